Source: an optimization exercise on an open RTL-to-GDS flow (aim: small area, a short achievable clock period and few clock cycles per item). Production flows keep margins and buffers that such runs may drop. At most, simulation tests tie the RTL to the original design; equivalence was not proved. The runs stand in the order in which they began. Some may have run side by side, so a run need not build on the results above it, and the first need not be the original design. Some runs may be left out. An edit can pass the tests and still lose a function that they never use. No functional check of the RTL was part of runs 1 and 3. The clock cells of runs 6 to 10 come from the design's own scripts or RTL, not from TritonCTS. No driver is modelled on the clock port, so clock power and skew are understated where the tree is cut down; a real chip needs a root buffer or a tree. Power is estimated from default activity; no workload was simulated.

File: flow/config.mk
export PLATFORM = sky130hd
export DESIGN_NAME = pola_codec
export DESIGN_NICKNAME = pola_codec
export VERILOG_FILES = /design/flow/design.v
export SDC_FILE = /design/flow/constraint.sdc
export NUM_CORES = 4
export LEC_CHECK = 0
export CAP_MARGIN = 20
export CORE_MARGIN = 2
export CORE_UTILIZATION = 40
export SLEW_MARGIN = 20
File: flow/design.v
module fp32_mul (
    input  wire [31:0] a,
    input  wire [31:0] b,
    output reg  [31:0] y
);
    wire        sa = a[31];
    wire        sb = b[31];
    wire [7:0]  ea = a[30:23];
    wire [7:0]  eb = b[30:23];
    wire [22:0] fa = a[22:0];
    wire [22:0] fb = b[22:0];
    wire a_nan  = (ea == 8'hFF) && (fa != 0);
    wire b_nan  = (eb == 8'hFF) && (fb != 0);
    wire a_inf  = (ea == 8'hFF) && (fa == 0);
    wire b_inf  = (eb == 8'hFF) && (fb == 0);
    wire a_zero = (ea == 8'h00) && (fa == 0);
    wire b_zero = (eb == 8'h00) && (fb == 0);
    wire sy = sa ^ sb;
    wire [23:0] ma = {ea != 0, fa};
    wire [23:0] mb = {eb != 0, fb};
    wire [9:0]  xa = (ea == 0) ? 10'd1 : {2'b00, ea};
    wire [9:0]  xb = (eb == 0) ? 10'd1 : {2'b00, eb};
    wire [47:0] p = ma * mb;
    reg [5:0] lz;
    integer i;
    always @(*) begin
        lz = 6'd0;
        for (i = 0; i < 48; i = i + 1)
            if (p[i]) lz = 6'd47 - i[5:0];
    end
    wire [47:0] pn = p << lz;
    wire signed [10:0] be = $signed({1'b0, xa}) + $signed({1'b0, xb})
                            - 11'sd126 - $signed({5'b0, lz});
    wire signed [10:0] sh_full = 11'sd1 - be;
    wire [5:0]  sh = (be >= 1) ? 6'd0 : (sh_full > 11'sd50) ? 6'd50 : sh_full[5:0];
    wire [73:0] x  = {pn, 26'b0} >> sh;
    wire [23:0] mant = x[73:50];
    wire        g    = x[49];
    wire        s    = |x[48:0];
    wire        rnd  = g & (s | mant[0]);
    wire [7:0]  field = (be >= 1) ? be[7:0] : 8'd0;
    wire [30:0] mag   = {field, mant[22:0]} + {30'b0, rnd};
    always @(*) begin
        if (a_nan || b_nan || (a_inf && b_zero) || (b_inf && a_zero))
            y = 32'h7FC00000;
        else if (a_inf || b_inf)
            y = {sy, 8'hFF, 23'b0};
        else if (a_zero || b_zero)
            y = {sy, 31'b0};
        else if (be >= 11'sd255)
            y = {sy, 8'hFF, 23'b0};
        else
            y = {sy, mag};
    end
endmodule
module fp32_add (
    input  wire [31:0] a,
    input  wire [31:0] b,
    output reg  [31:0] y
);
    wire a_nan = (a[30:23] == 8'hFF) && (a[22:0] != 0);
    wire b_nan = (b[30:23] == 8'hFF) && (b[22:0] != 0);
    wire a_inf = (a[30:23] == 8'hFF) && (a[22:0] == 0);
    wire b_inf = (b[30:23] == 8'hFF) && (b[22:0] == 0);
    wire        swap = b[30:0] > a[30:0];
    wire [31:0] l = swap ? b : a;
    wire [31:0] r = swap ? a : b;
    wire [7:0]  el = l[30:23];
    wire [7:0]  er = r[30:23];
    wire [23:0] ml = {el != 0, l[22:0]};
    wire [23:0] mr = {er != 0, r[22:0]};
    wire [7:0]  xl = (el == 0) ? 8'd1 : el;
    wire [7:0]  xr = (er == 0) ? 8'd1 : er;
    wire [7:0]  d_full = xl - xr;
    wire [4:0]  d = (d_full > 8'd27) ? 5'd27 : d_full[4:0];
    wire [26:0] rx     = {mr, 3'b000};
    wire [26:0] rsh    = rx >> d;
    wire [26:0] lost   = rx & ~({27{1'b1}} << d);
    wire [26:0] ra     = {rsh[26:1], rsh[0] | (|lost)};
    wire [26:0] la     = {ml, 3'b000};
    wire        same = (l[31] == r[31]);
    wire [27:0] sum  = same ? ({1'b0, la} + {1'b0, ra}) : ({1'b0, la} - {1'b0, ra});
    reg [4:0] lz;
    integer i;
    always @(*) begin
        lz = 5'd27;
        for (i = 0; i < 27; i = i + 1)
            if (sum[i]) lz = 5'd26 - i[4:0];
    end
    wire [8:0] xl_m1 = {1'b0, xl} - 9'd1;
    reg [26:0] nm;      
    reg [8:0]  ne;      
    reg [4:0]  shl;
    always @(*) begin
        if (sum[27]) begin
            nm = {sum[27:2], sum[1] | sum[0]};
            ne = {1'b0, xl} + 9'd1;
            shl = 5'd0;
        end else begin
            shl = ({4'b0, lz} < xl_m1) ? lz : xl_m1[4:0];
            nm = sum[26:0] << shl;
            ne = {1'b0, xl} - {4'b0, shl};
        end
    end
    wire [23:0] mant  = nm[26:3];
    wire        g     = nm[2];
    wire        st    = nm[1] | nm[0];
    wire        rnd   = g & (st | mant[0]);
    wire [7:0]  field = mant[23] ? ne[7:0] : 8'd0;
    wire [30:0] mag   = {field, mant[22:0]} + {30'b0, rnd};
    always @(*) begin
        if (a_nan || b_nan || (a_inf && b_inf && (a[31] != b[31])))
            y = 32'h7FC00000;
        else if (a_inf)
            y = a;
        else if (b_inf)
            y = b;
        else if (sum == 28'd0)
            y = same ? {l[31], 31'b0} : 32'h00000000;
        else if (ne >= 9'd255)
            y = {l[31], 8'hFF, 23'b0};
        else
            y = {l[31], mag};
    end
endmodule
module fp32_div (
    input  wire [31:0] a,
    input  wire [31:0] b,
    output reg  [31:0] y
);
    wire [7:0]  ea = a[30:23];
    wire [7:0]  eb = b[30:23];
    wire [22:0] fa = a[22:0];
    wire [22:0] fb = b[22:0];
    wire a_nan  = (ea == 8'hFF) && (fa != 0);
    wire b_nan  = (eb == 8'hFF) && (fb != 0);
    wire a_inf  = (ea == 8'hFF) && (fa == 0);
    wire b_inf  = (eb == 8'hFF) && (fb == 0);
    wire a_zero = (ea == 8'h00) && (fa == 0);
    wire b_zero = (eb == 8'h00) && (fb == 0);
    wire sy = a[31] ^ b[31];
    wire [23:0] ma = {ea != 0, fa};
    wire [23:0] mb = {eb != 0, fb};
    reg [4:0] lza, lzb;
    integer i;
    always @(*) begin
        lza = 5'd0;
        lzb = 5'd0;
        for (i = 0; i < 24; i = i + 1) begin
            if (ma[i]) lza = 5'd23 - i[4:0];
            if (mb[i]) lzb = 5'd23 - i[4:0];
        end
    end
    wire [23:0] man = ma << lza;
    wire [23:0] mbn = mb << lzb;
    reg [26:0] q;
    reg [24:0] r;
    integer k;
    always @(*) begin
        r = {1'b0, man};
        for (k = 26; k >= 0; k = k - 1) begin
            if (r >= {1'b0, mbn}) begin
                q[k] = 1'b1;
                r = r - {1'b0, mbn};
            end else begin
                q[k] = 1'b0;
            end
            r = r << 1;
        end
    end
    wire rem_nz = (r != 0);
    wire [26:0] qn = q[26] ? q : {q[25:0], 1'b0};
    wire signed [10:0] xa = (ea == 0) ? 11'sd1 : $signed({3'b0, ea});
    wire signed [10:0] xb = (eb == 0) ? 11'sd1 : $signed({3'b0, eb});
    wire signed [10:0] be = xa - $signed({6'b0, lza}) - xb + $signed({6'b0, lzb})
                            + (q[26] ? 11'sd127 : 11'sd126);
    wire signed [10:0] sh_full = 11'sd1 - be;
    wire [5:0]  sh = (be >= 1) ? 6'd0 : (sh_full > 11'sd30) ? 6'd30 : sh_full[5:0];
    wire [56:0] x  = {qn, 30'b0} >> sh;
    wire [23:0] mant = x[56:33];
    wire        g    = x[32];
    wire        s    = (|x[31:0]) | rem_nz;
    wire        rnd  = g & (s | mant[0]);
    wire [7:0]  field = (be >= 1) ? be[7:0] : 8'd0;
    wire [30:0] mag   = {field, mant[22:0]} + {30'b0, rnd};
    always @(*) begin
        if (a_nan || b_nan || (a_zero && b_zero) || (a_inf && b_inf))
            y = 32'h7FC00000;
        else if (a_inf || b_zero)
            y = {sy, 8'hFF, 23'b0};
        else if (a_zero || b_inf)
            y = {sy, 31'b0};
        else if (be >= 11'sd255)
            y = {sy, 8'hFF, 23'b0};
        else
            y = {sy, mag};
    end
endmodule
module pola_codec (
    input  wire        clk,
    input  wire        rst,
    input  wire        dec_in_valid,
    output wire        dec_in_ready,
    input  wire [11:0] dec_code,
    output reg         dec_out_valid,
    output reg  [31:0] dec_sample,
    input  wire        enc_in_valid,
    output wire        enc_in_ready,
    input  wire [31:0] enc_sample,
    output reg         enc_out_valid,
    output reg  [11:0] enc_code
);
    localparam [31:0] F_ONE   = 32'h3F800000;    
    localparam [31:0] F_MONE  = 32'hBF800000;    
    localparam [31:0] F_TWO   = 32'h40000000;    
    localparam [31:0] F_HALF  = 32'h3F000000;    
    localparam [31:0] F_N     = 32'h457FF000;    
    localparam [11:0] N       = 12'd4095;
    assign dec_in_ready = 1'b1;
    assign enc_in_ready = 1'b1;
    reg        dv_r, ev_r;
    reg [11:0] code_r;
    reg [31:0] samp_r;
    always @(posedge clk) begin
        if (rst) begin
            dv_r <= 1'b0;
            ev_r <= 1'b0;
        end else begin
            dv_r <= dec_in_valid;
            ev_r <= enc_in_valid;
        end
        if (dec_in_valid) code_r <= dec_code;
        if (enc_in_valid) samp_r <= enc_sample;
    end
    reg [3:0] lz;
    integer i;
    always @(*) begin
        lz = 4'd0;
        for (i = 0; i < 12; i = i + 1)
            if (code_r[i]) lz = 4'd11 - i[3:0];
    end
    wire [11:0] code_n = code_r << lz;
    wire [31:0] code_f = (code_r == 12'd0) ? 32'h00000000 :
                         {1'b0, 8'd138 - {4'b0, lz}, code_n[10:0], 12'b0};
    wire [31:0] quot, dbl, dec_c;
    fp32_div u_div  (.a(code_f), .b(F_N),    .y(quot));
    fp32_mul u_mul2 (.a(quot),   .b(F_TWO),  .y(dbl));
    fp32_add u_sub1 (.a(dbl),    .b(F_MONE), .y(dec_c));
    wire [31:0] sum1, half, w;
    fp32_add u_add1 (.a(samp_r), .b(F_ONE),  .y(sum1));
    fp32_mul u_mulh (.a(sum1),   .b(F_HALF), .y(half));
    fp32_mul u_muln (.a(half),   .b(F_N),    .y(w));
    wire        w_nan = (w[30:23] == 8'hFF) && (w[22:0] != 0);
    wire [23:0] w_m   = {w[30:23] != 0, w[22:0]};
    wire [7:0]  w_e   = w[30:23];
    wire [7:0]  w_d   = w_e - 8'd126;
    wire [5:0]  w_sh  = (w_e >= 8'd126) ? w_d[5:0] : 6'd0;
    wire [37:0] w_x   = {14'b0, w_m} << w_sh;           
    wire [14:0] w_2   = (w_e >= 8'd126) ? w_x[37:23] : 15'd0;
    wire [15:0] w_r1  = {1'b0, w_2} + 16'd1;
    wire [13:0] w_r   = w_r1[14:1];                      
    reg  [11:0] enc_c;
    always @(*) begin
        if (w_nan)
            enc_c = 12'd0;
        else if (w[31])
            enc_c = 12'd0;                  
        else if (w_e >= 8'd140)
            enc_c = N;                      
        else if (w_r > {2'b0, N})
            enc_c = N;
        else
            enc_c = w_r[11:0];
    end
    always @(posedge clk) begin
        if (rst) begin
            dec_out_valid <= 1'b0;
            enc_out_valid <= 1'b0;
        end else begin
            dec_out_valid <= dv_r;
            enc_out_valid <= ev_r;
        end
        if (dv_r) dec_sample <= dec_c;
        if (ev_r) enc_code <= enc_c;
    end
endmodule
File: flow/constraint.sdc
create_clock -name core_clock -period 60.0 [get_ports {clk}]
set_input_delay 12.0000 -clock core_clock [delete_from_list [all_inputs] [get_ports {clk}]]
set_output_delay 12.0000 -clock core_clock [all_outputs]
set_load 0.01 [all_outputs]
File: flow/run.sh
#!/bin/bash
# synth_recipe.tcl (not shown) runs the flow's synth.tcl, then flattens the netlist and writes it again
# the make line also repeats each setting of config.mk as NAME=value (left out here)
make -C /OpenROAD-flow-scripts/flow DESIGN_CONFIG=/design/flow/config.mk WORK_HOME=/design/flow/orfs CLKGATE_MAP_FILE= SYNTH_SCRIPT=/design/flow/synth_recipe.tcl finish
==> flow_summary.ini, run 1 <==
[outcome]
run_status = complete, no violations

[timing]
post-route-min-period_ns = 41.64
relSlewSlack = 0.2324
setup_tns_ns = 0
fin_clk_skew_ns = 0.02041
setup_violations = 0
min_period_over_period = 0.6940
worst-slew-pin-transition_ns = 1.142
achievable_frequency_mhz = 24.02
hold_viol_final = 0
final_slew_violations = 0
rsz0062_at_grt = false

[floorplan]
dieWidth_um = 369.5
ios = 96
floorplan_core_area_um2 = 133000
effective_utilization_at_floorplan = 0.4018
fp-row-count = 134
die_y_um = 369.5
floorplan.die_area_um2 = 136500

[cts]
ctsHoldBuffers = 0
cts.sinks = 92
path_clk_slew_ns = 0.07
cts.repair.resized = 0
post_cts_buffers = 0
cts_tree = built
cts_max_level = 3
clock_buffers_created_by_tritoncts = 9
cts_root_buffer_type = sky130_fd_sc_hd__clkbuf_16
worstSkewPairLatency_ns = 0.44
clock_path_buffers = 2

[global_route]
grt_first_pass_wirelength_mm = 369.2
grt_pass1_vias = 60900
initial_antenna_violation_count = 5
globalRoute.totalOverflow = 0
all_layer_global_routing_usage = 0.3372
grt_max_degree = 57

[final_layout]
area.growth.synth_to_final_pct = 5.148
nNetsFinal = 8182
final_cell_mix = sky130_fd_sc_hd__nor2_1 (867), sky130_fd_sc_hd__nand2_1 (807), sky130_fd_sc_hd__a21oi_1 (557)
layout.cells.non_filler = 9496
mostFrequentLayoutCell = sky130_fd_sc_hd__nor2_1
drive_above_1_share = 0.06199
fin_area_um2 = 56170

[setup_path]
timing_worst_setup_path_type = flop to flop
timing.critical_path.slowest_stage_cell = sky130_fd_sc_hd__a311oi_1
critical_path.startpoint_type = flop
worst-path-buf-inv = 15
worst_setup_path_end_kind = flop
critPathTopFamily = compound AO/OA/AOI/OAI gates
critical-path-top-cell-by-count = sky130_fd_sc_hd__a21oi_1
worstPathArrival_ns = 41.90
critical_path_required_ns = 60.26
critical_path.max_stage_delay_ns = 0.87
reg2reg_slack_ns = 18.36
worstPathMaxFanout = 30

[synthesis]
dominantRegCellSynth = sky130_fd_sc_hd__edfxtp_1
post_synth_top_area_share = 0.06127
synthArstFlopShare = 0
number_of_synthesized_flops_with_an_enable_pin = 88
synth_cell_types = 143
synth_warnings = 4
ys_top_cells_by_area = sky130_fd_sc_hd__nor2_1 (6.1%), sky130_fd_sc_hd__fa_1 (6.1%), sky130_fd_sc_hd__ha_1 (5.9%), sky130_fd_sc_hd__nand2_1 (5.7%), sky130_fd_sc_hd__a21oi_1 (5.2%)
synth_sequential_area_ratio = 0.05096
syn_inst = 7915
synthesis.area_per_instance_um2 = 6.750
netlist_area_um2 = 53420
synth_largest_area_cell = sky130_fd_sc_hd__nor2_1
postSynthRegisterBits = 92

[drt]
drt-total-wl_mm = 241.9
antenna_violating_nets_post_route = 0
drt_pre_antenna_iters = 9
via_count = 65550
number_of_remaining_drc_errors = 0
wl_per_cell_um = 25.47
routed_via_density = 6.903
drtIter0Drc = 9293

[place]
place.port_buffers = 93
globalplace.congestion = 1.042
placed_cell_area_um2 = 55810
dp.final_hpwl_mm = 193.1
placed_cells_incl_taps = 9479

[hold_path]
holdCritPathClass = flop to flop

[run]
drv_cap = 0
[cell families after synthesis]
group	share of synthesized area
AOI/OAI and AO/OA	0.3565
adders and majority gates	0.1201
muxes	0.07050
other	0.00007019
and+or+nand+nor	0.2991
buffers and inverters	0.06138
xor gates and xnor gates	0.04148
DFF	0.05096
[cell usage after synthesis (all sizes together), types with 126 or more instances]
master  instances
nand2         814
a31oi         142
nor2          879
mux2i         272
fa            162
xnor2         171
a211oi        177
nor3          321
inv           382
clkbuf        298
buf           126
o211ai        148
o21ai         501
ha            250
nand3         325
a21oi         567
[layer usage]
| layer | vias to the layer above | GRT usage | routed length (um) |
|---|---|---|---|
| met2 | 4019 | 0.5260 | 105500 |
| met3 | 699 | 0.05900 | 24060 |
| met4 | 4 | 0.1293 | 10500 |
| met1 | 31210 | 0.4601 | 101800 |
| met5 | - | 0 | 23 |
| li1 | 29620 | - | - |
[flip-flops by register name, summed over array words and instances, names as in the netlist]
signal         cells
dv_r               1
enc_code          12
dec_sample        32
code_r            12
samp_r            32
enc_out_valid      1
ev_r               1
dec_out_valid      1
[worst reg2reg max path, delay by kind of cell (launching register included)]
family / cells / cell delay, ns
fa+ha+maj: 17 / 6.61
mux: 3 / 0.94
flops: 1 / 0.68
simple gates: 35 / 11.50
buf+inv: 15 / 3.26
compound gates: 74 / 18.16
xor+xnor: 2 / 0.36
[layout make-up]
| class | instances | area [um^2] |
|---|---|---|
| fill | 14090 | 76780 |
| multi-input combinational | 7013 | 47580 |
| sequential | 92 | 2724 |
| tap | 1768 | 2212 |
| timing repair buffer | 216 | 1849 |
| inverter | 390 | 1469 |
| clock buffer | 9 | 225.2 |
| clock inverter | 7 | 115.1 |
| antenna | 1 | 2.502 |
[per-stage QoR]
stage / utilization / hold WS (ns) / setup slack [ns]
2_1_floorplan: - / 0.6284 / 25.25
3_3_place_gp: 0.4197 / 0.8856 / 19.76
3_5_place_dp: 0.4197 / 0.8886 / 19.30
4_1_cts: 0.4223 / 0.9158 / 19.14
5_1_grt: 0.4225 / 0.9377 / 15.15
6_report: 0.4225 / 0.8777 / 18.36
[path summary, 6_finish.rpt]
check / start / endpoint / cells past startpoint
max: samp_r[30] / enc_code[6] / 146
min: ev_r / enc_out_valid / 1
max reg2reg: samp_r[30] / enc_code[6] / 146
min reg2reg: ev_r / enc_out_valid / 1
Power of run 1 is left out: the tool's default activity adds up to more than one toggle a clock period on the data nets, which glitch-free logic cannot reach.
==> run 2, diff against run 1 <==
==> flow/design.v (replaced) <==
module pola_codec (
    input  wire        clk,
    input  wire        rst,
    input  wire        dec_in_valid,
    output wire        dec_in_ready,
    input  wire [11:0] dec_code,
    output reg         dec_out_valid,
    output wire [31:0] dec_sample,
    input  wire        enc_in_valid,
    output wire        enc_in_ready,
    input  wire [31:0] enc_sample,
    output reg         enc_out_valid,
    output reg  [11:0] enc_code
);
    assign dec_in_ready = 1'b1;
    assign enc_in_ready = 1'b1;
    reg        dv_r, ev_r;
    reg [11:0] code_r;
    reg [31:0] samp_r;
    always @(posedge clk) begin
        if (rst) begin
            dv_r <= 1'b0;
            ev_r <= 1'b0;
        end else begin
            dv_r <= dec_in_valid;
            ev_r <= enc_in_valid;
        end
        code_r <= dec_code;
        samp_r <= enc_sample;
    end
    wire        c11 = code_r[11];
    wire [11:0] a   = {code_r[10:0] ^ {11{~c11}}, 1'b1};
    wire        inc = c11 | ~code_r[10];
    wire        s8 = (a[11:4] == 8'd0);
    wire [11:0] a1 = s8 ? {a[3:0], 8'd0} : a;
    wire        s4 = (a1[11:8] == 4'd0);
    wire [11:0] a2 = s4 ? {a1[7:0], 4'd0} : a1;
    wire        s2 = (a2[11:10] == 2'd0);
    wire [11:0] a3 = s2 ? {a2[9:0], 2'd0} : a2;
    wire        s1 = ~a3[11];
    wire [11:0] an = s1 ? {a3[10:0], 1'b0} : a3;
    wire [3:0]  lz = {s8, s4, s2, s1};
    reg  [11:0] low;
    reg         cy, zb;
    integer i;
    always @(*) begin
        cy = 1'b0;
        zb = 1'b1;
        for (i = 0; i < 12; i = i + 1) begin
            low[i] = an[i] ^ (inc & (cy | zb & an[i]));
            cy     = an[i] & (cy | zb);
            zb     = zb & ~an[i];
        end
        cy = cy & inc;
    end
    wire        sp = inc & (&a);
    wire [3:0]  ex = (4'd14 - lz) | {3'd0, sp};
    wire [30:0] dec_mag = {4'b0111, ex,
                           an[10:1] & {10{~sp}}, (an[0] | cy) & ~sp, low};
    wire        sg = samp_r[31];
    wire [7:0]  e  = samp_r[30:23];
    wire [22:0] f  = samp_r[22:0];
    wire        big = e[7] | (&e[6:0]);                     
    wire        mid = (e[7:4] == 4'b0111) && (e[3:0] >= 4'd3) && (e[3:0] != 4'd15);
    wire        nzn = (e >= 8'd103) || ((e == 8'd102) && (f != 23'd0));
    wire [3:0]  k   = 4'd14 - e[3:0];
    wire [24:0] zg  = {1'b1, f, 1'b0} >> k;                 
    wire [23:0] z   = zg[24:1];
    wire        g   = zg[0];
    reg         st;
    always @(*) begin
        st = 1'b0;
        for (i = 0; i < 10; i = i + 1)
            if (i + 2 <= k) st = st | f[i];
    end
    wire [11:0] A   = z[12:1];
    wire [10:0] Bz  = z[23:13];
    wire        incp = z[0] & (g | st | z[1]);
    wire        q    = z[0] | (g & st);
    wire        ltp  = ({1'b0, A} + {12'd0, incp}) < {2'b0, Bz};
    wire        gtn  = ({1'b0, A} + {12'd0, q}) > {2'b0, Bz};
    wire        d    = sg ? ~gtn : ltp;
    wire [11:0] r    = {1'b1, Bz} - {11'd0, d};
    wire [11:0] enc_c = big ? {12{~sg}} :
                        mid ? (r ^ {12{sg}}) :
                        (sg & nzn) ? 12'd2047 : 12'd2048;
    reg  [30:0] dmag_r;
    reg         dsgn_r;
    always @(posedge clk) begin
        if (rst) begin
            dec_out_valid <= 1'b0;
            enc_out_valid <= 1'b0;
        end else begin
            dec_out_valid <= dv_r;
            enc_out_valid <= ev_r;
        end
        dsgn_r  <= ~c11;
        dmag_r  <= dec_mag;
        enc_code <= enc_c;
    end
    assign dec_sample = {dsgn_r, dmag_r};
endmodule
==> flow_summary.ini, run 2 <==
[setup_path]
worst-path-buf-inv = 1
worst_setup_path_end_kind = output port
timing.critical_path.slowest_stage_cell = sky130_fd_sc_hd__clkdlybuf4s50_1
worstPathArrival_ns = 1.21
critical_path.max_stage_delay_ns = 0.55
timing_worst_setup_path_type = flop to output port
critPathTopFamily = buffers and inverters
crit_path_cell_trace = clkdlybuf4s50_1
critical_path_required_ns = 48.00
worstPathMaxFanout = 1
critical_path.startpoint_type = flop

[drt]
via_count = 5382
drtIter0Drc = 394
number_of_remaining_drc_errors = 0
antenna_violating_nets_post_route = 0
drt_pre_antenna_iters = 5
drt-total-wl_mm = 15.40
wl_per_cell_um = 16.51
routed_via_density = 5.768

[synthesis]
syn_inst = 685
synth.most_common_cell = sky130_fd_sc_hd__dfxtp_1
ys_top_cells_by_area = sky130_fd_sc_hd__dfxtp_1 (29%), sky130_fd_sc_hd__mux4_2 (6.7%), sky130_fd_sc_hd__ha_1 (6.4%), sky130_fd_sc_hd__mux2i_1 (5.3%), sky130_fd_sc_hd__a21oi_1 (3.8%)
synth_largest_area_cell = sky130_fd_sc_hd__dfxtp_1
commonest_cells_in_the_synthesized_netlist = sky130_fd_sc_hd__dfxtp_1 (88), sky130_fd_sc_hd__nand2_1 (54), sky130_fd_sc_hd__a21oi_1 (46), sky130_fd_sc_hd__nor2_1 (46), sky130_fd_sc_hd__mux2i_1 (32)
synth_cell_types = 84
post_synth_top_area_share = 0.2909
netlist_area_um2 = 6056
synth_sequential_area_ratio = 0.2909
postSynthRegisterBits = 88
dominantRegCellSynth = sky130_fd_sc_hd__dfxtp_1
synthArstFlopShare = 0
synth_warnings = 1
number_of_synthesized_flops_with_an_enable_pin = 0
synthesis.area_per_instance_um2 = 8.841

[cts]
worstSkewPairLatency_ns = 0.34
cts_root_buffer_type = sky130_fd_sc_hd__clkbuf_16
path_clk_slew_ns = 0.06
clock_path_buffers = 2
cts.repair.resized = 0
post_cts_buffers = 0
cts.sinks = 88
ctsHoldBuffers = 0
cts_tree = built
clock_buffers_created_by_tritoncts = 9
cts_max_level = 3

[pwr]
leakagePower_nw = 2.820
power-per-cell-area_nw_per_um2 = 26.84
power.ir.vdd_worst_uv = 19.28
total_power_of_the_final_layout_w = 0.0001956

[global_route]
globalRoute.totalOverflow = 0
grt_pass1_vias = 5252
grt_max_degree = 33
all_layer_global_routing_usage = 0.1950
grt_first_pass_wirelength_mm = 25.56
initial_antenna_violation_count = 0

[timing]
post-route-min-period_ns = 13.21
relSlewSlack = 0.3550
hold_viol_final = 0
worst-slew-pin-transition_ns = 0.9675
final.hold.worst_slack_ns = 0.4640
setup_violations = 0
rsz0062_at_grt = false
fin_clk_skew_ns = 0.008763
achievable_frequency_mhz = 75.68
setup_tns_ns = 0
min_period_over_period = 0.2202
final_slew_violations = 0

[run]
drv_cap = 0

[hold_path]
holdCritPathClass = flop to flop

[final_layout]
largest_register = samp_r
max_reg_flops = 32
final_cell_mix = sky130_fd_sc_hd__clkdlybuf4s50_1 (89), sky130_fd_sc_hd__dfxtp_1 (88), sky130_fd_sc_hd__nand2_1 (54)
layout.cells.non_filler = 933
n_antenna_cell = 0
multi_input_comb_area_um2 = 4001
area.growth.synth_to_final_pct = 20.37
nNetsFinal = 824
regArea_um2 = 1762
mostFrequentLayoutCell = sky130_fd_sc_hd__clkdlybuf4s50_1
drive_above_1_share = 0.1001
nFillCells = 1371

[floorplan]
floorplan_core_area_um2 = 14640
effective_utilization_at_floorplan = 0.4135
dieWidth_um = 127.0
die_y_um = 127.0
ios = 96
floorplan.die_area_um2 = 16140
fp-row-count = 44

[outcome]
run_status = complete, no violations

[place]
placed_cells_incl_taps = 918
dp.final_hpwl_mm = 11.92
place.port_buffers = 89
globalplace.congestion = 0.9821
==> run 2: power breakdown <==
group | internal (W) | leakage, nW | switching, W
logic | 0.0000351 | 1.94 | 0.0000372
clock network | 0.0000322 | 0.138 | 0.0000225
registers | 0.0000645 | 0.740 | 0.00000405
==> run 2: cell type report <==
class | count | area share
Inverter | 16 | 0.008239
Multi-Input combinational cell | 534 | 0.5489
Clock inverter | 6 | 0.009269
Clock buffer | 9 | 0.03090
Tap cell | 184 | 0.03158
Sequential cell | 88 | 0.2417
Timing Repair Buffer | 96 | 0.1294
==> run 2: layer usage <==
| metal | wire length [um] | vias to the layer above | track usage |
|---|---|---|---|
| li1 | - | 2628 | - |
| met4 | 333 | 0 | 0.06981 |
| met1 | 6450 | 2581 | 0.2374 |
| met5 | 0 | - | 0 |
| met2 | 7950 | 146 | 0.3463 |
| met3 | 665 | 27 | 0.03476 |
==> run 2: path summary, 6_finish.rpt <==
path | start | to | slack [ns] | depth (start not counted)
worst max-delay path | enc_code[3] | enc_code[3] | 46.79 | 1
worst min-delay path | dv_r | dec_out_valid | 0.46 | 1
worst max register to register | samp_r[23] | enc_code[10] | 52.70 | 31
worst min register to register | dv_r | dec_out_valid | 0.46 | 1
==> run 2: kinds of logic after synthesis <==
group                    count (synthesis)  share of synthesized area
multiplexers                            60                     0.1390
AO/OA/AOI/OAI                          170                     0.1928
flip-flops                              88                     0.2909
buffers and inverters                   67                    0.05351
other                                    2                   0.001240
AND/OR/NAND/NOR                        229                     0.2035
XOR/XNOR                                38                    0.05496
adder cells (fa/ha/maj)                 31                    0.06405
==> run 2: per-stage QoR <==
step	utilization	worst slack [ns]	cell area, um^2
6_report	0.4978	46.79	7289
5_1_grt	0.4978	46.74	7289
4_1_cts	0.4976	46.76	7287
3_3_place_gp	0.4776	47.15	6994
2_1_floorplan	-	47.60	6071
3_5_place_dp	0.4776	47.15	6994
Testbench counts for the RTL of run 2, summed over its fixed seeds: cycles 16,016, items 32,000.
==> run 3, diff against run 2 <==
==> flow/design.v (replaced) <==
module pola_codec (
    input  wire        clk,
    input  wire        rst,
    input  wire        dec_in_valid,
    output wire        dec_in_ready,
    input  wire [11:0] dec_code,
    output reg         dec_out_valid,
    output wire [31:0] dec_sample,
    input  wire        enc_in_valid,
    output wire        enc_in_ready,
    input  wire [31:0] enc_sample,
    output reg         enc_out_valid,
    output reg  [11:0] enc_code
);
    assign dec_in_ready = 1'b1;
    assign enc_in_ready = 1'b1;
    integer i;
    reg        dv_r, ev_r;
    reg [11:0] code_r;
    reg [31:0] samp_r;
    always @(posedge clk) begin
        if (rst) begin
            dv_r <= 1'b0;
            ev_r <= 1'b0;
        end else begin
            dv_r <= dec_in_valid;
            ev_r <= enc_in_valid;
        end
        code_r <= dec_code;
        samp_r <= enc_sample;
    end
    wire        c11 = code_r[11];
    wire [11:0] a   = {code_r[10:0] ^ {11{~c11}}, 1'b1};
    wire        inc = c11 | ~code_r[10];
    wire        s8 = ~|a[11:4];
    wire [11:0] a1 = s8 ? {a[3:0], 8'd0} : a;
    wire        s4 = ~|a1[11:8];
    wire [11:0] a2 = s4 ? {a1[7:0], 4'd0} : a1;
    wire        s2 = ~|a2[11:10];
    wire [11:0] a3 = s2 ? {a2[9:0], 2'd0} : a2;
    wire        s1 = ~a3[11];
    wire [11:0] an = s1 ? {a3[10:0], 1'b0} : a3;
    reg  [11:0] low;
    reg         cy, zb;
    always @(*) begin
        cy = 1'b0;
        zb = 1'b1;
        for (i = 0; i < 12; i = i + 1) begin
            low[i] = an[i] ^ (inc & (cy | zb & an[i]));
            cy     = an[i] & (cy | zb);
            zb     = zb & ~an[i];
        end
        cy = cy & inc;
    end
    wire        sp = inc & (&a);
    wire [3:0]  nl = ~{s8, s4, s2, s1};                     
    wire [3:0]  ex = {nl[3] ^ (~|nl[2:0]), nl[2] ^ (~|nl[1:0]),
                      nl[1] ^ ~nl[0], ~nl[0] | sp};
    wire [30:0] dec_mag = {4'b0111, ex,
                           an[10:1] & {10{~sp}}, (an[0] | cy) & ~sp, low};
    wire        sg = samp_r[31];
    wire [7:0]  e  = samp_r[30:23];
    wire [22:0] f  = samp_r[22:0];
    wire        big = e[7] | (&e[6:0]);                     
    wire        mid = ~e[7] & (&e[6:4]) & (|e[3:2] | (&e[1:0])) & ~(&e[3:0]);
    wire        nzn = (e[6:3] == 4'b1101) | (e[6:0] == 7'd103 - 7'd1) & (|f);
    wire [3:0]  j   = ~e[3:0];
    reg  [25:0] sh;
    reg         st;
    always @(*) begin
        sh = {1'b1, f, 2'b00};
        st = 1'b0;
        if (j[3]) begin st = st | (|sh[7:0]); sh = {8'd0, sh[25:8]}; end
        if (j[2]) begin st = st | (|sh[3:0]); sh = {4'd0, sh[25:4]}; end
        if (j[1]) begin st = st | (|sh[1:0]); sh = {2'd0, sh[25:2]}; end
        if (j[0]) begin st = st | sh[0];      sh = {1'd0, sh[25:1]}; end
    end
    wire [23:0] z    = sh[24:1];
    wire        g    = sh[0];
    wire [11:0] A    = z[12:1];
    wire [10:0] Bz   = z[23:13];
    wire        incp = z[0] & (g | st | z[1]);
    wire        q    = z[0] | (g & st);
    reg  [11:0] X;
    reg         c, gt;
    always @(*) begin
        c = incp & ~sg;
        for (i = 0; i < 12; i = i + 1) begin
            X[i] = A[i] ^ c;
            c    = c & A[i];
        end
        gt = sg ? q : 1'b1;
        for (i = 0; i < 12; i = i + 1)
            gt = (i < 11) ? ((X[i] & ~Bz[i]) | ((X[i] | ~Bz[i]) & gt))
                          : (X[i] | gt);
        gt = gt | c;
    end
    wire        d = ~gt;
    reg  [11:0] r;
    reg         b;
    always @(*) begin
        b = d;
        for (i = 0; i < 11; i = i + 1) begin
            r[i] = Bz[i] ^ b ^ sg;
            b    = b & ~Bz[i];
        end
        r[11] = ~b ^ sg;
    end
    wire [11:0] enc_c = big ? {12{~sg}} :
                        mid ? r :
                        {~(sg & nzn), {11{sg & nzn}}};
    reg  [30:0] dmag_r;
    reg         dsgn_r;
    always @(posedge clk) begin
        if (rst) begin
            dec_out_valid <= 1'b0;
            enc_out_valid <= 1'b0;
        end else begin
            dec_out_valid <= dv_r;
            enc_out_valid <= ev_r;
        end
        dsgn_r   <= ~c11;
        dmag_r   <= dec_mag;
        enc_code <= enc_c;
    end
    assign dec_sample = {dsgn_r, dmag_r};
endmodule
==> flow/flow/run.sh (new file) <==
#!/bin/bash
# Own layout flow: the standard ORFS flow (standard.sh) with two changes:
#  - synthesis is the standard one except that abc maps with flow/abc.script
#    (area-oriented, no buffering/upsizing); register names and cells are
#    those of the standard synthesis;
#  - the port buffers that global placement inserts on every input and output
#    are sky130_fd_sc_hd__buf_1 cells.
# All tool output goes to flow_make.log here and to ORFS's own logs under orfs/logs.
set -euo pipefail
W=$(pwd)
export OWN_ABC_SCRIPT="$W/flow/abc.script"
export BUFFER_PORTS_ARGS="-buffer_cell sky130_fd_sc_hd__buf_1"
bash "$W/standard.sh" SYNTH_SCRIPT="$W/flow/synth.tcl" finish > "$W/flow_make.log" 2>&1
==> flow/flow/abc.script (new file) <==
strash
dc2
&get -n
&dch -f
&nf -R 1000 -a
&put
==> flow/flow/synth.tcl (new file) <==
# Standard synthesis (synth_recipe.tcl) with one change: abc maps with the
# area-oriented script in flow/abc.script instead of ORFS's abc_area/abc_speed
# script (no buffering or upsizing against a 60 ps target).
proc synth {args} { yosys synth -nofsm -noshare {*}$args }
proc abc {args} {
  set i [lsearch -exact $args -script]
  if { $i >= 0 } { lset args [expr { $i + 1 }] $::env(OWN_ABC_SCRIPT) }
  yosys abc {*}$args
}
source $::env(SCRIPTS_DIR)/synth.tcl
# left out here: clear keep_hierarchy, flatten, clean up, hide names made inside functions, write 1_2_yosys.v
==> flow/standard.sh (new file) <==
#!/bin/bash
# synth_recipe.tcl (not shown) runs the flow's synth.tcl, then flattens the netlist and writes it again
# the make line also repeats each setting of config.mk as NAME=value (left out here)
make -C /OpenROAD-flow-scripts/flow DESIGN_CONFIG=/design/flow/config.mk WORK_HOME=/design/flow/orfs CLKGATE_MAP_FILE= SYNTH_SCRIPT=/design/flow/synth_recipe.tcl "${@:-finish}"
removed: flow/run.sh
==> flow_summary.ini, run 3 <==
[pwr]
leakagePower_nw = 2.036
power.ir.vdd_worst_uv = 17.39
power-per-cell-area_nw_per_um2 = 29.24

[synthesis]
syn_inst = 500
dominantRegCellSynth = sky130_fd_sc_hd__dfxtp_1
synth_largest_area_cell = sky130_fd_sc_hd__dfxtp_1
postSynthRegisterBits = 88
synth_warnings = 1
synth_cell_types = 43
ys_top_cells_by_area = sky130_fd_sc_hd__dfxtp_1 (41%), sky130_fd_sc_hd__ha_1 (7.5%), sky130_fd_sc_hd__o21ai_0 (6.3%), sky130_fd_sc_hd__a21oi_1 (5.9%), sky130_fd_sc_hd__nand2_1 (5.5%)
synthArstFlopShare = 0
netlist_area_um2 = 4310
post_synth_top_area_share = 0.4087
synth_sequential_area_ratio = 0.4087
synthesis.area_per_instance_um2 = 8.621
synth.most_common_cell = sky130_fd_sc_hd__dfxtp_1
commonest_cells_in_the_synthesized_netlist = sky130_fd_sc_hd__dfxtp_1 (88), sky130_fd_sc_hd__nand2_1 (63), sky130_fd_sc_hd__nor2_1 (55)
number_of_synthesized_flops_with_an_enable_pin = 0

[final_layout]
nNetsFinal = 678
largest_register = samp_r
n_antenna_cell = 0
mostFrequentLayoutCell = sky130_fd_sc_hd__buf_1
max_reg_flops = 32
drive_above_1_share = 0.03618
final_cell_mix = sky130_fd_sc_hd__buf_1 (89), sky130_fd_sc_hd__dfxtp_1 (88), sky130_fd_sc_hd__nand2_1 (63)
layout.cells.non_filler = 744
area.growth.synth_to_final_pct = 17.04

[drt]
drtIter0Drc = 149
drt-total-wl_mm = 10.17
antenna_violating_nets_post_route = 0
routed_via_density = 5.163
number_of_remaining_drc_errors = 0
drt_pre_antenna_iters = 4
wl_per_cell_um = 13.67
via_count = 3841

[cts]
path_clk_slew_ns = 0.09
clock_path_buffers = 2
ctsHoldBuffers = 0
cts_tree = built
clock_buffers_created_by_tritoncts = 9
post_cts_buffers = 0
cts_root_buffer_type = sky130_fd_sc_hd__clkbuf_8
cts.repair.resized = 0
worstSkewPairLatency_ns = 0.37
cts_max_level = 3
cts.sinks = 88

[global_route]
grt_max_degree = 45
all_layer_global_routing_usage = 0.1776
globalRoute.totalOverflow = 0
grt_first_pass_wirelength_mm = 16.27
grt_pass1_vias = 3627
initial_antenna_violation_count = 0

[timing]
post-route-min-period_ns = 12.86
setup_violations = 0
min_period_over_period = 0.2143
achievable_frequency_mhz = 77.77
worst-slew-pin-transition_ns = 1.024
fin_clk_skew_ns = 0.01016
final_slew_violations = 0
relSlewSlack = 0.3082
setup_tns_ns = 0
rsz0062_at_grt = false
hold_viol_final = 0

[setup_path]
crit_path_cell_trace = buf_1
critical_path.startpoint_type = flop
worst_setup_path_end_kind = output port
crit_path_start = dmag_r[24]
worstPathMaxFanout = 1
reg2reg_slack_ns = 52.46
worstPathArrival_ns = 0.86
r2r-start = samp_r[26]
timing_worst_setup_path_type = flop to output port
worst-path-buf-inv = 1
critPathTopFamily = flip-flops
critical_path.max_stage_delay_ns = 0.34
critical_path_required_ns = 48.00
timing.critical_path.slowest_stage_cell = sky130_fd_sc_hd__dfxtp_1

[floorplan]
floorplan_core_area_um2 = 10420
fp-row-count = 37
effective_utilization_at_floorplan = 0.4138
dieWidth_um = 107.8
die_y_um = 107.8
ios = 96
floorplan.die_area_um2 = 11620

[place]
placed_cells_incl_taps = 729
dp.final_hpwl_mm = 7.735
place.port_buffers = 89
globalplace.congestion = 0.8623

[outcome]
run_status = complete, no violations

[hold_path]
holdCritPathClass = flop to flop
holdCritStartpoint = ev_r

[run]
drv_cap = 0
run 3: cell count changes after synthesis, sizes merged, moves of 10 or more:
cell and change:
mux4 -18, buf -22, and2 -10, clkbuf -22
inv -15, o21ai +32, mux2i -10, o22ai -10
run 3: layout make-up:
type / count / area (um^2)
Inverter: 9 / 33.78
Timing Repair Buffer: 96 / 386.6
Tap cell: 136 / 170.2
Clock inverter: 6 / 91.34
Sequential cell: 88 / 1762
Clock buffer: 9 / 123.9
Multi-Input combinational cell: 400 / 2477
Fill cell: 1049 / 5371
run 3: final timing paths:
path	end	cells past startpoint
worst min register to register	enc_out_valid	1
worst max register to register	enc_code[10]	37
worst min-delay path	enc_out_valid	1
worst max-delay path	dec_sample[24]	1
run 3: through the flow:
step	utilization	setup slack [ns]	hold WS (ns)	power, W	cell area (um^2)
after CTS	0.4843	47.11	0.4393	0.0001494	5045
final	0.4843	47.14	0.4362	0.0001475	5045
after global routing	0.4843	47.09	0.4566	0.0001562	5045
after detailed placement	0.4637	47.53	0.4204	0.0001035	4830
after global placement	0.4637	47.54	0.4182	0.0001032	4830
after floorplan	-	47.60	0.4138	0.00009324	4325
run 3: cells by family after synthesis:
| group | after synthesis | synth area share |
|---|---|---|
| adder cells (fa/ha/maj) | 28 | 0.08012 |
| flip-flops | 88 | 0.4087 |
| other | 2 | 0.001742 |
| multiplexers | 32 | 0.07721 |
| buffers and inverters | 16 | 0.02003 |
| AND/OR/NAND/NOR | 164 | 0.1687 |
| AO/OA/AOI/OAI | 145 | 0.1927 |
| XOR/XNOR | 25 | 0.05080 |
run 3: power by group:
part | leakage (nW) | internal, W | switching [W]
Sequential | 0.740 | 0.0000649 | 0.00000299
Combinational | 1.19 | 0.0000135 | 0.0000212
Clock | 0.110 | 0.0000235 | 0.0000214
Total | 2.04 | 0.000102 | 0.0000456
run 3: worst reg2reg max path, delay by kind of cell (launching register included):
kind	cells	cell delay [ns]
DFF	1	0.32
muxes	1	0.39
and+or+nand+nor	4	0.59
AOI/OAI and AO/OA	7	1.01
adders and majority gates	23	4.63
buffers and inverters	1	0.34
xor gates and xnor gates	1	0.13
run 3: routing by layer:
metal / share of wire / vias up / track usage / wire, um
met3: 0.053 / 22 / 0.04964 / 543
li1: - / 1989 / - / -
met4: 0.028 / 0 / 0.07418 / 286
met1: 0.40 / 1729 / 0.1916 / 4117
met2: 0.51 / 101 / 0.3230 / 5220
met5: 0 / - / 0 / 0
==> run 4, diff against run 3 <==
--- a/flow/design.v
+++ b/flow/design.v
@@ -63,7 +63,8 @@
     wire [22:0] f  = samp_r[22:0];
     wire        big = e[7] | (&e[6:0]);                     
     wire        mid = ~e[7] & (&e[6:4]) & (|e[3:2] | (&e[1:0])) & ~(&e[3:0]);
-    wire        nzn = (e[6:3] == 4'b1101) | (e[6:0] == 7'd103 - 7'd1) & (|f);
+    wire        nzn = (&e[6:4]) | (e[6:3] == 4'b1101) | (e[6:0] == 7'd103) |
+                      ((e[6:0] == 7'd102) & (|f));
     wire [3:0]  j   = ~e[3:0];
     reg  [25:0] sh;
     reg         st;
==> flow_summary.ini, run 4 <==
[final_layout]
nFillCells = 1136
n_antenna_cell = 0
max_reg_flops = 32
final_cell_mix = sky130_fd_sc_hd__buf_1 (89), sky130_fd_sc_hd__dfxtp_1 (88), sky130_fd_sc_hd__nor2_1 (71)
drive_above_1_share = 0.03686
final_util = 0.4716
largest_register = samp_r
nNetsFinal = 693
mostFrequentLayoutCell = sky130_fd_sc_hd__buf_1
area.growth.synth_to_final_pct = 16.48
layout.cells.non_filler = 764
fin_area_um2 = 5067

[global_route]
grt_pass1_vias = 3796
grt_max_degree = 48
grt_first_pass_wirelength_mm = 16.94
globalRoute.totalOverflow = 0
initial_antenna_violation_count = 0
all_layer_global_routing_usage = 0.1829

[timing]
min_period_over_period = 0.2139
post-route-min-period_ns = 12.84
final_slew_violations = 0
hold_viol_final = 0
fin_clk_skew_ns = 0.01384
relSlewSlack = 0.2748
rsz0062_at_grt = false
worst-slew-pin-transition_ns = 1.073
achievable_frequency_mhz = 77.91
setup_violations = 0
setup_tns_ns = 0

[synthesis]
number_of_synthesized_flops_with_an_enable_pin = 0
synthArstFlopShare = 0
mux_share_of_post_synthesis_cell_area = 0.07420
yosys.area_share.xor_xnor = 0.05033
syn_inst = 515
synth_sequential_area_ratio = 0.4049
synth.most_common_cell = sky130_fd_sc_hd__dfxtp_1
ys_top_cells_by_area = sky130_fd_sc_hd__dfxtp_1 (40%), sky130_fd_sc_hd__ha_1 (7.5%), sky130_fd_sc_hd__nor2_1 (6.1%), sky130_fd_sc_hd__o21ai_0 (6.1%), sky130_fd_sc_hd__nand2_1 (6.0%)
netlist_area_um2 = 4350
post_synth_top_area_share = 0.4049
combinational_family_with_the_most_area_after_synthesis = simple AND/OR/NAND/NOR gates
arithmetic_cell_share_of_the_synthesized_area_counting_full_adders_half_adders_and_majority_gates = 0.07938
synth-compound-area-share = 0.1740
post_synthesis_simple_gate_area_fraction = 0.1956
synthesis.area_per_instance_um2 = 8.447
synth_largest_area_cell = sky130_fd_sc_hd__dfxtp_1
synth_cell_types = 43
synth_warnings = 1
dominantRegCellSynth = sky130_fd_sc_hd__dfxtp_1
postSynthRegisterBits = 88
commonest_cells_in_the_synthesized_netlist = sky130_fd_sc_hd__dfxtp_1 (88), sky130_fd_sc_hd__nor2_1 (71), sky130_fd_sc_hd__nand2_1 (70)

[place]
place.port_buffers = 89
placed_cells_incl_taps = 748
placed_cell_area_um2 = 4875
dp.final_hpwl_mm = 7.891
globalplace.congestion = 0.9173

[floorplan]
ios = 96
effective_utilization_at_floorplan = 0.4049
fp-row-count = 38
die_y_um = 108.3
floorplan.die_area_um2 = 11730
floorplan_core_area_um2 = 10750
dieWidth_um = 108.3

[hold_path]
holdCritPathClass = flop to flop

[cts]
clock_buffers_created_by_tritoncts = 9
cts_root_buffer_type = sky130_fd_sc_hd__clkbuf_8
worstSkewPairLatency_ns = 0.36
cts_max_level = 3
path_clk_slew_ns = 0.09
ctsHoldBuffers = 0
post_cts_buffers = 0
cts.repair.resized = 0
cts_tree = built
clock_path_buffers = 2
cts.sinks = 88

[setup_path]
critical_path_required_ns = 48.00
critical_path.startpoint_type = flop
crit_path_cell_trace = buf_1
critPathTopFamily = flip-flops
worst_setup_path_end_kind = output port
timing_worst_setup_path_type = flop to output port
timing.critical_path.slowest_stage_cell = sky130_fd_sc_hd__dfxtp_1
worst-path-buf-inv = 1
worstPathArrival_ns = 0.84
worstPathMaxFanout = 1
critical_path.max_stage_delay_ns = 0.33

[drt]
drtIter0Drc = 154
number_of_remaining_drc_errors = 0
drt-total-wl_mm = 10.18
antenna_violating_nets_post_route = 0
wl_per_cell_um = 13.33
routed_via_density = 5.122
via_count = 3913
drt_pre_antenna_iters = 4

[pwr]
power.ir.vdd_worst_uv = 15.02
power-per-cell-area_nw_per_um2 = 27.84
total_power_of_the_final_layout_w = 0.0001411
leakagePower_nw = 2.083

[run]
drv_cap = 0

[outcome]
run_status = complete, no violations
==> run 4: path summary, 6_finish.rpt <==
kind,from,to,slack (ns),depth (start not counted)
setup reg to reg,samp_r[26],enc_code[10],52.76,37
hold / removal,dv_r,dec_out_valid,0.44,1
hold reg to reg,dv_r,dec_out_valid,0.44,1
setup / recovery,dmag_r[24],dec_sample[24],47.16,1
==> run 4: metal layers <==
layer	global-route usage	wire length, um	vias to the layer above	share of wire
li1	-	-	2024	-
met1	0.2016	4182	1778	0.41
met2	0.3392	5325	92	0.52
met3	0.03677	443	19	0.044
met4	0.07784	231	0	0.023
met5	0	0	-	0
==> run 4: cells by family after synthesis <==
kind of cell,count (synthesis)
and+or+nand+nor,194
AOI/OAI and AO/OA,131
DFF,88
muxes,31
adders and majority gates,28
xor gates and xnor gates,25
buffers and inverters,16
other,2
==> run 4: area by class of cell <==
type,count,area (um^2),area share
clock inverters,5,41.29,0.008148
clock buffers,11,151.4,0.02988
inverters,9,33.78,0.006667
repair buffers,96,386.6,0.07630
multi-input cells,415,2517,0.4968
well taps,140,175.2,0.03457
flip-flops and latches,88,1762,0.3477
==> run 4: power by group <==
group | internal [W] | switching (W)
clock | 0.0000175 | 0.0000211
combinational | 0.0000133 | 0.0000216
sequential | 0.0000650 | 0.00000258
total | 0.0000958 | 0.0000453
==> run 4: stage by stage <==
| stage | setup slack, ns | hold WS [ns] |
|---|---|---|
| finish | 47.16 | 0.4412 |
| global route | 47.10 | 0.4615 |
| CTS | 47.12 | 0.4471 |
| detailed placement | 47.54 | 0.4294 |
| global placement | 47.54 | 0.4224 |
| floorplan | 47.60 | 0.4138 |
Testbench counts for the RTL of run 4, summed over its fixed seeds: cycles 16,016, items 32,000.
==> run 5, diff against run 4 <==
--- a/flow/design.v
+++ b/flow/design.v
@@ -32,14 +32,19 @@
     wire        c11 = code_r[11];
     wire [11:0] a   = {code_r[10:0] ^ {11{~c11}}, 1'b1};
     wire        inc = c11 | ~code_r[10];
-    wire        s8 = ~|a[11:4];
-    wire [11:0] a1 = s8 ? {a[3:0], 8'd0} : a;
-    wire        s4 = ~|a1[11:8];
-    wire [11:0] a2 = s4 ? {a1[7:0], 4'd0} : a1;
-    wire        s2 = ~|a2[11:10];
-    wire [11:0] a3 = s2 ? {a2[9:0], 2'd0} : a2;
-    wire        s1 = ~a3[11];
-    wire [11:0] an = s1 ? {a3[10:0], 1'b0} : a3;
+    wire        n2 = |a[11:8];
+    wire        n1 = |a[7:4];
+    wire        c0 = n2;                 
+    wire        c1 = ~n2 & n1;           
+    wire        c2 = ~n2 & ~n1;          
+    wire [11:0] a1 = ({12{c0}} & a) | ({12{c1}} & {a[7:0], 4'd0}) |
+                     ({12{c2}} & {a[3:0], 8'd0});
+    wire        f0 = a1[11];
+    wire        f1 = ~a1[11] & a1[10];
+    wire        f2 = ~a1[11] & ~a1[10] & a1[9];
+    wire        f3 = ~a1[11] & ~a1[10] & ~a1[9];
+    wire [11:0] an = ({12{f0}} & a1) | ({12{f1}} & {a1[10:0], 1'b0}) |
+                     ({12{f2}} & {a1[9:0], 2'd0}) | ({12{f3}} & {a1[8:0], 3'd0});
     reg  [11:0] low;
     reg         cy, zb;
     always @(*) begin
@@ -53,9 +58,8 @@
         cy = cy & inc;
     end
     wire        sp = inc & (&a);
-    wire [3:0]  nl = ~{s8, s4, s2, s1};                     
-    wire [3:0]  ex = {nl[3] ^ (~|nl[2:0]), nl[2] ^ (~|nl[1:0]),
-                      nl[1] ^ ~nl[0], ~nl[0] | sp};
+    wire [3:0]  ex = {c0 | c1 & ~f3, ~f3 & (c0 | c2) | f3 & c1,
+                      f0 | f3, f1 | f3 | sp};
     wire [30:0] dec_mag = {4'b0111, ex,
                            an[10:1] & {10{~sp}}, (an[0] | cy) & ~sp, low};
     wire        sg = samp_r[31];
@@ -65,16 +69,24 @@
     wire        mid = ~e[7] & (&e[6:4]) & (|e[3:2] | (&e[1:0])) & ~(&e[3:0]);
     wire        nzn = (&e[6:4]) | (e[6:3] == 4'b1101) | (e[6:0] == 7'd103) |
                       ((e[6:0] == 7'd102) & (|f));
-    wire [3:0]  j   = ~e[3:0];
-    reg  [25:0] sh;
+    wire [3:0]  k   = 4'd14 - e[3:0];
+    wire        k0  = ~k[3] & ~k[2];
+    wire        k4  = k[2];
+    wire        k8  = k[3];
+    wire        q0  = ~k[1] & ~k[0];
+    wire        q1  = ~k[1] & k[0];
+    wire        q2  = k[1] & ~k[0];
+    wire        q3  = k[1] & k[0];
+    wire [24:0] m0  = {1'b1, f, 1'b0};
+    wire [24:0] m1  = ({25{k0}} & m0) | ({25{k4}} & {4'd0, m0[24:4]}) |
+                      ({25{k8}} & {8'd0, m0[24:8]});
+    wire [24:0] sh  = ({25{q0}} & m1) | ({25{q1}} & {1'd0, m1[24:1]}) |
+                      ({25{q2}} & {2'd0, m1[24:2]}) | ({25{q3}} & {3'd0, m1[24:3]});
     reg         st;
     always @(*) begin
-        sh = {1'b1, f, 2'b00};
         st = 1'b0;
-        if (j[3]) begin st = st | (|sh[7:0]); sh = {8'd0, sh[25:8]}; end
-        if (j[2]) begin st = st | (|sh[3:0]); sh = {4'd0, sh[25:4]}; end
-        if (j[1]) begin st = st | (|sh[1:0]); sh = {2'd0, sh[25:2]}; end
-        if (j[0]) begin st = st | sh[0];      sh = {1'd0, sh[25:1]}; end
+        for (i = 0; i < 10; i = i + 1)
+            if (i + 2 <= k) st = st | f[i];
     end
     wire [23:0] z    = sh[24:1];
     wire        g    = sh[0];
==> flow/flow/run.sh (replaced) <==
#!/bin/bash
# Own layout flow: the standard ORFS flow (standard.sh) with these changes:
#  - synthesis is the standard one except that abc maps with flow/abc.script
#    (area-oriented, no buffering/upsizing); register names and cells are
#    those of the standard synthesis;
#  - extract_fa is skipped (no half/full adder cells fixed before abc);
#  - the port buffers that global placement inserts on every input and output
#    are sky130_fd_sc_hd__buf_1 cells;
#  - clock tree synthesis inserts no dummy loads.
# All tool output goes to flow_make.log here and to ORFS's own logs under orfs/logs.
set -euo pipefail
W=$(pwd)
export OWN_ABC_SCRIPT="$W/flow/abc.script"
export BUFFER_PORTS_ARGS="-buffer_cell sky130_fd_sc_hd__buf_1"
export CTS_ARGS="-sink_clustering_enable -repair_clock_nets -dont_use_dummy_load -buf_list sky130_fd_sc_hd__clkbuf_8"
bash "$W/standard.sh" SYNTH_SCRIPT="$W/flow/synth.tcl" finish > "$W/flow_make.log" 2>&1
==> flow/flow/synth.tcl (replaced) <==
# Standard synthesis (synth_recipe.tcl) with two changes: abc maps with the
# area-oriented script in flow/abc.script instead of ORFS's abc_area/abc_speed
# script (no buffering or upsizing against a 60 ps target), and extract_fa is
# skipped, so that abc maps the adder-like logic together with the rest.
proc synth {args} { yosys synth -nofsm -noshare {*}$args }
proc extract_fa {args} { puts "extract_fa skipped" }
proc abc {args} {
  set i [lsearch -exact $args -script]
  if { $i >= 0 } { lset args [expr { $i + 1 }] $::env(OWN_ABC_SCRIPT) }
  yosys abc {*}$args
}
source $::env(SCRIPTS_DIR)/synth.tcl
# left out here: clear keep_hierarchy, flatten, clean up, hide names made inside functions, write 1_2_yosys.v
==> flow_summary.ini, run 5 <==
[timing]
rsz0062_at_grt = false
relSlewSlack = 0.3187
setup_violations = 0
worst-slew-pin-transition_ns = 1.011
fin_clk_skew_ns = 0.01660
final.hold.worst_slack_ns = 0.4495
hold_viol_final = 0
post-route-min-period_ns = 12.84
min_period_over_period = 0.2139
final_slew_violations = 0
setup_tns_ns = 0
achievable_frequency_mhz = 77.91

[final_layout]
multi_input_comb_area_um2 = 2272
drive_above_1_share = 0.02551
mostFrequentLayoutCell = sky130_fd_sc_hd__buf_1
area.growth.synth_to_final_pct = 15.50
nNetsFinal = 638
max_reg_flops = 32
regArea_um2 = 1762
final_cell_mix = sky130_fd_sc_hd__buf_1 (89), sky130_fd_sc_hd__dfxtp_1 (88), sky130_fd_sc_hd__nor2_1 (71)
nFillCells = 992
largest_register = samp_r
n_antenna_cell = 0

[drt]
drtIter0Drc = 446
wl_per_cell_um = 14.36
routed_via_density = 5.517
antenna_violating_nets_post_route = 0
number_of_remaining_drc_errors = 0
drt-total-wl_mm = 10.35
via_count = 3978
drt_pre_antenna_iters = 6

[setup_path]
critical_path.startpoint_type = flop
timing_worst_setup_path_type = flop to output port
timing.critical_path.slowest_stage_cell = sky130_fd_sc_hd__dfxtp_1
critical_path.max_stage_delay_ns = 0.33
worst_setup_path_end_kind = output port
worst-path-buf-inv = 1
critical_path_required_ns = 48.00
critPathTopFamily = flip-flops
crit_path_cell_trace = buf_1
worstPathMaxFanout = 1
worstPathArrival_ns = 0.84

[pwr]
leakagePower_nw = 1.644
power-per-cell-area_nw_per_um2 = 28.40
power.ir.vdd_worst_uv = 16.13

[cts]
worstSkewPairLatency_ns = 0.36
cts_tree = built
cts.repair.resized = 0
cts_root_buffer_type = sky130_fd_sc_hd__clkbuf_8
ctsHoldBuffers = 0
cts.sinks = 88
clock_buffers_created_by_tritoncts = 9
clock_path_buffers = 2
path_clk_slew_ns = 0.08
post_cts_buffers = 0
cts_max_level = 3

[global_route]
grt_max_degree = 26
initial_antenna_violation_count = 0
grt_pass1_vias = 3415
globalRoute.totalOverflow = 0
grt_first_pass_wirelength_mm = 16.95
all_layer_global_routing_usage = 0.1913

[synthesis]
synth_cell_types = 43
syn_inst = 486
synth_largest_area_cell = sky130_fd_sc_hd__dfxtp_1
synth_warnings = 1
synthArstFlopShare = 0
synth_sequential_area_ratio = 0.4295
number_of_synthesized_flops_with_an_enable_pin = 0
post_synth_top_area_share = 0.4295
synthesis.area_per_instance_um2 = 8.439
ys_top_cells_by_area = sky130_fd_sc_hd__dfxtp_1 (43%), sky130_fd_sc_hd__o22ai_1 (7.6%), sky130_fd_sc_hd__nor2_1 (6.5%), sky130_fd_sc_hd__xnor2_1 (6.2%), sky130_fd_sc_hd__a21oi_1 (4.5%)
dominantRegCellSynth = sky130_fd_sc_hd__dfxtp_1
postSynthRegisterBits = 88
commonest_cells_in_the_synthesized_netlist = sky130_fd_sc_hd__dfxtp_1 (88), sky130_fd_sc_hd__nor2_1 (71), sky130_fd_sc_hd__o22ai_1 (50)
netlist_area_um2 = 4101
synth.most_common_cell = sky130_fd_sc_hd__dfxtp_1

[outcome]
run_status = complete, no violations

[floorplan]
effective_utilization_at_floorplan = 0.4158
die_y_um = 105.3
floorplan_core_area_um2 = 9864
ios = 96
dieWidth_um = 105.3
floorplan.die_area_um2 = 11080
fp-row-count = 36

[place]
globalplace.congestion = 0.9236
dp.final_hpwl_mm = 7.699
place.port_buffers = 89

[hold_path]
holdCritPathClass = flop to flop

[run]
drv_cap = 0
## run 5: cell count changes in the layout (fill, tap and decap cells not counted), sizes merged, moves of 9 or more
cell    change
ha         -26
nand2      -32
mux2i      -21
o211ai      +9
mux2       -10
o21ai      -37
xnor2      +18
a222oi     +15
o22ai      +44
## run 5: kinds of logic (layout without fill, tap and decap cells)
logic type	after synthesis	in the layout	synth area share
flip-flops	88	88	0.4295
buffers and inverters	16	113	0.02105
AND/OR/NAND/NOR	174	174	0.1943
AO/OA/AOI/OAI	169	169	0.2740
adder cells (fa/ha/maj)	1	1	0.002441
other	2	7	0.001831
XOR/XNOR	36	36	0.07688
## run 5: layer usage
metal / global-route usage / vias to the layer above / part of all wire
li1: - / 2013 / -
met1: 0.2831 / 1762 / 0.49
met2: 0.2654 / 192 / 0.41
met3: 0.05195 / 11 / 0.089
met4: 0.06381 / 0 / 0.013
met5: 0 / - / 0
## run 5: cell type report
class                      count  share of cell area
inverter                       9            0.007132
timing repair buffer          95             0.08003
tap                          133             0.03513
multi-input combinational    387              0.4797
clock buffer                   9             0.02615
sequential                    88              0.3719
## run 5: path summary, 6_finish.rpt
kind | startpoint | end | slack, ns | cells past startpoint
min | dv_r | dec_out_valid | 0.45 | 1
max reg2reg | samp_r[23] | enc_code[9] | 53.30 | 32
max | dmag_r[20] | dec_sample[20] | 47.16 | 1
min reg2reg | dv_r | dec_out_valid | 0.45 | 1
## run 5: report_power, final
group          internal (W)  leakage, nW  total (W)  switching, W
registers         0.0000647        0.741  0.0000679    0.00000320
clock network     0.0000134       0.0647  0.0000315     0.0000181
logic             0.0000132        0.838  0.0000351     0.0000219
## run 5: stage by stage
stage	worst slack [ns]	total power (W)	instance area, um^2	instances	util
2_1_floorplan	47.60	0.00009386	4120	491	-
3_3_place_gp	47.55	0.0001037	4613	712	0.4677
3_5_place_dp	47.55	0.0001041	4613	712	0.4677
4_1_cts	47.14	0.0001354	4737	721	0.4802
5_1_grt	47.11	0.0001433	4737	721	0.4802
6_report	47.16	0.0001345	4737	721	0.4802
## run 5: worst reg2reg max path, delay by kind of cell, from the launching register on
kind,cells,cell delay (ns)
xor gates and xnor gates,2,0.61
AOI/OAI and AO/OA,9,1.62
DFF,1,0.46
buffers and inverters,3,0.43
and+or+nand+nor,18,3.44
Testbench counts for the RTL of run 5, summed over its fixed seeds: cycles 16,016, items 32,000.
==> run 6, diff against run 5 <==
--- a/flow/flow/run.sh
+++ b/flow/flow/run.sh
@@ -6,11 +6,14 @@
 #  - extract_fa is skipped (no half/full adder cells fixed before abc);
 #  - the port buffers that global placement inserts on every input and output
 #    are sky130_fd_sc_hd__buf_1 cells;
-#  - clock tree synthesis inserts no dummy loads.
+#  - after clock tree synthesis, flow/cts_flat.tcl replaces the tree with a
+#    one-level tree (the clock port drives 4 clkbuf_16 buffers, each driving a quarter
+#    of the flip-flops).
 # All tool output goes to flow_make.log here and to ORFS's own logs under orfs/logs.
 set -euo pipefail
 W=$(pwd)
 export OWN_ABC_SCRIPT="$W/flow/abc.script"
 export BUFFER_PORTS_ARGS="-buffer_cell sky130_fd_sc_hd__buf_1"
 export CTS_ARGS="-sink_clustering_enable -repair_clock_nets -dont_use_dummy_load -buf_list sky130_fd_sc_hd__clkbuf_8"
+export POST_CTS_TCL="$W/flow/cts_flat.tcl"
 bash "$W/standard.sh" SYNTH_SCRIPT="$W/flow/synth.tcl" finish > "$W/flow_make.log" 2>&1
==> flow/flow/cts_flat.tcl (new file) <==
# POST_CTS hook: replace the clock tree that clock_tree_synthesis built with a
# one-level tree: the clock port drives NBUF buffers, each driving the clock
# pins of one group of flip-flops (grouped by position, about equal sizes).
set nbuf   [expr { [info exists ::env(FLAT_CTS_NBUF)] ? $::env(FLAT_CTS_NBUF) : 4 }]
set bufm   [expr { [info exists ::env(FLAT_CTS_BUF)] ? $::env(FLAT_CTS_BUF) : "sky130_fd_sc_hd__clkbuf_16" }]
set db     [ord::get_db]
set block  [ord::get_db_block]
set master [$db findMaster $bufm]
set clk    [$block findNet clk]

# clock sinks (flip-flop clock pins) and the cells of the old tree
set sinks {}
set old_insts {}
set old_nets {}
foreach inst [$block getInsts] {
  set mname [[$inst getMaster] getName]
  if { [string match "sky130_fd_sc_hd__df*" $mname] } {
    foreach it [$inst getITerms] {
      if { [[$it getMTerm] getSigType] == "CLOCK" || [[$it getMTerm] getName] == "CLK" } {
        lappend sinks $it
      }
    }
  }
}
foreach inst [$block getInsts] {
  set n [$inst getName]
  if { [string match "clkbuf_*" $n] || [string match "clkload*" $n] } {
    lappend old_insts $inst
    foreach it [$inst getITerms] {
      set net [$it getNet]
      if { $net != "NULL" && [$net getName] != "clk" && [lsearch -exact $old_nets $net] < 0 } {
        lappend old_nets $net
      }
    }
  }
}
puts "flat cts: [llength $sinks] sinks, removing [llength $old_insts] cells and [llength $old_nets] nets"

# group the sinks: sort by x into nbuf columns... split into groups of equal size
# along the longer side of their bounding box, recursively (nbuf a power of two)
proc sink_xy { it } {
  set inst [$it getInst]
  set loc [$inst getLocation]
  return $loc
}
proc split_groups { sinks n } {
  if { $n <= 1 } { return [list $sinks] }
  set xs {}; set ys {}
  foreach s $sinks { set l [sink_xy $s]; lappend xs [lindex $l 0]; lappend ys [lindex $l 1] }
  set dx [expr { [tcl::mathfunc::max {*}$xs] - [tcl::mathfunc::min {*}$xs] }]
  set dy [expr { [tcl::mathfunc::max {*}$ys] - [tcl::mathfunc::min {*}$ys] }]
  set idx [expr { $dx >= $dy ? 0 : 1 }]
  set keyed {}
  foreach s $sinks { lappend keyed [list [lindex [sink_xy $s] $idx] $s] }
  set sorted [lsort -integer -index 0 $keyed]
  set half [expr { [llength $sorted] / 2 }]
  set a {}; set b {}
  set i 0
  foreach k $sorted { if { $i < $half } { lappend a [lindex $k 1] } else { lappend b [lindex $k 1] }; incr i }
  set h [expr { $n / 2 }]
  return [concat [split_groups $a $h] [split_groups $b $h]]
}
set groups [split_groups $sinks $nbuf]

foreach s $sinks { $s disconnect }
foreach inst $old_insts { odb::dbInst_destroy $inst }
foreach net $old_nets { odb::dbNet_destroy $net }

set gi 0
foreach g $groups {
  set sx 0; set sy 0
  foreach s $g { set l [sink_xy $s]; set sx [expr { $sx + [lindex $l 0] }]; set sy [expr { $sy + [lindex $l 1] }] }
  set cx [expr { $sx / [llength $g] }]
  set cy [expr { $sy / [llength $g] }]
  # snap to the row that holds the centroid, with that row's orientation
  set inst [odb::dbInst_create $block $master "clkbuf_flat_$gi"]
  set orient R0
  foreach row [$block getRows] {
    set rb [$row getBBox]
    if { $cy >= [$rb yMin] && $cy < [$rb yMax] } {
      set cy [$rb yMin]
      set orient [$row getOrient]
      set site [[$row getSite] getWidth]
      set cx [expr { [$rb xMin] + (($cx - [$rb xMin]) / $site) * $site }]
      break
    }
  }
  $inst setOrient $orient
  $inst setLocation $cx $cy
  $inst setPlacementStatus PLACED
  set net [odb::dbNet_create $block "clknet_flat_$gi"]
  $net setSigType CLOCK
  [$inst findITerm A] connect $clk
  [$inst findITerm X] connect $net
  foreach s $g { $s connect $net }
  puts "flat cts: buffer $gi at ($cx, $cy) drives [llength $g] sinks"
  incr gi
}
detailed_placement
check_placement -verbose
estimate_parasitics -placement
report_clock_skew
==> flow_summary.ini, run 6 <==
[floorplan]
fp-row-count = 36
ios = 96
floorplan_core_area_um2 = 9864
die_y_um = 105.3
effective_utilization_at_floorplan = 0.4158
dieWidth_um = 105.3
floorplan.die_area_um2 = 11080

[timing]
setup_tns_ns = 0
achievable_frequency_mhz = 79.22
worst-slew-pin-transition_ns = 1.037
relSlewSlack = 0.3016
setup_violations = 0
fin_clk_skew_ns = 0.009910
rsz0062_at_grt = false
final_slew_violations = 0
post-route-min-period_ns = 12.62
min_period_over_period = 0.2104
layout_setup_ws_ns = 47.38
hold_viol_final = 0

[global_route]
globalRoute.totalOverflow = 0
use_met2 = 0.2705
initial_antenna_violation_count = 0
grt-busiest-layer = met1
grt_max_degree = 26
grt_use_met1 = 0.2773
grt_pass1_vias = 3387
grt_first_pass_wirelength_mm = 16.74
grtUsageMet3 = 0.03092
all_layer_global_routing_usage = 0.1847

[synthesis]
synthesis.area_per_instance_um2 = 8.439
synth_largest_area_cell = sky130_fd_sc_hd__dfxtp_1
postSynthRegisterBits = 88
number_of_synthesized_flops_with_an_enable_pin = 0
dominantRegCellSynth = sky130_fd_sc_hd__dfxtp_1
commonest_cells_in_the_synthesized_netlist = sky130_fd_sc_hd__dfxtp_1 (88), sky130_fd_sc_hd__nor2_1 (71), sky130_fd_sc_hd__o22ai_1 (50)
netlist_area_um2 = 4101
syn_inst = 486
synth_sequential_area_ratio = 0.4295
synthArstFlopShare = 0
synth_warnings = 1
ys_top_cells_by_area = sky130_fd_sc_hd__dfxtp_1 (43%), sky130_fd_sc_hd__o22ai_1 (7.6%), sky130_fd_sc_hd__nor2_1 (6.5%), sky130_fd_sc_hd__xnor2_1 (6.2%), sky130_fd_sc_hd__a21oi_1 (4.5%)
synth.most_common_cell = sky130_fd_sc_hd__dfxtp_1
post_synth_top_area_share = 0.4295
synth_cell_types = 43

[setup_path]
reg2regPathDepth = 32
r2r-start = samp_r[23]
r2r_end = enc_code[9]
critical_path.max_stage_delay_ns = 0.33
endpoint = dec_sample[20]
crit_path_start = dmag_r[20]
worstPathMaxFanout = 1
worst_setup_path_end_kind = output port
timing.critical_path.slowest_stage_cell = sky130_fd_sc_hd__dfxtp_1
timing_worst_setup_path_type = flop to output port
reg2reg_slack_ns = 53.28
crit_path_cell_trace = buf_1
critical_path_required_ns = 48.00
critPathTopFamily = flip-flops
worst-path-buf-inv = 1
critical_path.startpoint_type = flop
timing.critical_path.depth = 1
worstPathArrival_ns = 0.62

[cts]
path_clk_slew_ns = 0.08
cts.sinks = 88
worstSkewPairLatency_ns = 0.15

[pwr]
power.share.sequential = 0.528
power.combinational.fraction = 0.273
internal_power_w = 0.00009000
power.ir.vdd_worst_uv = 26.62
p_sw_w = 0.00003845
leakagePower_nw = 1.628
power.clock.fraction = 0.199
power.switching_fraction = 0.2993
power-per-cell-area_nw_per_um2 = 27.25

[place]
place.port_buffers = 89
globalplace.congestion = 0.9236
dpl_worst_slack_ns = 47.55
dp.final_hpwl_mm = 7.699

[final_layout]
largest_register = samp_r
area.growth.synth_to_final_pct = 14.92
regArea_um2 = 1762
final_util = 0.4778
multi_input_comb_area_um2 = 2272
max_reg_flops = 32
n_antenna_cell = 0
final_cell_mix = sky130_fd_sc_hd__buf_1 (89), sky130_fd_sc_hd__dfxtp_1 (88), sky130_fd_sc_hd__nor2_1 (71)
nNetsFinal = 633
mostFrequentLayoutCell = sky130_fd_sc_hd__buf_1
nFillCells = 991
drive_above_1_share = 0.01715

[drt]
drtIter0Drc = 392
number_of_remaining_drc_errors = 0
antenna_violating_nets_post_route = 0
wl_per_cell_um = 14.21
routed_via_density = 5.494
drt-total-wl_mm = 10.18
via_count = 3934
drt_pre_antenna_iters = 7

[hold_path]
holdCritPathClass = flop to flop

[run]
drv_cap = 0

[outcome]
run_status = complete, no violations
-- run 6: layout make-up --
| cell class | count | area share |
|---|---|---|
| inverter | 9 | 0.007168 |
| buffer | 4 | 0.02124 |
| sequential | 88 | 0.3738 |
| multi-input combinational | 387 | 0.4821 |
| timing repair buffer | 95 | 0.08044 |
| tap | 133 | 0.03531 |
-- run 6: power groups by stage --
stage | logic, W | registers, W | clock network (W)
2_1_floorplan | 0.0000227 | 0.0000711 | 0
3_3_place_gp | 0.0000346 | 0.0000691 | 0
3_5_place_dp | 0.0000348 | 0.0000693 | 0
5_1_grt | 0.0000394 | 0.0000685 | 0.0000292
6_report | 0.0000351 | 0.0000678 | 0.0000255
-- run 6: per-stage QoR --
stage                     instance area, um^2   power (W)  hold WS [ns]  cells
final                                    4713   0.0001285        0.4494    716
after detailed placement                 4613   0.0001041        0.4434    712
after global placement                   4613   0.0001037        0.4178    712
after global routing                     4713   0.0001370        0.4606    716
after floorplan                          4120  0.00009386        0.4138    491
-- run 6: logic make-up (layout without fill, tap and decap cells) --
family          count (synthesis)  after routing  share of synthesized area
compound gates                169            169                     0.2740
xor+xnor                       36             36                    0.07688
fa+ha+maj                       1              1                   0.002441
buf+inv                        16            108                    0.02105
flops                          88             88                     0.4295
other cells                     2              7                   0.001831
simple gates                  174            174                     0.1943
-- run 6: how the worst min path moves through the flow --
stage	start	slack (ns)	cells past startpoint	end
3_5_place_dp	ev_r	0.44	1	enc_out_valid
6_report	dv_r	0.45	1	dec_out_valid
2_1_floorplan	dv_r	0.41	1	dec_out_valid
5_1_grt	dv_r	0.46	1	dec_out_valid
3_3_place_gp	ev_r	0.42	1	enc_out_valid
-- run 6: layer usage --
metal	vias to the layer above	wire length (um)
li1	2003	-
met3	8	862
met1	1755	4893
met4	0	133
met5	-	0
met2	168	4286
==> run 7, diff against run 6 <==
--- a/flow/design.v
+++ b/flow/design.v
@@ -61,7 +61,7 @@
     wire [3:0]  ex = {c0 | c1 & ~f3, ~f3 & (c0 | c2) | f3 & c1,
                       f0 | f3, f1 | f3 | sp};
     wire [30:0] dec_mag = {4'b0111, ex,
-                           an[10:1] & {10{~sp}}, (an[0] | cy) & ~sp, low};
+                           an[10:1] & {10{~sp}}, (an[0] | cy) & ~sp, low[11:1], 1'b0};
     wire        sg = samp_r[31];
     wire [7:0]  e  = samp_r[30:23];
     wire [22:0] f  = samp_r[22:0];
@@ -70,9 +70,9 @@
     wire        nzn = (&e[6:4]) | (e[6:3] == 4'b1101) | (e[6:0] == 7'd103) |
                       ((e[6:0] == 7'd102) & (|f));
     wire [3:0]  k   = 4'd14 - e[3:0];
-    wire        k0  = ~k[3] & ~k[2];
-    wire        k4  = k[2];
-    wire        k8  = k[3];
+    wire        k0  = mid & ~k[3] & ~k[2];    
+    wire        k4  = mid & k[2];
+    wire        k8  = mid & k[3];
     wire        q0  = ~k[1] & ~k[0];
     wire        q1  = ~k[1] & k[0];
     wire        q2  = k[1] & ~k[0];
@@ -88,7 +88,7 @@
         for (i = 0; i < 10; i = i + 1)
             if (i + 2 <= k) st = st | f[i];
     end
-    wire [23:0] z    = sh[24:1];
+    wire [23:0] z    = {sh[24:2], sh[1] | ~mid & nzn};
     wire        g    = sh[0];
     wire [11:0] A    = z[12:1];
     wire [10:0] Bz   = z[23:13];
@@ -119,9 +119,7 @@
         end
         r[11] = ~b ^ sg;
     end
-    wire [11:0] enc_c = big ? {12{~sg}} :
-                        mid ? r :
-                        {~(sg & nzn), {11{sg & nzn}}};
+    wire [11:0] enc_c = big ? {12{~sg}} : r;
     reg  [30:0] dmag_r;
     reg         dsgn_r;
     always @(posedge clk) begin
--- a/flow/flow/run.sh
+++ b/flow/flow/run.sh
@@ -9,6 +9,8 @@
 #  - after clock tree synthesis, flow/cts_flat.tcl replaces the tree with a
 #    one-level tree (the clock port drives 4 clkbuf_16 buffers, each driving a quarter
 #    of the flip-flops).
+#  - synthesis buffers pass-through and constant outputs with buf_1 instead
+#    of buf_4 (MIN_BUF_CELL_AND_PORTS).
 # All tool output goes to flow_make.log here and to ORFS's own logs under orfs/logs.
 set -euo pipefail
 W=$(pwd)
@@ -16,4 +18,5 @@
 export BUFFER_PORTS_ARGS="-buffer_cell sky130_fd_sc_hd__buf_1"
 export CTS_ARGS="-sink_clustering_enable -repair_clock_nets -dont_use_dummy_load -buf_list sky130_fd_sc_hd__clkbuf_8"
 export POST_CTS_TCL="$W/flow/cts_flat.tcl"
-bash "$W/standard.sh" SYNTH_SCRIPT="$W/flow/synth.tcl" finish > "$W/flow_make.log" 2>&1
+bash "$W/standard.sh" SYNTH_SCRIPT="$W/flow/synth.tcl" \
+  MIN_BUF_CELL_AND_PORTS="sky130_fd_sc_hd__buf_1 A X" finish > "$W/flow_make.log" 2>&1
--- a/flow/config.mk
+++ b/flow/config.mk
@@ -8,4 +8,5 @@
 export CAP_MARGIN = 20
 export CORE_MARGIN = 2
 export CORE_UTILIZATION = 40
+export GPL_TIMING_DRIVEN = 0
 export SLEW_MARGIN = 20
==> flow_summary.ini, run 7 <==
[cts]
path_clk_slew_ns = 0.08
worstSkewPairLatency_ns = 0.15
cts.sinks = 87

[hold_path]
hold_path_depth = 1
holdCritStartpoint = dv_r
holdCritPathClass = flop to flop
worst_hold_path_endpoint = dec_out_valid

[place]
dp.final_hpwl_mm = 7.687
dpl_worst_slack_ns = 47.50
placed_cells_incl_taps = 725
globalplace.congestion = 0.8797
place.port_buffers = 88

[synthesis]
synth_cell_types = 40
synth.most_common_cell = sky130_fd_sc_hd__dfxtp_1
number_of_synthesized_flops_with_an_enable_pin = 0
synth_largest_area_cell = sky130_fd_sc_hd__dfxtp_1
dominantRegCellSynth = sky130_fd_sc_hd__dfxtp_1
postSynthRegisterBits = 87
synth_sequential_area_ratio = 0.4308
netlist_area_um2 = 4043
ys_top_cells_by_area = sky130_fd_sc_hd__dfxtp_1 (43%), sky130_fd_sc_hd__nor2_1 (7.5%), sky130_fd_sc_hd__o22ai_1 (5.6%), sky130_fd_sc_hd__xnor2_1 (5.4%), sky130_fd_sc_hd__nand2_1 (4.5%)
synth_warnings = 1
synthesis.area_per_instance_um2 = 8.118
synthArstFlopShare = 0
commonest_cells_in_the_synthesized_netlist = sky130_fd_sc_hd__dfxtp_1 (87), sky130_fd_sc_hd__nor2_1 (81), sky130_fd_sc_hd__nand2_1 (49)
post_synth_top_area_share = 0.4308
syn_inst = 498

[floorplan]
ios = 96
die_y_um = 104.5
fp-row-count = 36
floorplan.die_area_um2 = 10930
effective_utilization_at_floorplan = 0.4136
dieWidth_um = 104.5
floorplan_core_area_um2 = 9774

[setup_path]
critical-path-top-cell-by-count = sky130_fd_sc_hd__buf_1
reg2reg_slack_ns = 52.18
timing.critical_path.slowest_stage_cell = sky130_fd_sc_hd__dfxtp_1
worst_setup_path_end_kind = output port
timing_worst_setup_path_type = flop to output port
critical_path.startpoint_type = flop
r2r-start = samp_r[24]
worstPathMaxFanout = 1
worstPathArrival_ns = 0.69
critical_path_required_ns = 48.00
reg2regPathDepth = 36
critical_path.max_stage_delay_ns = 0.32
crit_path_cell_trace = buf_1, buf_1
r2r_end = enc_code[10]

[drt]
via_count = 4053
drt-total-wl_mm = 10.25
number_of_remaining_drc_errors = 0
wl_per_cell_um = 14.06
antenna_violating_nets_post_route = 0
drtIter0Drc = 416
drt_pre_antenna_iters = 8
routed_via_density = 5.560

[final_layout]
mostFrequentLayoutCell = sky130_fd_sc_hd__buf_1
layout.cells.non_filler = 729
area.growth.synth_to_final_pct = 16.00
max_reg_flops = 32
n_antenna_cell = 0
largest_register = samp_r
final_util = 0.4798
drive_above_1_share = 0.01678
nNetsFinal = 646
final_cell_mix = sky130_fd_sc_hd__buf_1 (96), sky130_fd_sc_hd__dfxtp_1 (87), sky130_fd_sc_hd__nor2_1 (80)

[timing]
worst-slew-pin-transition_ns = 0.9799
hold_viol_final = 0
min_period_over_period = 0.2115
post-route-min-period_ns = 12.69
achievable_frequency_mhz = 78.80
layout_setup_ws_ns = 47.31
final_slew_violations = 0
setup_violations = 0
relSlewSlack = 0.3467
rsz0062_at_grt = false
setup_tns_ns = 0
fin_clk_skew_ns = 0.01222

[pwr]
leakagePower_nw = 1.635
power.ir.vdd_worst_uv = 21.34
power-per-cell-area_nw_per_um2 = 26.20
total_power_of_the_final_layout_w = 0.0001229

[outcome]
run_status = complete, no violations

[global_route]
all_layer_global_routing_usage = 0.1844
globalRoute.totalOverflow = 0
grt_first_pass_wirelength_mm = 16.73
grt_pass1_vias = 3478
initial_antenna_violation_count = 0
grt_max_degree = 23

[run]
drv_cap = 0
run 7: metrics by stage:
step / instance area, um^2 / hold slack [ns]
finish: 4690 / 0.4434
global route: 4690 / 0.4692
detailed placement: 4587 / 0.4309
global placement: 4558 / 0.4309
floorplan: 4061 / 0.4138
run 7: logic make-up after synthesis:
| kind of cell | share of synthesized area |
|---|---|
| and+or+nand+nor | 0.2374 |
| buffers and inverters | 0.01393 |
| AOI/OAI and AO/OA | 0.2467 |
| DFF | 0.4308 |
| xor gates and xnor gates | 0.06933 |
| other | 0.001858 |
run 7: worst max-delay path: cells and delay by family, from the launching register on:
| family | cells | cell delay, ns |
|---|---|---|
| buffers and inverters | 2 | 0.22 |
| DFF | 1 | 0.32 |
run 7: worst max-delay path by stage:
stage	startpoint	endpoint	cells past startpoint
final	dsgn_r	dec_sample[31]	2
after global routing	dsgn_r	dec_sample[31]	2
after detailed placement	dsgn_r	dec_sample[31]	2
after global placement	dsgn_r	dec_sample[31]	2
after floorplan	dsgn_r	dec_sample[31]	1
run 7: where the power goes:
part           total (W)  internal, W  switching, W
logic          0.0000288    0.0000108     0.0000180
clock network  0.0000257    0.0000121     0.0000136
registers      0.0000684    0.0000649    0.00000344
total           0.000123    0.0000879     0.0000350
run 7: area by class of cell:
class                   count  area [um^2]
multi-input cells         401         2287
repair buffers             89        337.8
flip-flops and latches     87         1742
well taps                 133        166.4
plain buffers              12        130.1
inverters                   7        26.28
fillers                  1008         5085
run 7: metal layers:
layer / vias to the layer above / wire length [um] / track usage
li1: 2017 / - / -
met1: 1820 / 4847 / 0.2673
met2: 212 / 4407 / 0.2834
met3: 4 / 932 / 0.04055
met4: 0 / 66 / 0.03282
met5: - / 0 / 0
Testbench counts for the RTL of run 7, summed over its fixed seeds: cycles 16,016, items 32,000.
==> run 8, diff against run 7 <==
--- a/flow/design.v
+++ b/flow/design.v
@@ -5,7 +5,7 @@
     output wire        dec_in_ready,
     input  wire [11:0] dec_code,
     output reg         dec_out_valid,
-    output wire [31:0] dec_sample,
+    output reg  [31:0] dec_sample,
     input  wire        enc_in_valid,
     output wire        enc_in_ready,
     input  wire [31:0] enc_sample,
@@ -120,8 +120,6 @@
         r[11] = ~b ^ sg;
     end
     wire [11:0] enc_c = big ? {12{~sg}} : r;
-    reg  [30:0] dmag_r;
-    reg         dsgn_r;
     always @(posedge clk) begin
         if (rst) begin
             dec_out_valid <= 1'b0;
@@ -130,9 +128,7 @@
             dec_out_valid <= dv_r;
             enc_out_valid <= ev_r;
         end
-        dsgn_r   <= ~c11;
-        dmag_r   <= dec_mag;
-        enc_code <= enc_c;
+        dec_sample <= {~c11, dec_mag};
+        enc_code   <= enc_c;
     end
-    assign dec_sample = {dsgn_r, dmag_r};
 endmodule
==> flow/flow/abc.script (replaced) <==
strash
dc2
&get -n
&deepsyn -T 60 -S 1
&put
&get -n
&dch -f
&nf -R 1000 -a
&put
--- a/flow/flow/cts_flat.tcl
+++ b/flow/flow/cts_flat.tcl
@@ -37,7 +37,7 @@
 puts "flat cts: [llength $sinks] sinks, removing [llength $old_insts] cells and [llength $old_nets] nets"
 
 # group the sinks: sort by x into nbuf columns... split into groups of equal size
-# along the longer side of their bounding box, recursively (nbuf a power of two)
+# along the longer side of their bounding box, recursively
 proc sink_xy { it } {
   set inst [$it getInst]
   set loc [$inst getLocation]
@@ -53,12 +53,13 @@
   set keyed {}
   foreach s $sinks { lappend keyed [list [lindex [sink_xy $s] $idx] $s] }
   set sorted [lsort -integer -index 0 $keyed]
-  set half [expr { [llength $sorted] / 2 }]
+  set na [expr { $n / 2 }]
+  set nb [expr { $n - $na }]
+  set cut [expr { ([llength $sorted] * $na) / $n }]
   set a {}; set b {}
   set i 0
-  foreach k $sorted { if { $i < $half } { lappend a [lindex $k 1] } else { lappend b [lindex $k 1] }; incr i }
-  set h [expr { $n / 2 }]
-  return [concat [split_groups $a $h] [split_groups $b $h]]
+  foreach k $sorted { if { $i < $cut } { lappend a [lindex $k 1] } else { lappend b [lindex $k 1] }; incr i }
+  return [concat [split_groups $a $na] [split_groups $b $nb]]
 }
 set groups [split_groups $sinks $nbuf]
 
==> flow_summary.ini, run 8 <==
[synthesis]
commonest_cells_in_the_synthesized_netlist = sky130_fd_sc_hd__dfxtp_1 (87), sky130_fd_sc_hd__nor2_1 (52), sky130_fd_sc_hd__nand2_1 (45)
mux_share_of_post_synthesis_cell_area = 0.03310
combinational_family_with_the_most_area_after_synthesis = compound AO/OA/AOI/OAI gates
synth-compound-area-share = 0.2420
arithmetic_cell_share_of_the_synthesized_area_counting_full_adders_half_adders_and_majority_gates = 0.002498
ys_top_cells_by_area = sky130_fd_sc_hd__dfxtp_1 (43%), sky130_fd_sc_hd__nor2_1 (4.9%), sky130_fd_sc_hd__nand2_1 (4.2%), sky130_fd_sc_hd__xnor2_1 (4.2%), sky130_fd_sc_hd__a21oi_1 (4.0%)
yosys.area_share.xor_xnor = 0.06777
number_of_synthesized_flops_with_an_enable_pin = 0
synth.most_common_cell = sky130_fd_sc_hd__dfxtp_1
synthArstFlopShare = 0
netlist_area_um2 = 4006
synth_warnings = 1
synth_cell_types = 46
dominantRegCellSynth = sky130_fd_sc_hd__dfxtp_1
postSynthRegisterBits = 87
post_synthesis_simple_gate_area_fraction = 0.1993
synth_sequential_area_ratio = 0.4347
syn_inst = 469
post_synth_top_area_share = 0.4347
synth_largest_area_cell = sky130_fd_sc_hd__dfxtp_1
synthesis.area_per_instance_um2 = 8.542

[setup_path]
worst_setup_path_end_kind = output port
timing.critical_path.slowest_stage_cell = sky130_fd_sc_hd__dfxtp_1
worstPathMaxFanout = 1
critical_path.startpoint_type = flop
timing.critical_path.depth = 1
timing_worst_setup_path_type = flop to output port
worst-path-buf-inv = 1
critPathTopFamily = flip-flops
critical_path_required_ns = 48.00
worstPathArrival_ns = 0.64
crit_path_cell_trace = buf_1
critical_path.max_stage_delay_ns = 0.33
reg2regPathDepth = 30

[timing]
worst-slew-pin-transition_ns = 0.9981
achievable_frequency_mhz = 79.12
min_period_over_period = 0.2107
relSlewSlack = 0.3321
hold_viol_final = 0
final_slew_violations = 0
setup_violations = 0
post-route-min-period_ns = 12.64
rsz0062_at_grt = false
setup_tns_ns = 0
fin_clk_skew_ns = 0.01582

[outcome]
run_status = complete, no violations

[pwr]
power-per-cell-area_nw_per_um2 = 26.27
power.share.sequential = 0.561
total_power_of_the_final_layout_w = 0.0001215
p_sw_w = 0.00003425
power.switching_fraction = 0.2819
leakagePower_nw = 1.666
power.ir.vdd_worst_uv = 17.61
power.clock.fraction = 0.215
internal_power_w = 0.00008724
power.combinational.fraction = 0.223

[place]
place.port_buffers = 88
globalplace.congestion = 0.8878
placed_cells_incl_taps = 695
dp.final_hpwl_mm = 8.142

[hold_path]
hold_path_depth = 1
holdCritPathClass = flop to flop

[global_route]
globalRoute.totalOverflow = 0
grt_max_degree = 27
grt_pass1_vias = 3720
grt_first_pass_wirelength_mm = 17.92
all_layer_global_routing_usage = 0.1998
initial_antenna_violation_count = 0

[cts]
path_clk_slew_ns = 0.08
worstSkewPairLatency_ns = 0.16
cts.sinks = 87

[floorplan]
floorplan.die_area_um2 = 10830
effective_utilization_at_floorplan = 0.4118
fp-row-count = 36
ios = 96
die_y_um = 104.1
floorplan_core_area_um2 = 9729
dieWidth_um = 104.1

[final_layout]
mostFrequentLayoutCell = sky130_fd_sc_hd__buf_1
n_antenna_cell = 0
largest_register = samp_r
layout.cells.non_filler = 699
nNetsFinal = 616
drive_above_1_share = 0.008834
area.growth.synth_to_final_pct = 15.43
final_util = 0.4753
final_cell_mix = sky130_fd_sc_hd__buf_1 (95), sky130_fd_sc_hd__dfxtp_1 (87), sky130_fd_sc_hd__nor2_1 (51)
max_reg_flops = 32

[drt]
drt_pre_antenna_iters = 9
via_count = 3864
number_of_remaining_drc_errors = 0
drt-total-wl_mm = 10.83
drtIter0Drc = 275
routed_via_density = 5.528
antenna_violating_nets_post_route = 0
wl_per_cell_um = 15.50

[run]
drv_cap = 0
run 8: changes by cell type after synthesis, sizes merged, moves of 6 or more:
cell	previous run	this run
o22ai	36	20
xnor2	25	19
mux2i	0	11
a21boi	1	8
a222oi	11	5
clkinv	7	13
nor2b	19	13
o21ai	25	19
nor2	81	52
run 8: worst paths after layout:
path	startpoint	endpoint	slack, ns
worst max-delay path	dec_sample[24]	dec_sample[24]	47.36
worst min-delay path	dv_r	dec_out_valid	0.45
worst max register to register	samp_r[23]	enc_code[10]	51.87
worst min register to register	dv_r	dec_out_valid	0.45
run 8: power by group through the flow:
stage	sequential [W]	combinational, W	clock, W
2_1_floorplan	0.0000714	0.0000158	0
3_3_place_gp	0.0000694	0.0000268	0
3_5_place_dp	0.0000696	0.0000270	0
5_1_grt	0.0000689	0.0000303	0.0000293
6_report	0.0000682	0.0000271	0.0000262
run 8: logic make-up after synthesis:
group	count (synthesis)
other	2
adder cells (fa/ha/maj)	1
XOR/XNOR	31
AND/OR/NAND/NOR	171
multiplexers	13
buffers and inverters	20
AO/OA/AOI/OAI	144
flip-flops	87
run 8: routing by layer:
layer | share of wire | track usage | vias up | wire length, um
li1 | - | - | 1909 | -
met1 | 0.46 | 0.2763 | 1752 | 4967
met2 | 0.45 | 0.3167 | 190 | 4900
met3 | 0.075 | 0.03634 | 13 | 814
met4 | 0.014 | 0.06178 | 0 | 150
met5 | 0 | 0 | - | 0
run 8: cell type report:
| class | instances | area (um^2) |
|---|---|---|
| flip-flops and latches | 87 | 1742 |
| multi-input cells | 367 | 2211 |
| fillers | 1033 | 5105 |
| well taps | 133 | 166.4 |
| inverters | 13 | 48.80 |
| repair buffers | 88 | 330.3 |
| plain buffers | 11 | 126.4 |
run 8: through the flow:
| stage | hold WS, ns | setup slack [ns] | area, um^2 |
|---|---|---|---|
| 5_1_grt | 0.4735 | 47.32 | 4624 |
| 2_1_floorplan | 0.4138 | 47.67 | 4025 |
| 3_5_place_dp | 0.4344 | 47.54 | 4524 |
| 6_report | 0.4471 | 47.36 | 4624 |
| 3_3_place_gp | 0.4343 | 47.54 | 4522 |
Testbench counts for the RTL of run 8, summed over its fixed seeds: cycles 16,016, items 32,000.
==> run 9, diff against run 8 <==
--- a/flow/flow/run.sh
+++ b/flow/flow/run.sh
@@ -7,8 +7,8 @@
 #  - the port buffers that global placement inserts on every input and output
 #    are sky130_fd_sc_hd__buf_1 cells;
 #  - after clock tree synthesis, flow/cts_flat.tcl replaces the tree with a
-#    one-level tree (the clock port drives 4 clkbuf_16 buffers, each driving a quarter
-#    of the flip-flops).
+#    one-level tree: the clock port drives 3 clkbuf_16 buffers, each driving
+#    a third of the flip-flops (grouped by position);
 #  - synthesis buffers pass-through and constant outputs with buf_1 instead
 #    of buf_4 (MIN_BUF_CELL_AND_PORTS).
 # All tool output goes to flow_make.log here and to ORFS's own logs under orfs/logs.
--- a/flow/flow/cts_flat.tcl
+++ b/flow/flow/cts_flat.tcl
@@ -1,7 +1,7 @@
 # POST_CTS hook: replace the clock tree that clock_tree_synthesis built with a
 # one-level tree: the clock port drives NBUF buffers, each driving the clock
 # pins of one group of flip-flops (grouped by position, about equal sizes).
-set nbuf   [expr { [info exists ::env(FLAT_CTS_NBUF)] ? $::env(FLAT_CTS_NBUF) : 4 }]
+set nbuf   [expr { [info exists ::env(FLAT_CTS_NBUF)] ? $::env(FLAT_CTS_NBUF) : 3 }]
 set bufm   [expr { [info exists ::env(FLAT_CTS_BUF)] ? $::env(FLAT_CTS_BUF) : "sky130_fd_sc_hd__clkbuf_16" }]
 set db     [ord::get_db]
 set block  [ord::get_db_block]
==> flow_summary.ini, run 9 <==
[outcome]
run_status = complete, no violations

[final_layout]
nFillCells = 1039
multi_input_comb_area_um2 = 2211
max_reg_flops = 32
mostFrequentLayoutCell = sky130_fd_sc_hd__buf_1
largest_register = samp_r
drive_above_1_share = 0.007080
nNetsFinal = 615
regArea_um2 = 1742
area.growth.synth_to_final_pct = 14.80
final_cell_mix = sky130_fd_sc_hd__buf_1 (95), sky130_fd_sc_hd__dfxtp_1 (87), sky130_fd_sc_hd__nor2_1 (51)
n_antenna_cell = 0

[setup_path]
r2r-start = samp_r[23]
crit_path_start = dec_sample[24]
worstPathArrival_ns = 0.67
timing_worst_setup_path_type = flop to output port
critPathTopFamily = flip-flops
worst_setup_path_end_kind = output port
timing.critical_path.depth = 1
reg2regPathDepth = 30
crit_path_cell_trace = buf_1
critical_path_required_ns = 48.00
timing.critical_path.slowest_stage_cell = sky130_fd_sc_hd__dfxtp_1
critical_path.max_stage_delay_ns = 0.34
worstPathMaxFanout = 1
worst-path-buf-inv = 1
critical_path.startpoint_type = flop

[place]
dp.final_hpwl_mm = 8.142
place.port_buffers = 88
globalplace.congestion = 0.8878
dpl_worst_slack_ns = 47.54

[floorplan]
floorplan.die_area_um2 = 10830
effective_utilization_at_floorplan = 0.4118
die_y_um = 104.1
fp-row-count = 36
dieWidth_um = 104.1
floorplan_core_area_um2 = 9729
ios = 96

[drt]
top_layer = met4
via_count = 3851
met2WireLength_mm = 4.943
drt_pre_antenna_iters = 7
routed_via_density = 5.517
drtIter0Drc = 233
antenna_violating_nets_post_route = 0
number_of_remaining_drc_errors = 0
route.met3.wl_um = 800
wl_met1_mm = 4.868
drt-total-wl_mm = 10.83
wl_per_cell_um = 15.52

[synthesis]
synth_cell_types = 46
synthArstFlopShare = 0
dominantRegCellSynth = sky130_fd_sc_hd__dfxtp_1
post_synth_top_area_share = 0.4347
netlist_area_um2 = 4006
synth.most_common_cell = sky130_fd_sc_hd__dfxtp_1
syn_inst = 469
ys_top_cells_by_area = sky130_fd_sc_hd__dfxtp_1 (43%), sky130_fd_sc_hd__nor2_1 (4.9%), sky130_fd_sc_hd__nand2_1 (4.2%), sky130_fd_sc_hd__xnor2_1 (4.2%), sky130_fd_sc_hd__a21oi_1 (4.0%)
commonest_cells_in_the_synthesized_netlist = sky130_fd_sc_hd__dfxtp_1 (87), sky130_fd_sc_hd__nor2_1 (52), sky130_fd_sc_hd__nand2_1 (45)
synth_warnings = 1
number_of_synthesized_flops_with_an_enable_pin = 0
synth_largest_area_cell = sky130_fd_sc_hd__dfxtp_1
synthesis.area_per_instance_um2 = 8.542
synth_sequential_area_ratio = 0.4347
postSynthRegisterBits = 87

[timing]
layout_setup_ws_ns = 47.33
hold_viol_final = 0
fin_clk_skew_ns = 0.006056
setup_tns_ns = 0
min_period_over_period = 0.2111
final_slew_violations = 0
relSlewSlack = 0.3083
achievable_frequency_mhz = 78.95
setup_violations = 0
worst-slew-pin-transition_ns = 1.034
rsz0062_at_grt = false
post-route-min-period_ns = 12.67

[hold_path]
holdCritStartpoint = dv_r
holdCritPathClass = flop to flop
hold_path_depth = 1

[pwr]
power-per-cell-area_nw_per_um2 = 25.70
power.ir.vdd_worst_uv = 24.06
leakagePower_nw = 1.654

[global_route]
globalRoute.totalOverflow = 0
all_layer_global_routing_usage = 0.1997
grt_first_pass_wirelength_mm = 17.96
grt_pass1_vias = 3729
initial_antenna_violation_count = 0
grt_max_degree = 30

[cts]
worstSkewPairLatency_ns = 0.17
path_clk_slew_ns = 0.10
cts.sinks = 87

[run]
drv_cap = 0
==> run 9: worst paths after layout <==
| path | slack (ns) | end |
|---|---|---|
| worst min register to register | 0.45 | dec_out_valid |
| worst max-delay path | 47.33 | dec_sample[24] |
| worst max register to register | 51.86 | enc_code[10] |
| worst min-delay path | 0.45 | dec_out_valid |
==> run 9: per-stage QoR <==
step                      utilization   power [W]  cell area, um^2  hold slack [ns]  std cells
after global routing           0.4727   0.0001255             4599           0.4770        698
after global placement         0.4648  0.00009628             4522           0.4343        695
after floorplan                     -  0.00008727             4025           0.4138        474
after detailed placement       0.4650  0.00009655             4524           0.4344        695
final                          0.4727   0.0001182             4599           0.4524        698
==> run 9: logic make-up after synthesis <==
group,share of synthesized area
compound gates,0.2420
xor+xnor,0.06777
fa+ha+maj,0.002499
buf+inv,0.01874
flops,0.4347
mux,0.03311
other cells,0.001875
simple gates,0.1993
==> run 9: cell type report <==
| class | instances | area share |
|---|---|---|
| Timing Repair Buffer | 88 | 0.07182 |
| Sequential cell | 87 | 0.3787 |
| Multi-Input combinational cell | 367 | 0.4807 |
| Inverter | 13 | 0.01061 |
| Tap cell | 133 | 0.03618 |
| Buffer | 10 | 0.02203 |
==> run 9: routing by layer <==
layer  GRT usage  vias up
li1            -     1901
met1      0.2763     1742
met2      0.3205      187
met3     0.03008       21
met4     0.06274        0
met5           0        -
==> run 9: power breakdown <==
group	total, W	internal (W)	switching [W]
clock	0.0000229	0.00000925	0.0000136
combinational	0.0000272	0.0000106	0.0000166
sequential	0.0000682	0.0000645	0.00000371
==> run 10, diff against run 9 <==
--- a/flow/design.v
+++ b/flow/design.v
@@ -39,12 +39,12 @@
     wire        c2 = ~n2 & ~n1;          
     wire [11:0] a1 = ({12{c0}} & a) | ({12{c1}} & {a[7:0], 4'd0}) |
                      ({12{c2}} & {a[3:0], 8'd0});
-    wire        f0 = a1[11];
+    wire        f0 = a1[11];             
     wire        f1 = ~a1[11] & a1[10];
     wire        f2 = ~a1[11] & ~a1[10] & a1[9];
     wire        f3 = ~a1[11] & ~a1[10] & ~a1[9];
-    wire [11:0] an = ({12{f0}} & a1) | ({12{f1}} & {a1[10:0], 1'b0}) |
-                     ({12{f2}} & {a1[9:0], 2'd0}) | ({12{f3}} & {a1[8:0], 3'd0});
+    wire [11:0] a2 = a1[11:10] == 2'b00 ? {a1[9:0], 2'd0} : a1;
+    wire [11:0] an = a2[11] ? a2 : {a2[10:0], 1'b0};
     reg  [11:0] low;
     reg         cy, zb;
     always @(*) begin
--- a/flow/flow/run.sh
+++ b/flow/flow/run.sh
@@ -10,7 +10,9 @@
 #    one-level tree: the clock port drives 3 clkbuf_16 buffers, each driving
 #    a third of the flip-flops (grouped by position);
 #  - synthesis buffers pass-through and constant outputs with buf_1 instead
-#    of buf_4 (MIN_BUF_CELL_AND_PORTS).
+#    of buf_4 (MIN_BUF_CELL_AND_PORTS);
+#  - one tie cell per constant value drives the buffers of the constant
+#    outputs (SKIP_REPAIR_TIE_FANOUT).
 # All tool output goes to flow_make.log here and to ORFS's own logs under orfs/logs.
 set -euo pipefail
 W=$(pwd)
@@ -19,4 +21,4 @@
 export CTS_ARGS="-sink_clustering_enable -repair_clock_nets -dont_use_dummy_load -buf_list sky130_fd_sc_hd__clkbuf_8"
 export POST_CTS_TCL="$W/flow/cts_flat.tcl"
 bash "$W/standard.sh" SYNTH_SCRIPT="$W/flow/synth.tcl" \
-  MIN_BUF_CELL_AND_PORTS="sky130_fd_sc_hd__buf_1 A X" finish > "$W/flow_make.log" 2>&1
+  MIN_BUF_CELL_AND_PORTS="sky130_fd_sc_hd__buf_1 A X" SKIP_REPAIR_TIE_FANOUT=1 finish > "$W/flow_make.log" 2>&1
==> flow_summary.ini, run 10 <==
[setup_path]
worst_setup_path_end_kind = output port
timing_worst_setup_path_type = flop to output port
worst-path-buf-inv = 1
worstPathArrival_ns = 0.68
critical_path_required_ns = 48.00
critical_path.startpoint_type = flop
worstPathMaxFanout = 1
critPathTopFamily = flip-flops
timing.critical_path.slowest_stage_cell = sky130_fd_sc_hd__dfxtp_1
critical_path.max_stage_delay_ns = 0.36
crit_path_cell_trace = buf_1

[drt]
drt_pre_antenna_iters = 9
drtIter0Drc = 377
drt-total-wl_mm = 9.476
antenna_violating_nets_post_route = 0
wl_per_cell_um = 14.29
routed_via_density = 5.463
number_of_remaining_drc_errors = 0
via_count = 3622

[synthesis]
commonest_cells_in_the_synthesized_netlist = sky130_fd_sc_hd__dfxtp_1 (87), sky130_fd_sc_hd__nor2_1 (64), sky130_fd_sc_hd__o22ai_1 (35)
netlist_area_um2 = 3874
arithmetic_cell_share_of_the_synthesized_area_counting_full_adders_half_adders_and_majority_gates = 0
synth.most_common_cell = sky130_fd_sc_hd__dfxtp_1
synth_warnings = 1
synth_largest_area_cell = sky130_fd_sc_hd__dfxtp_1
post_synthesis_simple_gate_area_fraction = 0.1780
postSynthRegisterBits = 87
synth-compound-area-share = 0.2345
ys_top_cells_by_area = sky130_fd_sc_hd__dfxtp_1 (45%), sky130_fd_sc_hd__nor2_1 (6.2%), sky130_fd_sc_hd__o22ai_1 (5.7%), sky130_fd_sc_hd__xnor2_1 (4.5%), sky130_fd_sc_hd__a222oi_1 (3.9%)
synth_sequential_area_ratio = 0.4496
number_of_synthesized_flops_with_an_enable_pin = 0
syn_inst = 440
dominantRegCellSynth = sky130_fd_sc_hd__dfxtp_1
mux_share_of_post_synthesis_cell_area = 0.03908
synth_cell_types = 38
combinational_family_with_the_most_area_after_synthesis = compound AO/OA/AOI/OAI gates
post_synth_top_area_share = 0.4496
synthesis.area_per_instance_um2 = 8.804
synthArstFlopShare = 0
yosys.area_share.xor_xnor = 0.08140

[pwr]
leakagePower_nw = 1.538
power.ir.vdd_worst_uv = 27.99
power-per-cell-area_nw_per_um2 = 27.16

[timing]
worst-slew-pin-transition_ns = 1.102
fin_clk_skew_ns = 0.009026
layout_setup_ws_ns = 47.32
min_period_over_period = 0.2114
achievable_frequency_mhz = 78.85
hold_viol_final = 0
relSlewSlack = 0.2624
final_slew_violations = 0
post-route-min-period_ns = 12.68
setup_violations = 0
rsz0062_at_grt = false
setup_tns_ns = 0

[global_route]
globalRoute.totalOverflow = 0
all_layer_global_routing_usage = 0.1838
grt_pass1_vias = 3193
grt_max_degree = 30
grt_first_pass_wirelength_mm = 15.54
initial_antenna_violation_count = 0

[final_layout]
max_reg_flops = 32
drive_above_1_share = 0.01311
area.growth.synth_to_final_pct = 15.34
fin_area_um2 = 4468
mostFrequentLayoutCell = sky130_fd_sc_hd__buf_1
largest_register = samp_r
layout.cells.non_filler = 663
nNetsFinal = 584
nFillCells = 936
n_antenna_cell = 0
final_cell_mix = sky130_fd_sc_hd__buf_1 (95), sky130_fd_sc_hd__dfxtp_1 (87), sky130_fd_sc_hd__nor2_1 (64)

[cts]
path_clk_slew_ns = 0.10
cts.sinks = 87
worstSkewPairLatency_ns = 0.17

[place]
place.port_buffers = 88
globalplace.congestion = 0.8928
dp.final_hpwl_mm = 7.162
dpl_worst_slack_ns = 47.52
placed_cell_area_um2 = 4393
placed_cells_incl_taps = 660

[outcome]
run_status = complete, no violations

[floorplan]
floorplan_core_area_um2 = 9328
fp-row-count = 35
effective_utilization_at_floorplan = 0.4153
die_y_um = 102.4
dieWidth_um = 102.4
ios = 96
floorplan.die_area_um2 = 10490

[run]
drv_cap = 0

[hold_path]
holdCritPathClass = flop to flop
[run 10: changes by cell type after synthesis, sizes merged, moves of 5 or more]
cell | before | now
and3 | 5 | 0
o21ai | 19 | 26
o22ai | 20 | 35
a222oi | 5 | 15
o21a | 5 | 0
a22oi | 19 | 7
a21oi | 32 | 16
nand2 | 45 | 29
a21boi | 8 | 3
nor3 | 18 | 7
nor2 | 52 | 64
[run 10: area by class of cell]
| class | count | area (um^2) | area share |
|---|---|---|---|
| Buffer | 10 | 101.3 | 0.02268 |
| Inverter | 9 | 33.78 | 0.007561 |
| Sequential cell | 87 | 1742 | 0.3898 |
| Tap cell | 129 | 161.4 | 0.03612 |
| Timing Repair Buffer | 91 | 352.8 | 0.07897 |
| Multi-Input combinational cell | 337 | 2077 | 0.4649 |
[run 10: final timing paths]
path                  startpoint             end  slack [ns]  depth (start not counted)
setup / recovery  dec_sample[26]  dec_sample[26]       47.32                          1
hold / removal              ev_r   enc_out_valid        0.45                          1
setup reg to reg      samp_r[24]     enc_code[9]       52.44                         28
hold reg to reg             ev_r   enc_out_valid        0.45                          1
[run 10: power by group]
part / switching [W] / total, W / internal [W]
Clock: 0.0000138 / 0.0000231 / 0.00000926
Combinational: 0.0000177 / 0.0000293 / 0.0000116
Sequential: 0.00000365 / 0.0000690 / 0.0000654
Total: 0.0000351 / 0.000121 / 0.0000863
[run 10: cell families after synthesis]
family | after synthesis
AND/OR/NAND/NOR | 151
AO/OA/AOI/OAI | 133
flip-flops | 87
XOR/XNOR | 36
buffers and inverters | 16
multiplexers | 15
other | 2
[run 10: metrics by stage]
step | total power [W] | hold slack, ns | util
2_1_floorplan | 0.00009004 | 0.4138 | -
3_3_place_gp | 0.00009929 | 0.4298 | 0.4680
3_5_place_dp | 0.00009962 | 0.4295 | 0.4710
5_1_grt | 0.0001298 | 0.4704 | 0.4790
6_report | 0.0001214 | 0.4500 | 0.4790
[run 10: routing by layer]
layer	wire length, um	GRT usage	vias up
li1	-	-	1823
met1	4530	0.2661	1655
met2	4247	0.2859	137
met3	603	0.02873	7
met4	95	0.04718	0
met5	0	0	-
Testbench counts for the RTL of run 10, summed over its fixed seeds: cycles 16,016, items 32,000.

-- port drivers added, routing unchanged --
Ports are ideal in the flow. The routed layouts listed here were re-timed in OpenROAD.
Step 1, drivers: a clkbuf_16 drives clk and a buf_2 each remaining input, both assumed.
Step 2, shift: input delay + t, output delay - t, t = (earliest + latest rising clock arrival at the registers) / 2. This alone moves slack from input paths to output paths.
a / b / c = no drivers / after step 1 / after step 2; a / b = the first two.
run | t, ns | slack for setup (ns) | hold slack, ns | slew at the worst register clock pin (ns)
run 1 | 0.491 | 18.360 / 18.360 / 18.360 | 0.878 / 0.878 / 0.878 | 0.09 / 0.09
run 2 | 0.380 | 46.786 / 46.746 / 47.126 | 0.464 / 0.464 / 0.464 | 0.06 / 0.06
run 3 | 0.396 | 47.141 / 47.107 / 47.503 | 0.436 / 0.436 / 0.436 | 0.09 / 0.09
run 4 | 0.386 | 47.164 / 47.133 / 47.519 | 0.441 / 0.441 / 0.441 | 0.09 / 0.09
run 5 | 0.381 | 47.164 / 47.132 / 47.513 | 0.450 / 0.450 / 0.450 | 0.08 / 0.08
run 6 | 0.227 | 47.377 / 47.296 / 47.522 | 0.449 / 0.449 / 0.449 | 0.09 / 0.09
run 7 | 0.231 | 47.309 / 47.227 / 47.458 | 0.443 / 0.443 / 0.443 | 0.09 / 0.09
run 8 | 0.228 | 47.361 / 47.281 / 47.509 | 0.447 / 0.447 / 0.447 | 0.09 / 0.09
run 9 | 0.228 | 47.334 / 47.268 / 47.496 | 0.452 / 0.452 / 0.452 | 0.10 / 0.10
run 10 | 0.229 | 47.318 / 47.251 / 47.480 | 0.450 / 0.450 / 0.450 | 0.11 / 0.11
After both steps setup and hold are still met in every run listed.
